Background: an optimization exercise with open tools, aiming at small area. Do not read the settings as production practice.
Function was checked by simulation only, so behaviour that the tests miss may differ from the original.
The runs stand in the order in which they began. Some may have run side by side, so a run need not build on the results above it, and the first need not be the original design.
Not every run is shown, and edits may drop behaviour that the tests do not exercise.
The clock cells of runs 8 to 13 come from the design's own scripts or RTL, not from TritonCTS.
No driver is modelled on the clock port, so clock power and skew are understated where the tree is cut down; a real chip needs a root buffer or a tree.
No activity file was given, so power comes from the tool's default toggle rates.

## design/flow/design.v

```verilog
module minicomp_alu (
    input  wire [2:0] op,
    input  wire [7:0] a,
    input  wire [7:0] b,
    input  wire       cin,
    output reg  [7:0] c,
    output wire [3:0] f         
);
    localparam OP_ADD = 3'd0, OP_SHL = 3'd1, OP_SHR = 3'd2, OP_NOT = 3'd3,
               OP_AND = 3'd4, OP_OR  = 3'd5, OP_XOR = 3'd6, OP_CMP = 3'd7;
    reg carry;
    reg [8:0] sum;
    always @(*) begin
        sum   = {1'b0, a} + {1'b0, b} + {8'd0, cin};
        c     = 8'd0;
        carry = 1'b0;
        case (op)
            OP_ADD: begin c = sum[7:0];         carry = sum[8]; end
            OP_SHL: begin c = {a[6:0], cin};    carry = a[7];   end
            OP_SHR: begin c = {cin, a[7:1]};    carry = a[0];   end
            OP_NOT: c = ~a;
            OP_AND: c = a & b;
            OP_OR:  c = a | b;
            OP_XOR: c = a ^ b;
            default: c = 8'd0;                    
        endcase
    end
    wire zero    = (op != OP_CMP) && (c == 8'd0);
    wire equal   = (a == b);
    wire alarger = (a > b);
    assign f = {carry, alarger, equal, zero};
endmodule
module minicomp_core (
    input  wire       clk,
    input  wire       rst,           
    output wire [7:0] mem_addr,
    input  wire [7:0] mem_rdata,
    output wire       mem_we,
    output wire [7:0] mem_wdata,
    output wire [7:0] io_port,       
    output wire       io_rd,         
    input  wire [7:0] io_rdata,
    input  wire       io_present,    
    output wire       io_wr,         
    output wire [7:0] io_wdata
);
    localparam C_LD = 4'd0, C_ST = 4'd1, C_DATA = 4'd2, C_JMPR = 4'd3,
               C_JMP = 4'd4, C_JXXX = 4'd5, C_CLF = 4'd6, C_IO = 4'd7;
    localparam IO_IND = 2'd0, IO_INA = 2'd1, IO_OUTD = 2'd2, IO_OUTA = 2'd3;
    localparam OP_ADD = 3'd0, OP_CMP = 3'd7;
    reg [7:0] x [0:3];
    reg [7:0] pc, ir, mar, acc, tmp, ioaddr;
    reg [3:0] flags;
    reg [2:0] pos;
    wire [3:0] cls    = ir[7:4];
    wire [1:0] ra     = ir[3:2];
    wire [1:0] rb     = ir[1:0];
    wire       is_alu = ir[7];
    wire [2:0] alu_op = ir[6:4];
    wire [7:0] xa     = x[ra];
    wire [7:0] xb     = x[rb];
    wire       taken  = (flags & ir[3:0]) != 4'd0;
    reg  [2:0] u_op;
    reg  [7:0] u_a, u_b;
    reg        u_cin;
    wire [7:0] u_c;
    wire [3:0] u_f;
    always @(*) begin
        u_op  = OP_ADD;
        u_a   = pc;
        u_b   = 8'd1;
        u_cin = 1'b0;
        if (pos == 3'd3 && !is_alu && cls == C_CLF) begin
            u_a = 8'd0;                          
        end else if (pos == 3'd4 && is_alu) begin
            u_op  = alu_op;
            u_a   = xa;
            u_b   = tmp;
            u_cin = flags[3];
        end
    end
    minicomp_alu alu (
        .op(u_op), .a(u_a), .b(u_b), .cin(u_cin), .c(u_c), .f(u_f)
    );
    assign mem_addr  = mar;
    assign mem_wdata = xb;
    assign mem_we    = (pos == 3'd4) && !is_alu && (cls == C_ST);
    assign io_port   = ioaddr;
    assign io_wdata  = xb;
    assign io_rd     = (pos == 3'd3) && !is_alu && (cls == C_IO) && (ra == IO_IND);
    assign io_wr     = (pos == 3'd3) && !is_alu && (cls == C_IO) && (ra == IO_OUTD);
    integer i;
    always @(posedge clk) begin
        if (rst) begin
            for (i = 0; i < 4; i = i + 1) x[i] <= 8'd0;
            pc     <= 8'd0;
            ir     <= 8'd0;
            mar    <= 8'd0;
            acc    <= 8'd0;
            tmp    <= 8'd0;
            ioaddr <= 8'd0;
            flags  <= 4'd0;
            pos    <= 3'd0;
        end else begin
            pos <= (pos == 3'd6) ? 3'd0 : pos + 3'd1;
            case (pos)
                3'd0: begin
                    mar <= pc;
                    acc <= u_c;                  
                end
                3'd1: ir <= mem_rdata;
                3'd2: pc <= acc;
                3'd3: begin
                    if (is_alu) begin
                        tmp <= xb;
                    end else begin
                        case (cls)
                            C_LD, C_ST: mar <= xa;
                            C_DATA, C_JXXX: begin
                                mar <= pc;
                                acc <= u_c;      
                            end
                            C_JMPR: pc <= xb;
                            C_JMP:  mar <= pc;
                            C_CLF:  flags <= u_f;
                            C_IO: begin
                                case (ra)
                                    IO_IND:  if (io_present) x[rb] <= io_rdata;
                                    IO_INA:  x[rb] <= ioaddr;
                                    IO_OUTD: ;   
                                    IO_OUTA: ioaddr <= xb;
                                endcase
                            end
                            default: ;
                        endcase
                    end
                end
                3'd4: begin
                    if (is_alu) begin
                        acc   <= u_c;
                        flags <= u_f;
                    end else begin
                        case (cls)
                            C_LD, C_DATA: x[rb] <= mem_rdata;
                            C_JMP:        pc <= mem_rdata;
                            C_JXXX:       pc <= acc;
                            default: ;   
                        endcase
                    end
                end
                3'd5: begin
                    if (is_alu) begin
                        if (alu_op != OP_CMP) x[rb] <= acc;
                    end else begin
                        case (cls)
                            C_DATA: pc <= acc;
                            C_JXXX: if (taken) pc <= mem_rdata;
                            default: ;
                        endcase
                    end
                end
                default: ;                       
            endcase
        end
    end
endmodule
```

## design/flow/constraint.sdc

```tcl
create_clock -name core_clock -period 8.0 [get_ports {clk}]
set_input_delay 1.6000 -clock core_clock [delete_from_list [all_inputs] [get_ports {clk}]]
set_output_delay 1.6000 -clock core_clock [all_outputs]
set_load 0.01 [all_outputs]
```

## design/flow/run.sh

```bash
#!/bin/bash
# synth_recipe.tcl (not shown) runs the flow's synth.tcl, then flattens the netlist and writes it again
# the make line also repeats each setting of config.mk as NAME=value (left out here)
make -C /OpenROAD-flow-scripts/flow DESIGN_CONFIG=/design/flow/config.mk WORK_HOME=/design/flow/orfs CLKGATE_MAP_FILE= SYNTH_SCRIPT=/design/flow/synth_recipe.tcl finish
```

## design/flow/config.mk

```make
export PLATFORM = sky130hd
export DESIGN_NAME = minicomp_core
export DESIGN_NICKNAME = minicomp_core
export VERILOG_FILES = /design/flow/design.v
export SDC_FILE = /design/flow/constraint.sdc
export NUM_CORES = 4
export LEC_CHECK = 0
export CAP_MARGIN = 20
export CORE_MARGIN = 2
export CORE_UTILIZATION = 40
export PLACE_DENSITY = 0.6
export SLEW_MARGIN = 20
```

==> summary.txt, run 1 <==
Cells and area
  – Fraction of layout cells with a size suffix above 1: 0.0729
  – ANT cells: 0
  – Layout Area Growth over Synthesis: 15.3%
  – Nets@finish: 715

Floorplan
  – Die X: 124 um
  – Die ar.: 15400 sq um
  – Num ports: 54
  – Die height: 124 um
  – Total core area: 14000 sq um
  – # rows: 43
  – Initial core utilization: 0.414

Synthesis
  – Post-synth EDFFs: 32
  – Register area share after synthesis: 0.370
  – Mapped Nets: 695
  – Synth warn: 2
  – Mapped Cells: 647
  – Post-synth cell types: 65
  – Avg Cell Area, Syn: 8.95 sq um
  – Post-synth ARST share: 0
  – Mapped Area: 5790 sq um
  – Synth Register Bits: 91
  – Most used DFF post-synth: dfxtp_1

Placed design
  – Setup slack at placement: 3.53 ns
  – Hpwl dp: 13.9 mm
  – GPL Wtd Cong: 0.967
  – Port Buf Inserts: 53

Route
  – Drt pass-1 iters: 9
  – Initial drt markers: 609
  – Final ANT Viol Nets: 0
  – Via-to-Cell Ratio: 6.00
  – Vias: 5116
  – WL final: 18.6 mm
  – WL/cell: 21.8 um
  – # DRC: 0

Clock tree
  – CTS resizes: 0
  – Clk buf depth: 2
  – Worst-skew pair later-pin latency: 0.35 ns
  – H-Tree Depth: 3
  – Num CTS Buffers: 9
  – CTS Hold Bufs: 0
  – CTS Sinks: 91
  – Root Buffer: clkbuf_16
  – CTS tree: done
  – Post-CTS Setup Bufs: 0
  – Clk slew on worst S/H paths: 0.07 ns

Setup path
  – Crit-path slowest cell: ha_1
  – CP Class: register to register
  – Reg2reg start: pos[2]$_SDFF_PP0_
  – Critical Path RT: 8.29 ns
  – Worst setup path start: pos[2]$_SDFF_PP0_
  – CP Cell Sequence: inv_1 > ha_1 > and3b_1 > and2_1 > o21a_1 > inv_1 > fa_1 > fa_1 > and3b_1 > a311oi_2 > xor2_1 > a211oi_1 > and4_1 > a31o_1
  – CP max stage delay: 0.65 ns
  – Crit Path Max Fanout: 21
  – R2R setup slack: 3.39 ns
  – Crit path launch type: register
  – Worst Reg-to-Reg Cells: 14
  – Critical path data arrival time: 4.90 ns
  – Critical path endpoint category: register
  – Capturing point of the worst reg2reg path: flags[0]$_SDFFE_PP0P_

Power
  – Combinational power share: 0.243
  – Sw frac: 0.318
  – Power Density: 196 nW/um^2
  – Clock Power Share: 0.338
  – Peak VDD IR: 129 uV
  – Internal power: 0.000892 W
  – Reg power frac: 0.420
  – Tot Pwr: 0.00131 W
  – Psw: 0.000416 W
  – Leak pwr: 2.62 nW

Global route
  – Vias in the first global route: 5030
  – Grt peak-use layer: met2
  – GR Util met2: 0.400
  – Grt met1 use: 0.302
  – Initial antenna violation count: 0
  – Pin count of the biggest net entering global routing: 61
  – GRT met3 Usage: 0.0412
  – Global-route wire length before repair: 28.9 mm
  – Grt ovf: 0
  – GR Util All Layers: 0.239

Timing
  – Worst setup margin: 3.39 ns
  – Setup TNS: 0 ns
  – Final Slew Violations: 0
  – Final Setup Violations: 0
  – Unrepaired setup endpoints after global routing: no
  – Final critical-path share of the clock period: 0.576
  – Max transition margin: 0.354
  – Hold Fails Final Rpt: 0
  – Skew final: 0.00880 ns
  – Tmin final: 4.61 ns
  – Worst slew pin tran: 0.968 ns
  – Max Fclk: 217 MHz

Hold path
  – Worst Hold Class: register to register
  – Hold Path Depth: 2
  – Min-delay src: tmp[7]$_SDFFE_PP0P_
  – Worst Hold Endpoint: tmp[7]$_SDFFE_PP0P_

Flow run
  – Max Cap Violations: 0

Status
  – Status: finished clean
[logic make-up (layout without fill, tap and decap cells)]
| family | count (synthesis) | in the layout | synth area share |
|---|---|---|---|
| simple gates | 243 | 243 | 0.191 |
| compound gates | 143 | 143 | 0.170 |
| flops | 91 | 91 | 0.370 |
| buf+inv | 80 | 105 | 0.0603 |
| mux | 58 | 58 | 0.139 |
| fa+ha+maj | 29 | 29 | 0.0653 |
| xor+xnor | 3 | 3 | 0.00454 |
[cells in the mapped netlist, drive strengths merged, types with 7 or more instances]
library cell  instances  area (sq um)
buf                  21           128
o21ai                23           119
nor2                104           390
mux2i                39           390
nor2b                 7          43.8
inv                  28           105
mux4                 16           383
clkbuf               31           116
a222oi                8          80.1
a211oi               31           233
ha                   27           338
nand2                69           259
nor3                  9          45.0
nand2b               12          75.1
dfxtp                59          1180
nand3                11          60.1
a21oi                41           205
edfxtp               32           961
[final cells by class]
type                    instances  area [sq um]
fillers                      1340          7310
multi-input cells             476          3310
flip-flops and latches         91          2140
repair buffers                 61           586
clock buffers                   9           225
well taps                     180           225
inverters                      28           105
clock inverters                 7          80.1
[routing by layer]
| metal | up-vias | part of all wire |
|---|---|---|
| met5 | - | 0 |
| met4 | 0 | 0.043 |
| met3 | 43 | 0.066 |
| met2 | 237 | 0.47 |
| met1 | 2466 | 0.42 |
| li1 | 2370 | - |
[state kept, by name (all words and copies together) (netlist names), named ones only]
register / count
x: 32
acc: 8
ioaddr: 8
ir: 8
mar: 8
pc: 8
tmp: 8
flags: 4
pos: 3
[stage by stage]
step                      std cells   util  cell area (sq um)  hold WS, ns
after floorplan                 647      -               5790        0.431
after detailed placement        836  0.455               6360        0.447
after CTS                       852  0.477               6670        0.457
after global routing            852  0.477               6670        0.484
after global placement          836  0.455               6360        0.446
final                           852  0.477               6670        0.459
[worst max path at each step]
stage / end / slack [ns] / cells past startpoint
2_1_floorplan: flags[0]$_SDFFE_PP0P_ / 4.37 / 16
3_3_place_gp: x[0][3]$_SDFFCE_PN0P_ / 3.64 / 7
3_5_place_dp: x[0][3]$_SDFFCE_PN0P_ / 3.53 / 7
4_1_cts: io_wr / 3.51 / 6
5_1_grt: flags[0]$_SDFFE_PP0P_ / 3.11 / 14
6_report: flags[0]$_SDFFE_PP0P_ / 3.39 / 14
[layout by cell type, fill, tap and decap left out, drive strengths merged, types with 7 or more instances in the layout]
cell type and instances:
a211oi 31, a21oi 41, a222oi 8, buf 9, clkbuf 9, clkdlybuf4s50 52, dfxtp 59, edfxtp 32
ha 27, inv 32, mux2i 39, mux4 16, nand2 69, nand2b 12, nand3 11, nor2 104
nor2b 7, nor3 9, o21ai 23
[critical path, delay by kind of cell (launching register included)]
kind	cells	cell delay, ns
adders and majority gates	3	1.60
xor gates and xnor gates	1	0.13
and+or+nand+nor	4	1.00
DFF	1	0.44
buffers and inverters	2	0.31
AOI/OAI and AO/OA	4	1.06
[power by group through the flow]
stage	Clock, W	Sequential, W	Combinational (W)
after global placement	0	0.000557	0.000310
after detailed placement	0	0.000558	0.000311
after global routing	0.000465	0.000553	0.000346
final	0.000442	0.000549	0.000318
after floorplan	0	0.000542	0.000213
after CTS	0.000444	0.000548	0.000314
==> inputs of run 2 (changes only) <==
==> design/flow/design.v (replaced) <==
module minicomp_core (
    input  wire       clk,
    input  wire       rst,           
    output wire [7:0] mem_addr,
    input  wire [7:0] mem_rdata,
    output wire       mem_we,
    output wire [7:0] mem_wdata,
    output wire [7:0] io_port,       
    output wire       io_rd,         
    input  wire [7:0] io_rdata,
    input  wire       io_present,    
    output wire       io_wr,         
    output wire [7:0] io_wdata
);
    reg [7:0] x0, x1, x2, x3;        
    reg [7:0] pc, ioa, t;            
    reg [7:0] ir;                    
    reg [3:0] fl;                    
    reg [4:0] cnt;                   
    reg       clr;                   
    reg       k;                     
    wire [2:0] ph  = cnt[2:0];
    wire [1:0] stp = cnt[4:3];
    wire ph0 = (ph == 3'd0);
    wire ph7 = (ph == 3'd7);
    wire sF  = (stp == 2'd0);
    wire s1  = (stp == 2'd1);
    wire s2  = (stp == 2'd2);
    wire s3  = (stp == 2'd3);
    wire [1:0] ra = ir[3:2];
    wire [1:0] rb = ir[1:0];
    wire alu  = ir[7];
    wire [2:0] op = ir[6:4];
    wire c_ld   = !alu && op == 3'd0;
    wire c_st   = !alu && op == 3'd1;
    wire c_dat  = !alu && op == 3'd2;
    wire c_jmpr = !alu && op == 3'd3;
    wire c_jmp  = !alu && op == 3'd4;
    wire c_jxx  = !alu && op == 3'd5;
    wire c_clf  = !alu && op == 3'd6;
    wire c_io   = !alu && op == 3'd7;
    wire c_ind  = c_io && ra == 2'd0;
    wire c_ina  = c_io && ra == 2'd1;
    wire c_outd = c_io && ra == 2'd2;
    wire c_outa = c_io && ra == 2'd3;
    wire taken  = (fl & ir[3:0]) != 4'd0;
    wire swap = (c_ld && (s1 || s2)) || (c_st && (s2 || s3));
    wire sel_a = swap || (alu && s1);
    wire [1:0] rs = sel_a ? ra : rb;
    reg xs;
    always @(*) begin
        case (rs)
            2'd0: xs = x0[0];
            2'd1: xs = x1[0];
            2'd2: xs = x2[0];
            default: xs = x3[0];
        endcase
    end
    wire a = t[0];
    wire b = xs;
    reg  c, cy;
    always @(*) begin
        c  = 1'b0;
        cy = 1'b0;
        case (op)
            3'd0: begin c = a ^ b ^ fl[3]; cy = (a & b) | (a & fl[3]) | (b & fl[3]); end
            3'd1: begin c = fl[3]; cy = a; end
            3'd2: begin c = ph7 ? fl[3] : t[1]; cy = ph7 ? t[1] : fl[3]; end
            3'd3: c = ~a;
            3'd4: c = a & b;
            3'd5: c = a | b;
            3'd6: c = a ^ b;
            default: c = 1'b0;
        endcase
    end
    wire gt_n = (a & ~b) | (~(a ^ b) & ~ph0 & fl[2]);
    wire eq_n = ~(a ^ b) & (ph0 | fl[1]);
    wire z_n  = ~c & (ph0 | fl[0]) & (op != 3'd7);
    wire alu_wr = s2 && alu && op != 3'd7;
    wire t_wb   = s3 && (c_ld || c_dat || c_ind);
    wire ina_wr = s1 && c_ina;
    wire xwe    = swap || alu_wr || t_wb || ina_wr;
    wire wbit   = clr ? 1'b0 :
                  swap ? pc[0] :
                  ina_wr ? ioa[0] :
                  alu_wr ? c : t[0];
    wire we0 = clr || (xwe && rs == 2'd0);
    wire we1 = clr || (xwe && rs == 2'd1);
    wire we2 = clr || (xwe && rs == 2'd2);
    wire we3 = clr || (xwe && rs == 2'd3);
    wire cin  = ph0 | k;
    wire inc  = sF || (s2 && (c_dat || c_jmp || c_jxx));
    wire pc_x = swap || (s1 && c_jmpr);
    wire pc_t = s3 && (c_jmp || (c_jxx && taken));
    wire pc_in = clr ? 1'b0 :
                 pc_x ? xs :
                 pc_t ? t[0] :
                 inc ? (pc[0] ^ cin) : pc[0];
    wire io_in = clr ? 1'b0 : (s1 && c_outa) ? xs : ioa[0];
    wire t_ser = s1 && (c_st || c_outd || c_ind || alu);
    wire t_ldm = s2 && ph0 && (c_ld || c_dat || c_jmp || c_jxx);
    wire t_ldi = s2 && ph0 && c_ind && io_present;
    assign mem_addr  = pc;
    assign mem_wdata = t;
    assign io_wdata  = t;
    assign io_port   = ioa;
    assign mem_we    = s3 && ph0 && c_st && !clr;
    assign io_rd     = s2 && ph0 && c_ind;
    assign io_wr     = s2 && ph0 && c_outd;
    always @(posedge clk) begin
        x0 <= {we0 ? wbit : x0[0], x0[7:1]};
        x1 <= {we1 ? wbit : x1[0], x1[7:1]};
        x2 <= {we2 ? wbit : x2[0], x2[7:1]};
        x3 <= {we3 ? wbit : x3[0], x3[7:1]};
        pc  <= {pc_in, pc[7:1]};
        ioa <= {io_in, ioa[7:1]};
        k   <= pc[0] & cin;
        if (t_ldm)
            t <= {mem_rdata[0], mem_rdata[7:1]};
        else if (t_ldi)
            t <= {io_rdata[0], io_rdata[7:1]};
        else
            t <= {t_ser ? xs : t[0], t[7:1]};
        if (sF && ph0)
            ir <= mem_rdata;
        if (clr || (s1 && c_clf))
            fl <= 4'd0;
        else if (s2 && alu)
            fl <= {cy, gt_n, eq_n, z_n};
        if (rst) begin
            cnt <= 5'b11000;
            clr <= 1'b1;
        end else begin
            cnt <= cnt + 5'd1;
            if (ph7) clr <= 1'b0;
        end
    end
endmodule
==> run 2 against run 1 <==
  * Area after synthesis is 49% lower
  * Hold slack worse by 0.13 ns
  * Via count is 58% lower
  * Flip-flop and latch count is 16 lower
  * Clock-buffer cell count is 2 higher
  * First-iteration DRC count is 77% lower
  * Synthesized cell count is 58% lower
  * Global-route usage is 7.4 points lower
  * Still clean
  * Total power is 48% lower
  * Highest routed layer unchanged
  * Register-to-register slack better by 0.13 ns
  * Sequential power is about 30% lower
==> summary.txt, run 2 <==
Route
  – Vias: 2161
  – WL/cell: 15.0 um
  – Initial drt markers: 139
  – Final ANT Viol Nets: 0
  – Via-to-Cell Ratio: 5.15
  – # DRC: 0
  – WL final: 6.30 mm
  – Drt pass-1 iters: 5

Floorplan
  – Die height: 89.5 um
  – Initial core utilization: 0.408
  – Total core area: 7180 sq um
  – Die ar.: 8010 sq um
  – # rows: 31
  – Die X: 89.5 um
  – Num ports: 54

Timing
  – Final Slew Violations: 0
  – Max Fclk: 223 MHz
  – Max transition margin: 0.359
  – Worst setup margin: 3.52 ns
  – Final Setup Violations: 0
  – Tmin final: 4.48 ns
  – Unrepaired setup endpoints after global routing: no
  – Hold Fails Final Rpt: 0
  – Worst slew pin tran: 0.937 ns
  – Final Hold Slack: 0.328 ns
  – Setup TNS: 0 ns
  – Skew final: 0.0100 ns
  – Final critical-path share of the clock period: 0.560

Clock tree
  – H-Tree Depth: 3
  – Clk buf depth: 2
  – Post-CTS Setup Bufs: 0
  – Worst-skew pair later-pin latency: 0.35 ns
  – CTS Hold Bufs: 0
  – CTS Sinks: 75
  – CTS resizes: 0
  – Num CTS Buffers: 9
  – Clk slew on worst S/H paths: 0.08 ns
  – Root Buffer: clkbuf_8
  – CTS tree: done

Synthesis
  – Most used DFF post-synth: dfxtp_1
  – Avg Cell Area, Syn: 10.8 sq um
  – Synth warn: 1
  – Post-synth cell types: 50
  – Mapped Area: 2930 sq um
  – Synth Register Bits: 75
  – Post-synth EDFFs: 8
  – Register area share after synthesis: 0.541
  – Top cell type by total area after synthesis: dfxtp_1
  – Mapped Nets: 299
  – Share of the synthesized area in the top cell type: 0.459
  – Top-count cell post-synth: dfxtp_1
  – Post-synth top cells: dfxtp_1 (67), nor2_1 (20), mux2i_1 (16)
  – Largest cells by area after synthesis: dfxtp_1 (46%), edfxtp_1 (8.2%), mux2i_1 (5.5%), ha_1 (3.8%), nor2_1 (2.6%)
  – Post-synth ARST share: 0
  – Mapped Cells: 270

Status
  – Status: finished clean

Power
  – Power Density: 187 nW/um^2
  – Peak VDD IR: 105 uV
  – Leak pwr: 1.37 nW

Setup path
  – Critical path data arrival time: 4.74 ns
  – Crit Path Max Fanout: 20
  – Crit path launch type: register
  – Worst Reg-to-Reg Cells: 12
  – R2R setup slack: 3.52 ns
  – CP max stage delay: 0.64 ns
  – Crit-path slowest cell: edfxtp_1
  – Cell mode on critical path: nor4_1
  – Critical path endpoint category: register
  – CP Class: register to register
  – Capturing point of the worst reg2reg path: x3[7]$_DFF_P_
  – Reg2reg start: ir[4]$_DFFE_PP_
  – Critical Path RT: 8.26 ns
  – CP Cell Sequence: nor3b_1 > o41ai_4 > mux2i_2 > mux2_4 > inv_1 > fa_1 > and2b_1 > a2111oi_0 > nor4_1 > nor4_1 > o21ai_0 > a41oi_1
  – Crit path max-delay family: compound AO/OA/AOI/OAI gates
  – Buf/Inv on CP: 1
  – Worst setup path start: ir[4]$_DFFE_PP_

Cells and area
  – Most common cell after layout, fill and taps aside: dfxtp_1
  – ANT cells: 0
  – Nets@finish: 345
  – Register Area: 1580 sq um
  – Fillcell total: 660
  – Fraction of layout cells with a size suffix above 1: 0.0935
  – Most frequent cells in the layout: dfxtp_1 (67), clkdlybuf4s50_1 (53), nor2_1 (20), mux2i_1 (16), a21oi_1 (13)
  – Post-route cell area: 3660 sq um
  – Final Core Density: 0.511
  – Area of the multi-input gates: 1200 sq um
  – Layout Area Growth over Synthesis: 25.3%

Placed design
  – Hpwl dp: 4.44 mm
  – Setup slack at placement: 3.67 ns
  – Port Buf Inserts: 53
  – DP Area: 3480 sq um
  – GPL Wtd Cong: 0.895

Global route
  – GR Util All Layers: 0.165
  – Pin count of the biggest net entering global routing: 21
  – Vias in the first global route: 2024
  – Grt ovf: 0
  – Global-route wire length before repair: 9.82 mm
  – Initial antenna violation count: 0

Hold path
  – Hold Path Depth: 0
  – Worst Hold Endpoint: x3[1]$_DFF_P_
  – Min-delay src: x3[2]$_DFF_P_
  – Worst Hold Class: register to register

Flow run
  – Max Cap Violations: 0
run 2: cell types whose count changed in the layout (fill, tap and decap cells not counted), sizes merged, moves of 9 or more:
cell | previous run | this run
mux2i | 39 | 17
inv | 32 | 13
o21ai | 23 | 10
a21oi | 41 | 13
a211oi | 31 | 4
buf | 9 | 0
nand2 | 69 | 8
edfxtp | 32 | 8
ha | 27 | 9
nor2 | 104 | 20
mux4 | 16 | 0
run 2: power breakdown:
| part | internal [W] | switching (W) | total, W |
|---|---|---|---|
| clock | 0.000132 | 0.000134 | 0.000266 |
| combinational | 0.0000206 | 0.0000126 | 0.0000332 |
| sequential | 0.000383 | 0.00000375 | 0.000387 |
run 2: layer usage:
layer / global-route usage / vias to the layer above / wire (um)
li1: - / 1056 / -
met3: 0.0489 / 16 / 336
met4: 0.0801 / 0 / 138
met1: 0.215 / 1017 / 2910
met2: 0.250 / 72 / 2920
met5: 0 / - / 0
run 2: per-stage QoR:
| stage | total power [W] | instances |
|---|---|---|
| 5_1_grt | 0.000718 | 420 |
| 6_report | 0.000687 | 420 |
| 3_3_place_gp | 0.000429 | 404 |
| 2_1_floorplan | 0.000410 | 270 |
| 4_1_cts | 0.000699 | 420 |
| 3_5_place_dp | 0.000429 | 404 |
run 2: how the worst max path moves through the flow:
| stage | endpoint | cells past startpoint | slack (ns) |
|---|---|---|---|
| finish | x3[7]$_DFF_P_ | 12 | 3.52 |
| global route | x0[7]$_DFF_P_ | 12 | 3.25 |
| CTS | x3[7]$_DFF_P_ | 12 | 3.59 |
| detailed placement | x3[7]$_DFF_P_ | 12 | 3.67 |
| global placement | x2[7]$_DFF_P_ | 12 | 3.77 |
| floorplan | x2[7]$_DFF_P_ | 14 | 4.20 |
run 2: layout make-up:
class | instances | share of cell area
multi-input combinational | 165 | 0.326
clock inverter | 5 | 0.00956
timing repair buffer | 53 | 0.145
tap | 99 | 0.0338
sequential | 75 | 0.432
clock buffer | 11 | 0.0417
inverter | 12 | 0.0123
run 2: cells by family after synthesis:
group | Yosys count | share of synthesized area
fa+ha+maj | 10 | 0.0453
xor+xnor | 2 | 0.00599
simple gates | 75 | 0.139
compound gates | 56 | 0.138
mux | 22 | 0.0800
buf+inv | 30 | 0.0505
flops | 75 | 0.541
==> inputs of run 3 (changes only) <==
--- a/design/flow/config.mk
+++ b/design/flow/config.mk
@@ -5,6 +5,7 @@
 export SDC_FILE = /design/flow/constraint.sdc
 export NUM_CORES = 4
 export LEC_CHECK = 0
+export ABC_AREA = 1
 export CAP_MARGIN = 20
 export CORE_MARGIN = 2
 export CORE_UTILIZATION = 40
==> run 3 against run 2 <==
  * Still clean
  * Wire length decreased by 0.65%
  * Register-to-register slack improved by 1.0 ns
  * Final area decreased by 1.4%
  * Highest routed layer unchanged
==> summary.txt, run 3 <==
Power
  – Internal power: 0.000555 W
  – Clock Power Share: 0.388
  – Power Density: 203 nW/um^2
  – Sw frac: 0.244
  – Reg power frac: 0.535
  – Leak pwr: 1.53 nW
  – Psw: 0.000180 W
  – Peak VDD IR: 119 uV
  – Combinational power share: 0.077

Clock tree
  – H-Tree Depth: 3
  – CTS Sinks: 75
  – CTS Hold Bufs: 0
  – CTS resizes: 0
  – Num CTS Buffers: 9
  – Clk slew on worst S/H paths: 0.08 ns
  – Clk buf depth: 2
  – Worst-skew pair later-pin latency: 0.35 ns
  – CTS tree: done
  – Root Buffer: clkbuf_8
  – Post-CTS Setup Bufs: 0

Hold path
  – Hold Path Depth: 0
  – Min-delay src: x1[2]$_DFF_P_
  – Worst Hold Class: register to register
  – Worst Hold Endpoint: x1[1]$_DFF_P_

Cells and area
  – Nets@finish: 394
  – Area of the multi-input gates: 1030 sq um
  – Fraction of layout cells with a size suffix above 1: 0.0973
  – Layout Area Growth over Synthesis: 27.3%
  – Register Area: 1580 sq um
  – Fillcell total: 669
  – Most frequent cells in the layout: dfxtp_1 (67), clkdlybuf4s50_1 (53), nand2_1 (52), inv_1 (35), nor2_1 (30)
  – Most common cell after layout, fill and taps aside: dfxtp_1
  – ANT cells: 0

Setup path
  – CP Class: register to output pin
  – Reg2reg start: cnt[3]$_SDFF_PP1_
  – Critical path data arrival time: 2.45 ns
  – Crit path launch type: register
  – Critical path endpoint category: output pin
  – Crit-path slowest cell: clkdlybuf4s50_1
  – Capturing point of the worst reg2reg path: x0[7]$_DFF_P_
  – Critical Path RT: 6.40 ns
  – Crit Path Max Fanout: 10
  – Worst Reg-to-Reg Cells: 19
  – CP max stage delay: 0.57 ns
  – R2R setup slack: 4.54 ns
  – Cell mode on critical path: inv_1
  – CP Cell Sequence: inv_1 > ha_1 > inv_1 > nor2_1 > inv_1 > nor2_1 > inv_1 > nor2_8 > clkdlybuf4s50_1

Timing
  – Final Setup Violations: 0
  – Unrepaired setup endpoints after global routing: no
  – Final Hold Slack: 0.328 ns
  – Final critical-path share of the clock period: 0.506
  – Hold Fails Final Rpt: 0
  – Max Fclk: 247 MHz
  – Setup TNS: 0 ns
  – Worst slew pin tran: 0.777 ns
  – Skew final: 0.0148 ns
  – Tmin final: 4.05 ns
  – Final Slew Violations: 0
  – Max transition margin: 0.480

Global route
  – Pin count of the biggest net entering global routing: 17
  – Initial antenna violation count: 0
  – Vias in the first global route: 2237
  – Global-route wire length before repair: 10.5 mm
  – GR Util All Layers: 0.178
  – Grt ovf: 0

Route
  – WL/cell: 13.4 um
  – Via-to-Cell Ratio: 4.79
  – WL final: 6.26 mm
  – # DRC: 0
  – Final ANT Viol Nets: 0
  – Drt pass-1 iters: 4
  – Initial drt markers: 151
  – Vias: 2230

Synthesis
  – Largest cells by area after synthesis: dfxtp_1 (47%), edfxtp_1 (8.5%), nand2_1 (6.9%), inv_1 (4.6%), nand3_1 (4.4%)
  – Post-synth EDFFs: 8
  – Most used DFF post-synth: dfxtp_1
  – Synth Register Bits: 75
  – Mapped Cells: 313
  – Top cell type by total area after synthesis: dfxtp_1
  – Register area share after synthesis: 0.557
  – Avg Cell Area, Syn: 9.07 sq um
  – Synth warn: 1
  – Mapped Nets: 342
  – Post-synth ARST share: 0
  – Post-synth top cells: dfxtp_1 (67), nand2_1 (52), inv_1 (35)
  – Share of the synthesized area in the top cell type: 0.473
  – Post-synth cell types: 36
  – Mapped Area: 2840 sq um
  – Top-count cell post-synth: dfxtp_1

Floorplan
  – Total core area: 6830 sq um
  – Num ports: 54
  – Die X: 88.2 um
  – Initial core utilization: 0.415
  – Die height: 88.2 um
  – # rows: 30
  – Die ar.: 7780 sq um

Placed design
  – Port Buf Inserts: 53
  – Hpwl dp: 4.62 mm
  – GPL Wtd Cong: 0.928

Flow run
  – Max Cap Violations: 0

Status
  – Status: finished clean
[run 3: critical path: cells and delay by family (launching register included)]
kind	cells	cell delay, ns
flip-flops	1	0.34
buffers and inverters	5	0.94
AND/OR/NAND/NOR	3	0.69
adder cells (fa/ha/maj)	1	0.13
[run 3: logic make-up (layout without fill, tap and decap cells)]
kind of cell               Yosys count  in the layout  share of synthesized area
buffers and inverters               52            109                     0.0824
AOI/OAI and AO/OA                   42             42                     0.0913
adders and majority gates           10             10                     0.0467
DFF                                 75             75                      0.557
and+or+nand+nor                    134            134                      0.222
[run 3: how the worst max path moves through the flow]
stage,end,cells after the start,start
4_1_cts,io_rd,9,cnt[0]$_SDFF_PP0_
6_report,io_rd,9,cnt[0]$_SDFF_PP0_
5_1_grt,io_rd,9,cnt[0]$_SDFF_PP0_
3_5_place_dp,io_rd,9,cnt[0]$_SDFF_PP0_
3_3_place_gp,io_rd,9,cnt[0]$_SDFF_PP0_
2_1_floorplan,io_wr,8,cnt[0]$_SDFF_PP0_
[run 3: area by class of cell]
| cell class | instances | share of cell area |
|---|---|---|
| Multi-Input combinational cell | 186 | 0.285 |
| Sequential cell | 75 | 0.438 |
| Inverter | 40 | 0.0416 |
| Clock buffer | 10 | 0.0412 |
| Tap cell | 96 | 0.0332 |
| Timing Repair Buffer | 53 | 0.147 |
| Clock inverter | 6 | 0.0142 |
[run 3: power groups by stage]
stage	sequential, W	clock (W)	combinational, W
floorplan	0.000402	0	0.0000273
global placement	0.000402	0	0.0000560
detailed placement	0.000402	0	0.0000563
CTS	0.000393	0.000293	0.0000567
global route	0.000394	0.000310	0.0000613
finish	0.000393	0.000285	0.0000562
[run 3: per-layer routing]
metal | GRT usage | part of all wire
met5 | 0 | 0
met4 | 0.0689 | 0.012
met3 | 0.0588 | 0.066
met2 | 0.278 | 0.44
met1 | 0.232 | 0.48
[run 3: per-stage QoR]
stage          total power [W]  area [sq um]  setup slack [ns]  utilization  instances
2_1_floorplan         0.000430          2840              5.15            -        313
3_3_place_gp          0.000458          3400              4.41        0.498        450
3_5_place_dp          0.000458          3400              4.42        0.498        450
4_1_cts               0.000743          3600              4.00        0.528        466
5_1_grt               0.000766          3610              3.71        0.529        466
6_report              0.000734          3610              3.95        0.529        466
==> inputs of run 4 (changes only) <==
==> design/flow/flow/run.sh (new file) <==
#!/bin/bash
# Standard ORFS layout (standard.sh), with two changes to how it is built:
# the port buffers are the smallest buffer cell, and clock tree synthesis uses
# smaller clock buffers and no dummy loads. Full make output goes to standard.log;
# each ORFS step also keeps its own log under orfs/logs/.
set -euo pipefail
export BUFFER_PORTS_ARGS="-buffer_cell sky130_fd_sc_hd__buf_1"
export CTS_ARGS="-sink_clustering_enable -repair_clock_nets -dont_use_dummy_load -buf_list sky130_fd_sc_hd__clkbuf_8 -root_buf sky130_fd_sc_hd__clkbuf_8"
bash standard.sh > standard.log 2>&1
==> design/flow/standard.sh (new file) <==
#!/bin/bash
# synth_recipe.tcl (not shown) runs the flow's synth.tcl, then flattens the netlist and writes it again
# the make line also repeats each setting of config.mk as NAME=value (left out here)
make -C /OpenROAD-flow-scripts/flow DESIGN_CONFIG=/design/flow/config.mk WORK_HOME=/design/flow/orfs CLKGATE_MAP_FILE= SYNTH_SCRIPT=/design/flow/synth_recipe.tcl "${@:-finish}"
removed: design/flow/run.sh
==> run 4 against run 3 <==
  * Critical path type unchanged
  * Wire length shrank 4.4%
  * Clock-buffer cell count down 1
  * Hold slack worse by 0.019 ns
  * Total power down 12%
  * Via count shrank 0.31%
  * Clock skew up 0.016 ns
  * Combinational power shrank 34%
  * Fmax grew 8.0%
==> summary.txt, run 4 <==
Timing
  – Worst slew pin tran: 0.781 ns
  – Tmin final: 3.75 ns
  – Skew final: 0.0305 ns
  – Unrepaired setup endpoints after global routing: no
  – Final Setup Violations: 0
  – Hold Fails Final Rpt: 0
  – Final Slew Violations: 0
  – Setup TNS: 0 ns
  – Final critical-path share of the clock period: 0.469
  – Max transition margin: 0.477
  – Max Fclk: 267 MHz

Power
  – Combinational power share: 0.058
  – Tot Pwr: 0.000643 W
  – Sw frac: 0.221
  – Psw: 0.000142 W
  – Power Density: 201 nW/um^2
  – Clock Power Share: 0.330
  – Leak pwr: 1.36 nW
  – Internal power: 0.000501 W
  – Reg power frac: 0.612
  – Peak VDD IR: 177 uV

Clock tree
  – Num CTS Buffers: 9
  – Post-CTS Setup Bufs: 0
  – CTS tree: done
  – Clk buf depth: 2
  – Root Buffer: clkbuf_8
  – Clk slew on worst S/H paths: 0.09 ns
  – H-Tree Depth: 3
  – CTS Hold Bufs: 0
  – CTS resizes: 0
  – Worst-skew pair later-pin latency: 0.34 ns
  – CTS Sinks: 75

Cells and area
  – Nets@finish: 394
  – Most common cell after layout, fill and taps aside: dfxtp_1
  – ANT cells: 0
  – Most frequent cells in the layout: dfxtp_1 (67), buf_1 (53), nand2_1 (52), inv_1 (35), nor2_1 (30)
  – Layout Area Growth over Synthesis: 13.0%
  – Fraction of layout cells with a size suffix above 1: 0.0799
  – Fillcell total: 686

Floorplan
  – Num ports: 54
  – Total core area: 6830 sq um
  – Die X: 88.2 um
  – Die ar.: 7780 sq um
  – # rows: 30
  – Die height: 88.2 um
  – Initial core utilization: 0.415

Synthesis
  – Post-synth ARST share: 0
  – Register area share after synthesis: 0.557
  – Most used DFF post-synth: dfxtp_1
  – Avg Cell Area, Syn: 9.07 sq um
  – Top cell type by total area after synthesis: dfxtp_1
  – Post-synth cell types: 36
  – Mapped Area: 2840 sq um
  – Mapped Cells: 313
  – Top-count cell post-synth: dfxtp_1
  – Synth Register Bits: 75
  – Largest cells by area after synthesis: dfxtp_1 (47%), edfxtp_1 (8.5%), nand2_1 (6.9%), inv_1 (4.6%), nand3_1 (4.4%)
  – Post-synth top cells: dfxtp_1 (67), nand2_1 (52), inv_1 (35)
  – Mapped Nets: 342
  – Share of the synthesized area in the top cell type: 0.473
  – Post-synth EDFFs: 8
  – Synth warn: 1

Hold path
  – Worst Hold Endpoint: x3[2]$_DFF_P_
  – Worst Hold Class: register to register
  – Hold Path Depth: 0
  – Min-delay src: x3[3]$_DFF_P_

Route
  – WL/cell: 13.0 um
  – Drt pass-1 iters: 4
  – Via-to-Cell Ratio: 4.84
  – Final ANT Viol Nets: 0
  – WL final: 5.98 mm
  – # DRC: 0
  – Vias: 2223
  – Initial drt markers: 101

Setup path
  – CP max stage delay: 0.34 ns
  – Critical path endpoint category: output pin
  – R2R setup slack: 4.72 ns
  – CP Class: register to output pin
  – Crit path launch type: register
  – Reg2reg start: cnt[4]$_SDFF_PP1_
  – Cell mode on critical path: inv_1
  – Buf/Inv on CP: 5
  – Critical path data arrival time: 2.15 ns
  – Crit Path Max Fanout: 10
  – Worst Reg-to-Reg Cells: 18
  – Crit path max-delay family: simple AND/OR/NAND/NOR gates
  – WP depth: 9
  – CP Cell Sequence: inv_1 > ha_1 > inv_1 > nor2_1 > inv_1 > nor2_1 > inv_1 > nor2_8 > buf_1
  – Capturing point of the worst reg2reg path: x3[7]$_DFF_P_
  – Critical Path RT: 6.40 ns
  – Crit-path slowest cell: dfxtp_1

Global route
  – Grt ovf: 0
  – Vias in the first global route: 2130
  – Initial antenna violation count: 0
  – GR Util All Layers: 0.169
  – Pin count of the biggest net entering global routing: 17
  – Global-route wire length before repair: 10.0 mm

Placed design
  – GPL Wtd Cong: 0.921
  – Hpwl dp: 4.46 mm
  – Port Buf Inserts: 53

Flow run
  – Max Cap Violations: 0

Status
  – Status: finished clean
[run 4: changes by cell type in the layout (fill, tap and decap cells not counted)]
cell / change
inv_6: -2
inv_4: -1
inv_8: -1
clkinv_4: -1
clkbuf_16: -1
clkinvlp_4: -1
buf_1: +53
clkdlybuf4s50_1: -53
[run 4: cells by family after synthesis]
family	count (synthesis)	share of synthesized area
adder cells (fa/ha/maj)	10	0.0467
flip-flops	75	0.557
AO/OA/AOI/OAI	42	0.0913
AND/OR/NAND/NOR	134	0.222
buffers and inverters	52	0.0824
[run 4: power groups by stage]
stage | sequential, W | combinational (W) | clock (W)
floorplan | 0.000402 | 0.0000273 | 0
global placement | 0.000402 | 0.0000374 | 0
detailed placement | 0.000402 | 0.0000373 | 0
CTS | 0.000393 | 0.0000374 | 0.000223
global route | 0.000394 | 0.0000421 | 0.000240
finish | 0.000394 | 0.0000370 | 0.000212
[run 4: metrics by stage]
step,cells,area (sq um),hold WS [ns],setup slack (ns),utilization
final,459,3210,0.309,4.25,0.469
after floorplan,313,2840,0.310,5.15,-
after global routing,459,3210,0.318,4.05,0.469
after CTS,459,3200,0.308,4.29,0.468
after detailed placement,450,3070,0.312,4.66,0.450
after global placement,450,3070,0.311,4.64,0.450
[run 4: final cells by class]
| type | instances | area, sq um | share of cell area |
|---|---|---|---|
| Multi-Input combinational cell | 186 | 1030 | 0.322 |
| Timing Repair Buffer | 53 | 199 | 0.0621 |
| Inverter | 40 | 150 | 0.0468 |
| Clock buffer | 9 | 124 | 0.0386 |
| Tap cell | 96 | 120 | 0.0375 |
| Sequential cell | 75 | 1580 | 0.493 |
[run 4: worst max-delay path by stage]
| stage | startpoint | to | slack [ns] |
|---|---|---|---|
| after global routing | cnt[0]$_SDFF_PP0_ | io_rd | 4.05 |
| after global placement | cnt[0]$_SDFF_PP0_ | io_rd | 4.64 |
| final | cnt[0]$_SDFF_PP0_ | io_rd | 4.25 |
| after floorplan | cnt[0]$_SDFF_PP0_ | io_wr | 5.15 |
| after CTS | cnt[0]$_SDFF_PP0_ | io_rd | 4.29 |
| after detailed placement | cnt[0]$_SDFF_PP0_ | io_rd | 4.66 |
[run 4: routing by layer]
layer / global-route usage / up-vias / wire (um)
met5: 0 / - / 0
met4: 0.0702 / 0 / 79
met3: 0.0513 / 8 / 490
met2: 0.254 / 88 / 2610
met1: 0.229 / 1002 / 2800
li1: - / 1125 / -
==> inputs of run 5 (changes only) <==
==> design/flow/flow/run.sh (replaced) <==
#!/bin/bash
# Own layout flow: the standard flow (standard.sh), with
#  1. the standard synthesis, unchanged, followed by an area-oriented re-mapping of
#     the combinational logic only (flow/resyn.ys; flip-flops untouched);
#  2. port buffers of the smallest buffer cell;
#  3. clock tree synthesis with small clock buffers and no dummy loads.
# Each tool's full output goes to its own log in this folder; ORFS steps also keep
# their logs under orfs/logs/.
set -euo pipefail
W=$(pwd)
R=$W/orfs/results/${FLOW_PLATFORM}/minicomp_core/base
LIB=$FLOW_HOME/platforms/${FLOW_PLATFORM}/lib/sky130_fd_sc_hd__tt_025C_1v80.lib
YOSYS=$FLOW_HOME/../tools/install/yosys/bin/yosys
[[ -x $YOSYS ]] || YOSYS=yosys
export BUFFER_PORTS_ARGS="-buffer_cell sky130_fd_sc_hd__buf_1"
export CTS_ARGS="-sink_clustering_enable -repair_clock_nets -dont_use_dummy_load -buf_list sky130_fd_sc_hd__clkbuf_8 -root_buf sky130_fd_sc_hd__clkbuf_8 -sink_clustering_size 40 -sink_clustering_max_diameter 100"

bash standard.sh synth > synth.log 2>&1
cp $R/1_2_yosys.v $W/std_1_2_yosys.v
sed -e "s#@LIB@#$LIB#g" -e "s#@IN@#$W/std_1_2_yosys.v#g" -e "s#@OUT@#$W/resyn_1_2_yosys.v#g" \
    -e "s#@TOP@#$FLOW_TOP#g" -e "s#@ABC@#$W/flow/resyn.abc#g" flow/resyn.ys > resyn_run.ys
$YOSYS -s resyn_run.ys > resyn.log 2>&1
cp $W/resyn_1_2_yosys.v $R/1_2_yosys.v
bash standard.sh do-1_synth > synth_odb.log 2>&1
bash standard.sh > standard.log 2>&1
==> design/flow/flow/resyn.abc (new file) <==
strash
&get -n
&deepsyn -T 20
&put
dch -f
map -a
mfs2
strash
dch -f
map -a
topo
==> design/flow/flow/resyn.ys (new file) <==
# Re-map the combinational logic of the standard synthesis netlist for area.
# The flip-flops are kept as they are (same instances, names and cell types):
# they are black boxes here, so abc only sees the logic between them.
read_liberty -ignore_miss_func @LIB@
read_verilog @IN@
hierarchy -top @TOP@
blackbox sky130_fd_sc_hd__*df*
flatten
opt_clean -purge
abc -liberty @LIB@ -dont_use *probe* -dont_use *lpflow* -dont_use *clkdly* -dont_use *dlygate* -dont_use *dlymetal* -script @ABC@
read_liberty -lib -ignore_redef @LIB@
splitnets
opt_clean -purge
hilomap -singleton -hicell sky130_fd_sc_hd__conb_1 HI -locell sky130_fd_sc_hd__conb_1 LO
insbuf -buf sky130_fd_sc_hd__buf_1 A X
check -assert
stat -liberty @LIB@
write_verilog -noattr -nohex -nodec @OUT@
==> run 5 against run 4 <==
  * Via count down 16%
  * First-iteration DRC count down 32%
  * Still clean
  * Flip-flop and latch count unchanged
  * Global-route usage down 0.69 points
  * Critical path type is now register to register
==> summary.txt, run 5 <==
Status
  – Status: finished clean

Clock tree
  – Root Buffer: clkbuf_8
  – Worst-skew pair later-pin latency: 0.33 ns
  – Num CTS Buffers: 9
  – Post-CTS Setup Bufs: 0
  – CTS resizes: 0
  – CTS tree: done
  – Clk slew on worst S/H paths: 0.07 ns
  – Clk buf depth: 2
  – H-Tree Depth: 3
  – CTS Hold Bufs: 0
  – CTS Sinks: 75

Hold path
  – Worst Hold Class: register to register
  – Min-delay src: x2[6]$_DFF_P_
  – Hold Path Depth: 0

Synthesis
  – Mapped Cells: 268
  – Synth warn: 1
  – Avg Cell Area, Syn: 9.20 sq um
  – Mapped Nets: 287
  – Mapped Area: 2470 sq um

Power
  – Tot Pwr: 0.000628 W
  – Leak pwr: 1.00 nW
  – Reg power frac: 0.620
  – Internal power: 0.000495 W
  – Combinational power share: 0.043
  – Power Density: 223 nW/um^2
  – Sw frac: 0.212
  – Psw: 0.000133 W
  – Peak VDD IR: 143 uV
  – Clock Power Share: 0.337

Floorplan
  – Total core area: 5960 sq um
  – Die height: 82.5 um
  – Die ar.: 6810 sq um
  – Die X: 82.5 um
  – # rows: 28
  – Initial core utilization: 0.414
  – Num ports: 54

Placed design
  – Port Buf Inserts: 53
  – GPL Wtd Cong: 0.963
  – DP Area: 2690 sq um
  – DP Cell Count: 378
  – Hpwl dp: 3.76 mm

Timing
  – Final Setup Violations: 0
  – Final Hold Slack: 0.311 ns
  – Unrepaired setup endpoints after global routing: no
  – Tmin final: 3.90 ns
  – Hold Fails Final Rpt: 0
  – Worst slew pin tran: 0.666 ns
  – Max Fclk: 256 MHz
  – Max transition margin: 0.554
  – Final Slew Violations: 0
  – Setup TNS: 0 ns
  – Skew final: 0.0201 ns
  – Final critical-path share of the clock period: 0.488

Cells and area
  – Register Area: 1580 sq um
  – Area of the multi-input gates: 698 sq um
  – Fraction of layout cells with a size suffix above 1: 0.0321
  – ANT cells: 0
  – Nets@finish: 333
  – Post-route cell area: 2820 sq um
  – Finished Layout Cells: 387
  – Most frequent cells in the layout: dfxtp_1 (67), buf_1 (53), nor2_1 (40), clkinv_1 (33), nand2_1 (22)
  – Layout Area Growth over Synthesis: 14.4%
  – Most common cell after layout, fill and taps aside: dfxtp_1
  – Fillcell total: 589

Route
  – Vias: 1871
  – Final ANT Viol Nets: 0
  – Initial drt markers: 69
  – Drt pass-1 iters: 4
  – Via-to-Cell Ratio: 4.83
  – WL final: 4.93 mm
  – # DRC: 0
  – WL/cell: 12.7 um

Setup path
  – CP Class: register to register
  – Crit-path slowest cell: dfxtp_1
  – Critical Path RT: 8.25 ns
  – Cell mode on critical path: nand2_1
  – Critical path data arrival time: 4.15 ns
  – Reg2reg start: cnt[3]$_SDFF_PP1_
  – Worst setup path start: cnt[3]$_SDFF_PP1_
  – Crit path launch type: register
  – CP Cell Sequence: clkinv_1 > nor3_1 > nand2_1 > nand2_1 > nand2_1 > clkinv_1 > a21oi_1 > o21ai_0 > clkinv_1 > nor2_1 > nor2_1 > o21ai_0 > nand2_1 > clkinv_1 > nand2_1 > a22oi_1 > xnor2_1 > o2111ai_1 > o211ai_1 > o21ai_0 > nand3_1 > o21ai_0
  – CP max stage delay: 0.53 ns
  – Critical path endpoint category: register
  – Crit Path Max Fanout: 10
  – Worst Reg-to-Reg Cells: 22

Global route
  – Pin count of the biggest net entering global routing: 15
  – Global-route wire length before repair: 7.96 mm
  – Grt ovf: 0
  – Vias in the first global route: 1702
  – GR Util All Layers: 0.163
  – Initial antenna violation count: 0

Flow run
  – Max Cap Violations: 0
==> run 5: cell count changes in the layout (fill, tap and decap cells not counted), sizes merged, moves of 4 or more <==
cell	before	now
ha	9	0
o22ai	1	8
nand4	8	1
inv	39	0
clkinv	1	33
nand2	58	22
nand3	28	11
a31oi	7	2
o21ai	12	21
o211ai	2	6
nor2	33	40
==> run 5: critical path, delay by kind of cell (launching register included) <==
kind | cells | cell delay, ns
AND/OR/NAND/NOR | 9 | 1.07
XOR/XNOR | 1 | 0.10
AO/OA/AOI/OAI | 8 | 1.49
flip-flops | 1 | 0.53
buffers and inverters | 4 | 0.65
==> run 5: layout make-up <==
class	instances	share of cell area
clock buffers	9	0.0439
inverters	33	0.0439
multi-input cells	142	0.248
flip-flops and latches	75	0.561
well taps	75	0.0333
repair buffers	53	0.0705
==> run 5: power groups by stage <==
stage                     Combinational, W  Sequential [W]  Clock, W
after floorplan                  0.0000199        0.000396         0
after global routing             0.0000307        0.000390  0.000235
after CTS                        0.0000273        0.000389  0.000221
after global placement           0.0000274        0.000398         0
after detailed placement         0.0000273        0.000398         0
final                            0.0000270        0.000389  0.000212
==> run 5: metrics by stage <==
| step | utilization | worst slack [ns] |
|---|---|---|
| after floorplan | - | 4.83 |
| after global placement | 0.452 | 4.32 |
| after detailed placement | 0.452 | 4.16 |
| after CTS | 0.473 | 4.13 |
| after global routing | 0.474 | 3.51 |
| final | 0.474 | 4.10 |
==> run 5: worst paths after layout <==
| kind | end | slack, ns |
|---|---|---|
| worst max-delay path | x2[7]$_DFF_P_ | 4.10 |
| worst min register to register | x2[5]$_DFF_P_ | 0.31 |
| worst max register to register | x2[7]$_DFF_P_ | 4.10 |
| worst min-delay path | x2[5]$_DFF_P_ | 0.31 |
==> run 5: metal layers <==
layer  global-route usage  vias to the layer above  wire [um]
met5                    0                        -          0
met4               0.0705                        0         92
met3               0.0522                       11        325
met2                0.250                       72       2200
met1                0.210                      814       2310
li1                     -                      974          -
==> inputs of run 6 (changes only) <==
--- a/design/flow/flow/run.sh
+++ b/design/flow/flow/run.sh
@@ -13,7 +13,7 @@
 YOSYS=$FLOW_HOME/../tools/install/yosys/bin/yosys
 [[ -x $YOSYS ]] || YOSYS=yosys
 export BUFFER_PORTS_ARGS="-buffer_cell sky130_fd_sc_hd__buf_1"
-export CTS_ARGS="-sink_clustering_enable -repair_clock_nets -dont_use_dummy_load -buf_list sky130_fd_sc_hd__clkbuf_8 -root_buf sky130_fd_sc_hd__clkbuf_8 -sink_clustering_size 40 -sink_clustering_max_diameter 100"
+export CTS_ARGS="-sink_clustering_enable -repair_clock_nets -dont_use_dummy_load -buf_list sky130_fd_sc_hd__clkbuf_16 -root_buf sky130_fd_sc_hd__clkbuf_16 -sink_clustering_size 80 -sink_clustering_max_diameter 200"
 
 bash standard.sh synth > synth.log 2>&1
 cp $R/1_2_yosys.v $W/std_1_2_yosys.v
==> run 6 against run 5 <==
  * Still clean on timing, DRC and antenna
  * Sequential power about the same
  * Clock power increased by 52%
  * Hold slack improved by 0.00090 ns
  * Utilization increased by 1.7 points
  * Via count increased by 0.21%
  * Final area increased by 3.6%
  * Wire length about the same
  * Area after synthesis unchanged
  * Register-to-register slack got worse by 0.03 ns
  * Flip-flop and latch count unchanged
  * Total power increased by 18%
  * Largest cell class unchanged
==> summary.txt, run 6 <==
Status
  – Status: finished clean

Timing
  – Unrepaired setup endpoints after global routing: no
  – Setup TNS: 0 ns
  – Worst setup margin: 4.07 ns
  – Final Slew Violations: 0
  – Final Setup Violations: 0
  – Worst slew pin tran: 0.661 ns
  – Skew final: 0.0157 ns
  – Max Fclk: 254 MHz
  – Max transition margin: 0.557
  – Final critical-path share of the clock period: 0.491
  – Tmin final: 3.93 ns
  – Hold Fails Final Rpt: 0

Setup path
  – Crit-path slowest cell: dfxtp_1
  – Capturing point of the worst reg2reg path: x2[7]$_DFF_P_
  – Cell mode on critical path: nand2_1
  – Critical Path RT: 8.24 ns
  – CP Cell Sequence: clkinv_1 > nor3_1 > nand2_1 > nand2_1 > nand2_1 > clkinv_1 > a21oi_1 > o21ai_0 > clkinv_1 > nor2_1 > nor2_1 > o21ai_0 > nand2_1 > clkinv_1 > nand2_1 > a22oi_1 > xnor2_1 > o2111ai_1 > o211ai_1 > o21ai_0 > nand3_1 > o21ai_0
  – Worst Reg-to-Reg Cells: 22
  – Critical path data arrival time: 4.17 ns
  – Crit Path Max Fanout: 10
  – Worst setup path start: cnt[3]$_SDFF_PP1_
  – Crit path launch type: register
  – CP Class: register to register
  – Reg2reg start: cnt[3]$_SDFF_PP1_
  – CP max stage delay: 0.53 ns
  – R2R setup slack: 4.07 ns
  – Critical path endpoint category: register

Power
  – Peak VDD IR: 203 uV
  – Internal power: 0.000592 W
  – Sw frac: 0.199
  – Power Density: 253 nW/um^2
  – Psw: 0.000147 W
  – Clock Power Share: 0.435
  – Combinational power share: 0.037
  – Reg power frac: 0.528
  – Leak pwr: 1.05 nW

Clock tree
  – CTS tree: done
  – CTS Sinks: 75
  – Clk slew on worst S/H paths: 0.05 ns
  – CTS Hold Bufs: 0
  – Num CTS Buffers: 9
  – Clk buf depth: 2
  – Root Buffer: clkbuf_16
  – H-Tree Depth: 3
  – Post-CTS Setup Bufs: 0
  – Worst-skew pair later-pin latency: 0.32 ns
  – CTS resizes: 0

Placed design
  – GPL Wtd Cong: 0.963
  – Hpwl dp: 3.76 mm
  – Setup slack at placement: 4.16 ns
  – Port Buf Inserts: 53
  – DP Area: 2690 sq um

Route
  – WL final: 4.93 mm
  – Initial drt markers: 64
  – Vias: 1875
  – Final ANT Viol Nets: 0
  – Via-to-Cell Ratio: 4.84
  – # DRC: 0
  – WL/cell: 12.7 um
  – Drt pass-1 iters: 4

Cells and area
  – Layout Area Growth over Synthesis: 18.5%
  – Fraction of layout cells with a size suffix above 1: 0.0321
  – Fillcell total: 581
  – Nets@finish: 333
  – Post-route cell area: 2920 sq um
  – ANT cells: 0
  – Most common cell after layout, fill and taps aside: dfxtp_1
  – Most frequent cells in the layout: dfxtp_1 (67), buf_1 (53), nor2_1 (40), clkinv_1 (33), nand2_1 (22)

Hold path
  – Worst Hold Endpoint: x2[5]$_DFF_P_
  – Hold Path Depth: 0
  – Min-delay src: x2[6]$_DFF_P_
  – Worst Hold Class: register to register

Floorplan
  – Die height: 82.5 um
  – Die ar.: 6810 sq um
  – # rows: 28
  – Num ports: 54
  – Total core area: 5960 sq um
  – Die X: 82.5 um
  – Initial core utilization: 0.414

Synthesis
  – Mapped Area: 2470 sq um
  – Mapped Nets: 287
  – Mapped Cells: 268
  – Synth warn: 1
  – Avg Cell Area, Syn: 9.20 sq um

Global route
  – Vias in the first global route: 1703
  – Global-route wire length before repair: 8.07 mm
  – GR Util All Layers: 0.165
  – Initial antenna violation count: 0
  – Grt ovf: 0
  – Pin count of the biggest net entering global routing: 15

Flow run
  – Max Cap Violations: 0
[run 6: metal layers]
metal	wire length, um	vias to the layer above	GRT usage
met2	2230	67	0.252
met3	293	11	0.0522
met5	0	-	0
met4	106	0	0.0803
li1	-	970	-
met1	2300	827	0.212
[run 6: critical path, delay by kind of cell (launching register included)]
family / cells / cell delay, ns
AOI/OAI and AO/OA: 8 / 1.52
and+or+nand+nor: 9 / 1.06
buffers and inverters: 4 / 0.65
DFF: 1 / 0.53
xor gates and xnor gates: 1 / 0.10
[run 6: cell type report]
class / count / area, sq um / share of cell area
timing repair buffer: 53 / 199 / 0.0681
multi-input combinational: 142 / 698 / 0.239
sequential: 75 / 1580 / 0.541
inverter: 33 / 124 / 0.0424
clock buffer: 9 / 225 / 0.0771
tap: 75 / 93.8 / 0.0321
[run 6: power groups by stage]
stage	registers [W]	clock network (W)	logic, W
2_1_floorplan	0.000396	0	0.0000199
3_3_place_gp	0.000398	0	0.0000274
3_5_place_dp	0.000398	0	0.0000273
4_1_cts	0.000390	0.000331	0.0000273
5_1_grt	0.000390	0.000347	0.0000307
6_report	0.000390	0.000322	0.0000270
[run 6: stage by stage]
stage	power, W	cells	util	hold WS [ns]
6_report	0.000739	387	0.491	0.311
5_1_grt	0.000769	387	0.491	0.322
4_1_cts	0.000749	387	0.490	0.314
3_5_place_dp	0.000425	378	0.452	0.312
3_3_place_gp	0.000425	378	0.452	0.311
2_1_floorplan	0.000416	268	-	0.310
[run 6: worst max path at each step]
stage	endpoint	cells past startpoint
finish	x2[7]$_DFF_P_	22
global route	x0[7]$_DFF_P_	22
CTS	x0[7]$_DFF_P_	22
detailed placement	x0[7]$_DFF_P_	22
global placement	x3[7]$_DFF_P_	22
floorplan	x2[7]$_DFF_P_	22
==> inputs of run 7 (changes only) <==
--- a/design/flow/design.v
+++ b/design/flow/design.v
@@ -56,26 +56,28 @@
             default: xs = x3[0];
         endcase
     end
-    wire a = t[0];
-    wire b = xs;
+    wire a  = t[0];
+    wire b  = xs;
+    wire d  = a ^ b;
+    wire f3 = fl[3];
     reg  c, cy;
     always @(*) begin
         c  = 1'b0;
         cy = 1'b0;
         case (op)
-            3'd0: begin c = a ^ b ^ fl[3]; cy = (a & b) | (a & fl[3]) | (b & fl[3]); end
-            3'd1: begin c = fl[3]; cy = a; end
-            3'd2: begin c = ph7 ? fl[3] : t[1]; cy = ph7 ? t[1] : fl[3]; end
+            3'd0: begin c = d ^ f3; cy = d ? f3 : a; end
+            3'd1: begin c = f3; cy = a; end
+            3'd2: begin c = ph7 ? f3 : t[1]; cy = ph7 ? t[1] : f3; end
             3'd3: c = ~a;
             3'd4: c = a & b;
             3'd5: c = a | b;
-            3'd6: c = a ^ b;
+            3'd6: c = d;
             default: c = 1'b0;
         endcase
     end
-    wire gt_n = (a & ~b) | (~(a ^ b) & ~ph0 & fl[2]);
-    wire eq_n = ~(a ^ b) & (ph0 | fl[1]);
-    wire z_n  = ~c & (ph0 | fl[0]) & (op != 3'd7);
+    wire gt_n = d ? a : fl[2];
+    wire eq_n = ~d & fl[1];
+    wire z_n  = ~c & fl[0];
     wire alu_wr = s2 && alu && op != 3'd7;
     wire t_wb   = s3 && (c_ld || c_dat || c_ind);
     wire ina_wr = s1 && c_ina;
@@ -125,6 +127,8 @@
             ir <= mem_rdata;
         if (clr || (s1 && c_clf))
             fl <= 4'd0;
+        else if (s1 && alu)
+            fl[2:0] <= {2'b01, op != 3'd7};
         else if (s2 && alu)
             fl <= {cy, gt_n, eq_n, z_n};
         if (rst) begin
--- a/design/flow/flow/run.sh
+++ b/design/flow/flow/run.sh
@@ -13,7 +13,7 @@
 YOSYS=$FLOW_HOME/../tools/install/yosys/bin/yosys
 [[ -x $YOSYS ]] || YOSYS=yosys
 export BUFFER_PORTS_ARGS="-buffer_cell sky130_fd_sc_hd__buf_1"
-export CTS_ARGS="-sink_clustering_enable -repair_clock_nets -dont_use_dummy_load -buf_list sky130_fd_sc_hd__clkbuf_16 -root_buf sky130_fd_sc_hd__clkbuf_16 -sink_clustering_size 80 -sink_clustering_max_diameter 200"
+export CTS_ARGS="-sink_clustering_enable -repair_clock_nets -dont_use_dummy_load -buf_list sky130_fd_sc_hd__clkbuf_8 -root_buf sky130_fd_sc_hd__clkbuf_8 -sink_clustering_size 40 -sink_clustering_max_diameter 100"
 
 bash standard.sh synth > synth.log 2>&1
 cp $R/1_2_yosys.v $W/std_1_2_yosys.v
==> run 7 against run 6 <==
  * Worst setup slack got worse by 0.16 ns
  * Hold slack got worse by 0.0019 ns
  * Utilization decreased by 1.7 points
==> summary.txt, run 7 <==
Cells and area
  – Fillcell total: 567
  – Most frequent cells in the layout: dfxtp_1 (67), buf_1 (53), nor2_1 (47), clkinv_1 (33)
  – Fraction of layout cells with a size suffix above 1: 0.0316
  – Layout Area Growth over Synthesis: 14.4%
  – Nets@finish: 337
  – Most common cell after layout, fill and taps aside: dfxtp_1
  – ANT cells: 0

Status
  – Status: finished clean

Timing
  – Tmin final: 4.09 ns
  – Final Setup Violations: 0
  – Setup TNS: 0 ns
  – Final critical-path share of the clock period: 0.512
  – Hold Fails Final Rpt: 0
  – Max Fclk: 244 MHz
  – Unrepaired setup endpoints after global routing: no
  – Worst slew pin tran: 0.724 ns
  – Max transition margin: 0.513
  – Skew final: 0.0184 ns
  – Final Slew Violations: 0

Floorplan
  – Die ar.: 6810 sq um
  – Die X: 82.5 um
  – Initial core utilization: 0.414
  – Num ports: 54
  – Total core area: 5960 sq um
  – Die height: 82.5 um
  – # rows: 28

Route
  – Drt pass-1 iters: 4
  – WL final: 4.78 mm
  – Initial drt markers: 130
  – # DRC: 0
  – WL/cell: 12.2 um
  – Final ANT Viol Nets: 0
  – Vias: 1899
  – Via-to-Cell Ratio: 4.86

Setup path
  – R2R setup slack: 3.91 ns
  – Critical path data arrival time: 4.30 ns
  – CP max stage delay: 0.46 ns
  – CP Class: register to register
  – Critical path endpoint category: register
  – Crit Path Max Fanout: 7
  – Cell mode on critical path: clkinv_1
  – Critical Path RT: 8.21 ns
  – Reg2reg start: cnt[3]$_SDFF_PP1_
  – Crit-path slowest cell: dfxtp_1
  – Crit path launch type: register
  – Worst Reg-to-Reg Cells: 27
  – Capturing point of the worst reg2reg path: x0[7]$_DFF_P_

Placed design
  – GPL Wtd Cong: 0.942
  – Hpwl dp: 3.55 mm
  – Port Buf Inserts: 53

Clock tree
  – CTS Hold Bufs: 0
  – CTS Sinks: 75
  – CTS resizes: 0
  – CTS tree: done
  – Num CTS Buffers: 9
  – H-Tree Depth: 3
  – Clk slew on worst S/H paths: 0.08 ns
  – Clk buf depth: 2
  – Worst-skew pair later-pin latency: 0.34 ns
  – Post-CTS Setup Bufs: 0
  – Root Buffer: clkbuf_8

Global route
  – Pin count of the biggest net entering global routing: 15
  – Grt ovf: 0
  – Vias in the first global route: 1678
  – GR Util All Layers: 0.156
  – Global-route wire length before repair: 7.67 mm
  – Initial antenna violation count: 0

Hold path
  – Worst Hold Class: register to register
  – Worst Hold Endpoint: x3[2]$_DFF_P_
  – Hold Path Depth: 0
  – Min-delay src: x3[3]$_DFF_P_

Power
  – Tot Pwr: 0.000621 W
  – Power Density: 220 nW/um^2
  – Peak VDD IR: 115 uV
  – Leak pwr: 0.996 nW

Synthesis
  – Synth warn: 1
  – Mapped Area: 2470 sq um
  – Mapped Nets: 290
  – Mapped Cells: 271
  – Avg Cell Area, Syn: 9.10 sq um

Flow run
  – Max Cap Violations: 0
-- run 7: how the worst max path moves through the flow --
stage | endpoint | cells past startpoint | from | slack, ns
2_1_floorplan | x0[7]$_DFF_P_ | 27 | cnt[3]$_SDFF_PP1_ | 4.68
3_3_place_gp | x3[7]$_DFF_P_ | 27 | cnt[3]$_SDFF_PP1_ | 4.15
3_5_place_dp | x0[7]$_DFF_P_ | 27 | cnt[3]$_SDFF_PP1_ | 3.94
5_1_grt | x1[7]$_DFF_P_ | 27 | cnt[3]$_SDFF_PP1_ | 3.26
6_report | x0[7]$_DFF_P_ | 27 | cnt[3]$_SDFF_PP1_ | 3.91
4_1_cts | x0[7]$_DFF_P_ | 27 | cnt[3]$_SDFF_PP1_ | 3.92
-- run 7: area by class of cell --
cell class | count | area (sq um) | share of cell area
flip-flops and latches | 75 | 1580 | 0.561
multi-input cells | 145 | 693 | 0.246
repair buffers | 54 | 204 | 0.0723
clock buffers | 9 | 124 | 0.0439
inverters | 33 | 124 | 0.0439
well taps | 75 | 93.8 | 0.0333
-- run 7: through the flow --
stage                     setup slack, ns  utilization  hold slack (ns)  instance area, sq um  cells
after detailed placement             3.94        0.453            0.312                  2700    382
after global placement               4.15        0.452            0.310                  2690    381
final                                3.91        0.474            0.310                  2820    391
after CTS                            3.92        0.474            0.308                  2820    391
after floorplan                      4.68            -            0.310                  2470    271
after global routing                 3.26        0.474            0.321                  2820    391
-- run 7: metal layers --
layer	track usage	share of wire
met4	0.0820	0.025
met1	0.195	0.48
met2	0.232	0.42
met3	0.0587	0.081
met5	0	0
-- run 7: worst max-delay path: cells and delay by family (launching register included) --
| family | cells | cell delay, ns |
|---|---|---|
| simple gates | 12 | 1.45 |
| compound gates | 8 | 1.21 |
| flops | 1 | 0.46 |
| buf+inv | 7 | 0.85 |
-- run 7: power breakdown --
part	leakage [nW]	internal [W]	total (W)	switching, W
Clock	0.0647	0.000100	0.000209	0.000109
Combinational	0.317	0.00000847	0.0000233	0.0000149
Sequential	0.615	0.000385	0.000389	0.00000406
==> inputs of run 8 (changes only) <==
--- a/design/flow/flow/run.sh
+++ b/design/flow/flow/run.sh
@@ -3,7 +3,9 @@
 #  1. the standard synthesis, unchanged, followed by an area-oriented re-mapping of
 #     the combinational logic only (flow/resyn.ys; flip-flops untouched);
 #  2. port buffers of the smallest buffer cell;
-#  3. clock tree synthesis with small clock buffers and no dummy loads.
+#  3. after clock tree synthesis, its tree is replaced by 4 clock buffers
+#     (sky130_fd_sc_hd__clkbuf_8), each feeding the registers of one quarter of the core
+#     (flow/post_cts.tcl.in, run as ORFS's POST_CTS_TCL hook).
 # Each tool's full output goes to its own log in this folder; ORFS steps also keep
 # their logs under orfs/logs/.
 set -euo pipefail
@@ -15,6 +17,9 @@
 export BUFFER_PORTS_ARGS="-buffer_cell sky130_fd_sc_hd__buf_1"
 export CTS_ARGS="-sink_clustering_enable -repair_clock_nets -dont_use_dummy_load -buf_list sky130_fd_sc_hd__clkbuf_8 -root_buf sky130_fd_sc_hd__clkbuf_8 -sink_clustering_size 40 -sink_clustering_max_diameter 100"
 
+sed -e "s/@N@/4/g" -e "s/@BUF@/sky130_fd_sc_hd__clkbuf_8/g" flow/post_cts.tcl.in > $W/post_cts.tcl
+export POST_CTS_TCL=$W/post_cts.tcl
+
 bash standard.sh synth > synth.log 2>&1
 cp $R/1_2_yosys.v $W/std_1_2_yosys.v
 sed -e "s#@LIB@#$LIB#g" -e "s#@IN@#$W/std_1_2_yosys.v#g" -e "s#@OUT@#$W/resyn_1_2_yosys.v#g" \
==> design/flow/flow/post_cts.tcl.in (new file) <==
# Replace the clock tree that clock_tree_synthesis built with @N@ clock buffer(s)
# of type @BUF@, driven by the clock port, that feed every register directly.
set block [ord::get_db_block]
set clk_net [$block findNet clk]
set sinks {}
set tree {}
set todo [list $clk_net]
while {[llength $todo] > 0} {
  set net [lindex $todo 0]
  set todo [lrange $todo 1 end]
  foreach it [$net getITerms] {
    if {![$it isInputSignal] && [$it getIoType] ne "INPUT"} { continue }
    set inst [$it getInst]
    set m [[$inst getMaster] getName]
    if {[string match "sky130_fd_sc_hd__clkbuf_*" $m] || [string match "sky130_fd_sc_hd__clkinv_*" $m]} {
      lappend tree $inst
      foreach o [$inst getITerms] {
        if {[$o getIoType] eq "OUTPUT" && [$o getNet] ne "NULL"} { lappend todo [$o getNet] }
      }
    } else {
      lappend sinks $it
    }
  }
}
puts "post_cts: [llength $tree] tree cells, [llength $sinks] sinks"
# remove the tree
foreach inst $tree {
  foreach o [$inst getITerms] {
    if {[$o getIoType] eq "OUTPUT"} {
      set n [$o getNet]
      if {$n ne "NULL"} {
        foreach it [$n getITerms] { $it disconnect }
        odb::dbNet_destroy $n
      }
    }
  }
  odb::dbInst_destroy $inst
}
set master [[ord::get_db] findMaster @BUF@]
set nbuf @N@
# split the sinks into nbuf groups (nbuf a power of two) by recursive bisection
# at the median, alternating between x and y
proc ctr {it axis} {
  set b [[$it getInst] getBBox]
  if {$axis eq "x"} { return [expr {([$b xMin] + [$b xMax]) / 2}] }
  return [expr {([$b yMin] + [$b yMax]) / 2}]
}
proc bisect {grp axis depth} {
  if {$depth == 0} { return [list $grp] }
  set s [lsort -integer -index 1 [lmap it $grp {list $it [ctr $it $axis]}]]
  set h [expr {[llength $s] / 2}]
  set a [lmap p [lrange $s 0 [expr {$h - 1}]] {lindex $p 0}]
  set b [lmap p [lrange $s $h end] {lindex $p 0}]
  set nx [expr {$axis eq "x" ? "y" : "x"}]
  return [concat [bisect $a $nx [expr {$depth - 1}]] [bisect $b $nx [expr {$depth - 1}]]]
}
set depth 0
while {(1 << $depth) < $nbuf} { incr depth }
set i 0
foreach grp [bisect $sinks x $depth] {
  set gx 0; set gy 0
  foreach it $grp {
    set gx [expr {$gx + [ctr $it x]}]
    set gy [expr {$gy + [ctr $it y]}]
  }
  set gx [expr {$gx / [llength $grp]}]; set gy [expr {$gy / [llength $grp]}]
  set buf [odb::dbInst_create $block $master "clkroot_$i"]
  $buf setLocation $gx $gy
  $buf setPlacementStatus PLACED
  set net [odb::dbNet_create $block "clknet_root_$i"]
  $net setSigType CLOCK
  [$buf findITerm A] connect $clk_net
  [$buf findITerm X] connect $net
  foreach it $grp { $it connect $net }
  incr i
}
detailed_placement
check_placement -verbose
estimate_parasitics -placement
report_clock_skew
==> run 8 against run 7 <==
  * Die area did not move
  * Flip-flop and latch count unchanged
  * Sequential power about the same
  * Area after synthesis stayed put
  * Wire length shrank 2.2%
  * Total power is 13% lower
  * First-iteration DRC count fell by 18%
  * Highest routed layer unchanged
  * Hold slack improved by 0.026 ns
  * Critical path type unchanged
  * Fmax down 0.31%
  * Combinational power about the same
  * Largest cell class unchanged
  * Still clean
  * Sequential share of layout area increased by 1.4 points
==> summary.txt, run 8 <==
Status
  – Status: finished clean

Setup path
  – Reg2reg start: cnt[3]$_SDFF_PP1_
  – Critical Path RT: 8.05 ns
  – Critical path endpoint category: register
  – Critical path data arrival time: 4.15 ns
  – CP Class: register to register
  – Capturing point of the worst reg2reg path: x0[7]$_DFF_P_
  – Crit Path Max Fanout: 7
  – Worst Reg-to-Reg Cells: 27
  – R2R setup slack: 3.90 ns
  – Crit path launch type: register

Placed design
  – DP Area: 2700 sq um
  – Port Buf Inserts: 53
  – GPL Wtd Cong: 0.942
  – Setup slack at placement: 3.94 ns
  – Hpwl dp: 3.55 mm

Route
  – # DRC: 0
  – Via-to-Cell Ratio: 4.84
  – Vias: 1870
  – Final ANT Viol Nets: 0
  – WL/cell: 12.1 um
  – Initial drt markers: 106
  – Drt pass-1 iters: 4
  – WL final: 4.67 mm

Floorplan
  – # rows: 28
  – Die ar.: 6810 sq um
  – Die X: 82.5 um
  – Num ports: 54
  – Die height: 82.5 um
  – Initial core utilization: 0.414
  – Total core area: 5960 sq um

Timing
  – Tmin final: 4.10 ns
  – Setup TNS: 0 ns
  – Final Slew Violations: 0
  – Worst setup margin: 3.90 ns
  – Final critical-path share of the clock period: 0.513
  – Max transition margin: 0.512
  – Worst slew pin tran: 0.726 ns
  – Max Fclk: 244 MHz
  – Unrepaired setup endpoints after global routing: no
  – Final Setup Violations: 0
  – Hold Fails Final Rpt: 0
  – Skew final: 0.00710 ns

Cells and area
  – Fillcell total: 571
  – Nets@finish: 332
  – Area of the multi-input gates: 693 sq um
  – Fraction of layout cells with a size suffix above 1: 0.0161
  – Post-route cell area: 2750 sq um
  – Layout Area Growth over Synthesis: 11.6%
  – Register Area: 1580 sq um
  – ANT cells: 0
  – Most common cell after layout, fill and taps aside: dfxtp_1
  – Most frequent cells in the layout: dfxtp_1 (67), buf_1 (53), nor2_1 (47), clkinv_1 (33)

Synthesis
  – Mapped Cells: 271
  – Avg Cell Area, Syn: 9.10 sq um
  – Synth warn: 1
  – Mapped Nets: 290
  – Mapped Area: 2470 sq um

Global route
  – GRT met3 Usage: 0.0500
  – Grt met1 use: 0.195
  – Global-route wire length before repair: 7.47 mm
  – Grt peak-use layer: met2
  – Pin count of the biggest net entering global routing: 20
  – Initial antenna violation count: 0
  – GR Util All Layers: 0.146
  – Vias in the first global route: 1635
  – Grt ovf: 0
  – GR Util met2: 0.225

Clock tree
  – CTS Sinks: 75
  – Clk slew on worst S/H paths: 0.10 ns
  – Worst-skew pair later-pin latency: 0.16 ns

Hold path
  – Worst Hold Endpoint: x3[2]$_DFF_P_
  – Worst Hold Class: register to register
  – Hold Path Depth: 0
  – Min-delay src: x3[3]$_DFF_P_

Power
  – Peak VDD IR: 173 uV
  – Leak pwr: 0.960 nW
  – Power Density: 197 nW/um^2

Flow run
  – Max Cap Violations: 0
-- run 8: worst max-delay path, cell delays in order (launching register included) --
cell and delay, ns:
dfxtp_1 0.47, clkinv_1 0.18, nor2_1 0.17, clkinv_1 0.15, nor2_1 0.14, nand2_1 0.09
nand2_1 0.06, nand2_1 0.09, clkinv_1 0.08, a21oi_1 0.06, o21ai_0 0.40, clkinv_1 0.19
nor2_1 0.13, o21ai_0 0.08, nand2_1 0.16, clkinv_1 0.11, nor2_1 0.13, nor2_1 0.07
clkinv_1 0.06, a21oi_1 0.07, nor2_1 0.10, clkinv_1 0.09, nor3_1 0.23, nand2_1 0.09
o2111ai_1 0.12, a21oi_1 0.11, a21oi_1 0.24, o21ai_0 0.12
-- run 8: final cells by class --
class	instances	share of cell area
timing repair buffer	54	0.0741
tap	75	0.0341
inverter	33	0.0450
buffer	4	0.0200
multi-input combinational	145	0.252
sequential	75	0.575
-- run 8: stage by stage --
stage / hold WS [ns] / instances / total power, W / utilization
after global placement: 0.310 / 381 / 0.000420 / 0.452
after floorplan: 0.310 / 271 / 0.000413 / -
final: 0.336 / 386 / 0.000542 / 0.462
after global routing: 0.342 / 386 / 0.000566 / 0.462
after detailed placement: 0.312 / 382 / 0.000420 / 0.453
-- run 8: power by group --
part / internal [W] / leakage [nW] / switching [W] / total (W)
clock network: 0.0000465 / 0.0288 / 0.0000841 / 0.000131
logic: 0.00000847 / 0.317 / 0.0000149 / 0.0000233
registers: 0.000384 / 0.615 / 0.00000406 / 0.000388
total: 0.000439 / 0.960 / 0.000103 / 0.000542
-- run 8: how the worst max path moves through the flow --
stage	cells after the start	start	slack, ns	to
floorplan	27	cnt[3]$_SDFF_PP1_	4.68	x0[7]$_DFF_P_
global placement	27	cnt[3]$_SDFF_PP1_	4.15	x3[7]$_DFF_P_
detailed placement	27	cnt[3]$_SDFF_PP1_	3.94	x0[7]$_DFF_P_
global route	27	cnt[3]$_SDFF_PP1_	3.25	x1[7]$_DFF_P_
finish	27	cnt[3]$_SDFF_PP1_	3.90	x0[7]$_DFF_P_
-- run 8: metal layers --
layer	vias up	wire length, um
met2	75	2000
met1	820	2270
met4	0	44
met5	-	0
li1	972	-
met3	3	354
==> inputs of run 9 (changes only) <==
--- a/design/flow/design.v
+++ b/design/flow/design.v
@@ -44,7 +44,7 @@
     wire c_outd = c_io && ra == 2'd2;
     wire c_outa = c_io && ra == 2'd3;
     wire taken  = (fl & ir[3:0]) != 4'd0;
-    wire swap = (c_ld && (s1 || s2)) || (c_st && (s2 || s3));
+    wire swap  = (c_ld && (s1 || s2)) || (c_st && (s2 || s3));
     wire sel_a = swap || (alu && s1);
     wire [1:0] rs = sel_a ? ra : rb;
     reg xs;
@@ -59,33 +59,24 @@
     wire a  = t[0];
     wire b  = xs;
     wire d  = a ^ b;
+    wire g  = a & b;
     wire f3 = fl[3];
-    reg  c, cy;
-    always @(*) begin
-        c  = 1'b0;
-        cy = 1'b0;
-        case (op)
-            3'd0: begin c = d ^ f3; cy = d ? f3 : a; end
-            3'd1: begin c = f3; cy = a; end
-            3'd2: begin c = ph7 ? f3 : t[1]; cy = ph7 ? t[1] : f3; end
-            3'd3: c = ~a;
-            3'd4: c = a & b;
-            3'd5: c = a | b;
-            3'd6: c = d;
-            default: c = 1'b0;
-        endcase
-    end
-    wire gt_n = d ? a : fl[2];
-    wire eq_n = ~d & fl[1];
-    wire z_n  = ~c & fl[0];
-    wire alu_wr = s2 && alu && op != 3'd7;
+    wire c_lo = op[1] ? (op[0] ? ~a : (ph7 ? f3 : t[1]))    
+                      : (op[0] ? f3 : d ^ f3);                
+    wire c_hi = (g & ~op[1]) | (d & (op[0] | op[1]));        
+    wire c    = op[2] ? c_hi : c_lo;
+    wire cy   = op[2] ? 1'b0 :
+                op[1] ? (!op[0] && (ph7 ? t[1] : f3)) :
+                        (op[0] ? a : (d ? f3 : a));
+    wire upd  = s2 && alu;
+    wire clrf = clr || (s1 && c_clf);
+    wire init = s1 && alu;
+    wire alu_wr = upd && op != 3'd7;
     wire t_wb   = s3 && (c_ld || c_dat || c_ind);
     wire ina_wr = s1 && c_ina;
     wire xwe    = swap || alu_wr || t_wb || ina_wr;
-    wire wbit   = clr ? 1'b0 :
-                  swap ? pc[0] :
-                  ina_wr ? ioa[0] :
-                  alu_wr ? c : t[0];
+    wire wbit   = !clr && ((swap && pc[0]) || (ina_wr && ioa[0]) ||
+                           (alu_wr && c) || (t_wb && t[0]));
     wire we0 = clr || (xwe && rs == 2'd0);
     wire we1 = clr || (xwe && rs == 2'd1);
     wire we2 = clr || (xwe && rs == 2'd2);
@@ -94,20 +85,19 @@
     wire inc  = sF || (s2 && (c_dat || c_jmp || c_jxx));
     wire pc_x = swap || (s1 && c_jmpr);
     wire pc_t = s3 && (c_jmp || (c_jxx && taken));
-    wire pc_in = clr ? 1'b0 :
-                 pc_x ? xs :
-                 pc_t ? t[0] :
-                 inc ? (pc[0] ^ cin) : pc[0];
-    wire io_in = clr ? 1'b0 : (s1 && c_outa) ? xs : ioa[0];
-    wire t_ser = s1 && (c_st || c_outd || c_ind || alu);
-    wire t_ldm = s2 && ph0 && (c_ld || c_dat || c_jmp || c_jxx);
-    wire t_ldi = s2 && ph0 && c_ind && io_present;
+    wire pc_in = !clr && ((pc_x && xs) || (pc_t && t[0]) ||
+                          (!pc_x && !pc_t && (pc[0] ^ (inc && cin))));
+    wire io_in = !clr && ((s1 && c_outa) ? xs : ioa[0]);
+    wire t_cp = s1 && (alu || c_st || c_outd);
+    wire ldm  = s2 && ph0 && (c_ld || c_dat || c_jmp || c_jxx);
+    wire ldi  = s2 && ph0 && c_ind;
+    wire [7:0] t_or = ({8{ldm}} & mem_rdata) | ({8{ldi}} & io_rdata);
     assign mem_addr  = pc;
     assign mem_wdata = t;
     assign io_wdata  = t;
     assign io_port   = ioa;
     assign mem_we    = s3 && ph0 && c_st && !clr;
-    assign io_rd     = s2 && ph0 && c_ind;
+    assign io_rd     = ldi;
     assign io_wr     = s2 && ph0 && c_outd;
     always @(posedge clk) begin
         x0 <= {we0 ? wbit : x0[0], x0[7:1]};
@@ -117,20 +107,15 @@
         pc  <= {pc_in, pc[7:1]};
         ioa <= {io_in, ioa[7:1]};
         k   <= pc[0] & cin;
-        if (t_ldm)
-            t <= {mem_rdata[0], mem_rdata[7:1]};
-        else if (t_ldi)
-            t <= {io_rdata[0], io_rdata[7:1]};
-        else
-            t <= {t_ser ? xs : t[0], t[7:1]};
+        t   <= {s2 ? t[0] : (t_cp & xs), t[7:1]} | {t_or[0], t_or[7:1]};
         if (sF && ph0)
             ir <= mem_rdata;
-        if (clr || (s1 && c_clf))
-            fl <= 4'd0;
-        else if (s1 && alu)
-            fl[2:0] <= {2'b01, op != 3'd7};
-        else if (s2 && alu)
-            fl <= {cy, gt_n, eq_n, z_n};
+        else if (ldi && !io_present)
+            ir[2] <= 1'b1;               
+        fl[3] <= !clrf && (upd ? cy : fl[3]);
+        fl[2] <= !clrf && !init && ((upd && d) ? a : fl[2]);
+        fl[1] <= !clrf && (init || (fl[1] && !(upd && d)));
+        fl[0] <= !clrf && (init ? op != 3'd7 : (fl[0] && !(upd && c)));
         if (rst) begin
             cnt <= 5'b11000;
             clr <= 1'b1;
--- a/design/flow/flow/run.sh
+++ b/design/flow/flow/run.sh
@@ -1,7 +1,8 @@
 #!/bin/bash
 # Own layout flow: the standard flow (standard.sh), with
 #  1. the standard synthesis, unchanged, followed by an area-oriented re-mapping of
-#     the combinational logic only (flow/resyn.ys; flip-flops untouched);
+#     the combinational logic only (flow/resyn.ys with the abc scripts
+#     flow/resyn_*.abc, smallest result kept; flip-flops untouched);
 #  2. port buffers of the smallest buffer cell;
 #  3. after clock tree synthesis, its tree is replaced by 4 clock buffers
 #     (sky130_fd_sc_hd__clkbuf_8), each feeding the registers of one quarter of the core
@@ -22,9 +23,23 @@
 
 bash standard.sh synth > synth.log 2>&1
 cp $R/1_2_yosys.v $W/std_1_2_yosys.v
-sed -e "s#@LIB@#$LIB#g" -e "s#@IN@#$W/std_1_2_yosys.v#g" -e "s#@OUT@#$W/resyn_1_2_yosys.v#g" \
-    -e "s#@TOP@#$FLOW_TOP#g" -e "s#@ABC@#$W/flow/resyn.abc#g" flow/resyn.ys > resyn_run.ys
-$YOSYS -s resyn_run.ys > resyn.log 2>&1
-cp $W/resyn_1_2_yosys.v $R/1_2_yosys.v
+# several abc scripts, run side by side; the smallest netlist is kept
+for S in a b c d e; do
+  sed -e "s#@LIB@#$LIB#g" -e "s#@IN@#$W/std_1_2_yosys.v#g" -e "s#@OUT@#$W/resyn_$S.v#g" \
+      -e "s#@TOP@#$FLOW_TOP#g" -e "s#@ABC@#$W/flow/resyn_$S.abc#g" flow/resyn.ys > resyn_$S.ys
+  $YOSYS -s resyn_$S.ys > resyn_$S.log 2>&1 &
+done
+wait
+best=""; best_area=""
+for S in a b c d e; do
+  area=$(grep -s "Chip area for module" resyn_$S.log | tail -1 | awk '{print $NF}')
+  [[ -n "$area" && -f resyn_$S.v ]] || continue
+  echo "resyn_$S: $area" >> resyn_pick.log
+  if [[ -z "$best" ]] || awk -v a="$area" -v b="$best_area" 'BEGIN{exit !(a < b)}'; then
+    best=$S; best_area=$area
+  fi
+done
+echo "picked resyn_$best ($best_area)" >> resyn_pick.log
+cp $W/resyn_$best.v $R/1_2_yosys.v
 bash standard.sh do-1_synth > synth_odb.log 2>&1
 bash standard.sh > standard.log 2>&1
==> design/flow/flow/resyn_a.abc (new file) <==
strash
dch
map -a
mfs2
strash
dch -f
map -a
topo
==> design/flow/flow/resyn_b.abc (new file) <==
strash
dc2
dch -f
map -a
mfs2
strash
dc2
dch -f
map -a
mfs2
strash
dch -f
map -a
topo
==> design/flow/flow/resyn_c.abc (new file) <==
strash
&get -n
&deepsyn -T 10 -S 1
&put
dch -f
map -a
mfs2
strash
dch -f
map -a
topo
==> design/flow/flow/resyn_d.abc (new file) <==
strash
&get -n
&dch
&nf -a
&put
mfs2
strash
dch -f
map -a
topo
==> design/flow/flow/resyn_e.abc (new file) <==
strash
&get -n
&deepsyn -T 20
&put
dch -f
map -a
mfs2
strash
dch -f
map -a
topo
removed: design/flow/flow/resyn.abc
==> run 9 against run 8 <==
  * Still clean on timing, DRC and antenna
  * Final area stayed put
  * Die area hardly changed
  * Utilization is 0.27 points higher
  * Total power is 3.1% lower
  * Combinational power is 58% lower
  * Fmax is 2.6% lower
  * Final cell count is 3.1% lower
  * Register-to-register slack worse by 0.11 ns
==> summary.txt, run 9 <==
Cells and area
  – Most frequent cells in the layout: dfxtp_1 (67), buf_1 (53), nor2_1 (39), clkinv_1 (31), nand2_1 (20)
  – Layout Area Growth over Synthesis: 11.7%
  – Fillcell total: 561
  – Most common cell after layout, fill and taps aside: dfxtp_1
  – Nets@finish: 320
  – ANT cells: 0
  – Fraction of layout cells with a size suffix above 1: 0.0401

Clock tree
  – CTS Sinks: 75
  – Worst-skew pair later-pin latency: 0.16 ns
  – Clk slew on worst S/H paths: 0.11 ns

Setup path
  – Crit Path Max Fanout: 5
  – Crit path max-delay family: simple AND/OR/NAND/NOR gates
  – Crit path launch type: register
  – Critical path data arrival time: 4.25 ns
  – CP Class: register to register
  – CP max stage delay: 0.49 ns
  – Critical path endpoint category: register
  – Critical Path RT: 8.03 ns
  – Crit-path slowest cell: nor3b_1
  – Buf/Inv on CP: 4
  – CP Cell Sequence: clkinv_1 > nor2_1 > clkinv_1 > nor2_1 > a211oi_1 > nand3_1 > o21a_1 > nand2_1 > o21ai_0 > clkinv_1 > o21ai_0 > nand2_1 > nand2_1 > clkinv_1 > nor2_1 > nor4_1 > o311ai_0 > nor3b_1 > a21oi_1
  – Cell mode on critical path: clkinv_1

Global route
  – GR Util met2: 0.249
  – Global-route wire length before repair: 8.17 mm
  – GR Util All Layers: 0.161
  – Grt met1 use: 0.217
  – GRT met3 Usage: 0.0337
  – Pin count of the biggest net entering global routing: 20
  – Initial antenna violation count: 0
  – Grt ovf: 0
  – Grt peak-use layer: met2
  – Vias in the first global route: 1671

Synthesis
  – Mapped Cells: 259
  – Synth warn: 1
  – Mapped Area: 2460 sq um
  – Mapped Nets: 278
  – Avg Cell Area, Syn: 9.51 sq um

Timing
  – Skew final: 0.00458 ns
  – Worst slew pin tran: 0.568 ns
  – Unrepaired setup endpoints after global routing: no
  – Max transition margin: 0.620
  – Final Setup Violations: 0
  – Final Slew Violations: 0
  – Tmin final: 4.22 ns
  – Setup TNS: 0 ns
  – Hold Fails Final Rpt: 0
  – Final critical-path share of the clock period: 0.527
  – Max Fclk: 237 MHz

Power
  – Peak VDD IR: 134 uV
  – Tot Pwr: 0.000526 W
  – Power Density: 191 nW/um^2
  – Leak pwr: 0.953 nW

Route
  – Final ANT Viol Nets: 0
  – Via-to-Cell Ratio: 5.04
  – Vias: 1885
  – Drt pass-1 iters: 4
  – WL/cell: 13.4 um
  – # DRC: 0
  – WL final: 5.03 mm
  – Initial drt markers: 163

Floorplan
  – Die ar.: 6800 sq um
  – Initial core utilization: 0.416
  – Num ports: 54
  – # rows: 28
  – Die height: 82.5 um
  – Total core area: 5920 sq um
  – Die X: 82.5 um

Status
  – Status: finished clean

Placed design
  – GPL Wtd Cong: 0.953
  – Hpwl dp: 3.83 mm
  – Port Buf Inserts: 53

Flow run
  – Max Cap Violations: 0

Hold path
  – Worst Hold Class: register to register
==> run 9: metal layers <==
metal,share of wire,vias to the layer above
met5,0,-
met1,0.49,843
li1,-,948
met4,0.023,0
met2,0.42,82
met3,0.068,12
==> run 9: report_power, final <==
part           internal, W   total (W)  switching, W
Clock            0.0000466    0.000134     0.0000875
Combinational   0.00000369  0.00000988    0.00000619
Sequential        0.000381    0.000382   0.000000950
==> run 9: through the flow <==
stage | util | std cells | worst slack [ns] | hold slack, ns | instance area, sq um
finish | 0.465 | 374 | 3.78 | 0.336 | 2750
global route | 0.465 | 374 | 3.17 | 0.344 | 2750
detailed placement | 0.455 | 370 | 3.84 | 0.312 | 2700
floorplan | - | 259 | 4.65 | 0.310 | 2460
global placement | 0.455 | 370 | 4.01 | 0.310 | 2700
==> run 9: cell type report <==
cell class              count  area, sq um  area share
repair buffers             54          206      0.0750
flip-flops and latches     75         1580       0.575
plain buffers               4         55.1      0.0200
multi-input cells         135          698       0.254
inverters                  31          116      0.0423
well taps                  75         93.8      0.0341
==> run 9: path summary, 6_finish.rpt <==
check / cells after the start / end / slack [ns] / from
max: 19 / x1[7]$_DFF_P_ / 3.78 / ir[6]$_DFFE_PP_
min: 0 / x0[2]$_DFF_P_ / 0.34 / x0[3]$_DFF_P_
max reg2reg: 19 / x1[7]$_DFF_P_ / 3.78 / ir[6]$_DFFE_PP_
min reg2reg: 0 / x0[2]$_DFF_P_ / 0.34 / x0[3]$_DFF_P_
==> inputs of run 10 (changes only) <==
--- a/design/flow/flow/run.sh
+++ b/design/flow/flow/run.sh
@@ -23,23 +23,28 @@
 
 bash standard.sh synth > synth.log 2>&1
 cp $R/1_2_yosys.v $W/std_1_2_yosys.v
-# several abc scripts, run side by side; the smallest netlist is kept
-for S in a b c d e; do
-  sed -e "s#@LIB@#$LIB#g" -e "s#@IN@#$W/std_1_2_yosys.v#g" -e "s#@OUT@#$W/resyn_$S.v#g" \
-      -e "s#@TOP@#$FLOW_TOP#g" -e "s#@ABC@#$W/flow/resyn_$S.abc#g" flow/resyn.ys > resyn_$S.ys
-  $YOSYS -s resyn_$S.ys > resyn_$S.log 2>&1 &
+# Two rounds; in each, several abc scripts run side by side on the round's input,
+# and the smallest netlist so far is kept (round 1 starts from the standard
+# synthesis, round 2 from round 1's pick).
+best_v=$W/std_1_2_yosys.v; best_area=""
+for round in 1 2; do
+  in_v=$best_v
+  for S in a b c d e; do
+    sed -e "s#@LIB@#$LIB#g" -e "s#@IN@#$in_v#g" -e "s#@OUT@#$W/resyn${round}_$S.v#g" \
+        -e "s#@TOP@#$FLOW_TOP#g" -e "s#@ABC@#$W/flow/resyn_$S.abc#g" flow/resyn.ys > resyn${round}_$S.ys
+    $YOSYS -s resyn${round}_$S.ys > resyn${round}_$S.log 2>&1 &
+  done
+  wait
+  for S in a b c d e; do
+    area=$(grep -s "Chip area for module" resyn${round}_$S.log | tail -1 | awk '{print $NF}')
+    [[ -n "$area" && -f resyn${round}_$S.v ]] || continue
+    echo "resyn${round}_$S: $area" >> resyn_pick.log
+    if [[ -z "$best_area" ]] || awk -v a="$area" -v b="$best_area" 'BEGIN{exit !(a < b)}'; then
+      best_v=$W/resyn${round}_$S.v; best_area=$area
+    fi
+  done
 done
-wait
-best=""; best_area=""
-for S in a b c d e; do
-  area=$(grep -s "Chip area for module" resyn_$S.log | tail -1 | awk '{print $NF}')
-  [[ -n "$area" && -f resyn_$S.v ]] || continue
-  echo "resyn_$S: $area" >> resyn_pick.log
-  if [[ -z "$best" ]] || awk -v a="$area" -v b="$best_area" 'BEGIN{exit !(a < b)}'; then
-    best=$S; best_area=$area
-  fi
-done
-echo "picked resyn_$best ($best_area)" >> resyn_pick.log
-cp $W/resyn_$best.v $R/1_2_yosys.v
+echo "picked $best_v ($best_area)" >> resyn_pick.log
+cp $best_v $R/1_2_yosys.v
 bash standard.sh do-1_synth > synth_odb.log 2>&1
 bash standard.sh > standard.log 2>&1
==> design/flow/flow/resyn_a.abc (replaced) <==
strash
&get -n
&st
&dch -f
&nf -a -p -R 1000 -F 8 -A 8 -C 32
&put
mfs2
strash
&get -n
&dch -f
&nf -a -p -R 1000 -F 8 -A 8 -C 32
&put
topo
==> design/flow/flow/resyn_b.abc (replaced) <==
strash
&get -n
&st
&dch -f
&nf -a -R 1000
&put
mfs2
strash
&get -n
&dch -f
&nf -a -R 1000
&put
mfs2
strash
&get -n
&dch -f
&nf -a -R 1000
&put
topo
==> design/flow/flow/resyn_c.abc (replaced) <==
strash
&get -n
&st
&dch -f
&nf -a -R 100
&put
mfs2
strash
&get -n
&dch -f
&nf -a -R 100
&put
topo
==> design/flow/flow/resyn_d.abc (replaced) <==
strash
&get -n
&deepsyn -T 8 -S 3
&st
&dch -f
&nf -a -p -R 1000
&put
mfs2
strash
&get -n
&dch -f
&nf -a -p -R 1000
&put
topo
==> run 10 against run 9 <==
  * Register-to-register slack got worse by 0.098 ns
  * Synthesized cell count decreased by 16%
  * Wire length decreased by 12%
  * Via count decreased by 9.3%
  * Largest cell class unchanged
  * Combinational power decreased by 9.9%
  * Largest power group unchanged
  * Utilization decreased by 0.53 points
  * Still clean on timing, DRC and antenna
  * First-iteration DRC count decreased by 47%
  * Global-route usage decreased by 1.5 points
  * Clock skew increased by 0.0049 ns
==> summary.txt, run 10 <==
Status
  – Status: finished clean

Floorplan
  – Initial core utilization: 0.412
  – # rows: 28
  – Die height: 81.8 um
  – Die ar.: 6700 sq um
  – Die X: 81.8 um
  – Num ports: 54
  – Total core area: 5890 sq um

Global route
  – Grt ovf: 0
  – GR Util All Layers: 0.146
  – Vias in the first global route: 1581
  – Initial antenna violation count: 0
  – Global-route wire length before repair: 7.31 mm
  – Pin count of the biggest net entering global routing: 20

Hold path
  – Min-delay src: x3[3]$_DFF_P_
  – Worst Hold Class: register to register

Timing
  – Worst setup margin: 3.69 ns
  – Setup TNS: 0 ns
  – Hold Fails Final Rpt: 0
  – Tmin final: 4.31 ns
  – Final Slew Violations: 0
  – Final Setup Violations: 0
  – Max transition margin: 0.563
  – Final critical-path share of the clock period: 0.539
  – Max Fclk: 232 MHz
  – Unrepaired setup endpoints after global routing: no
  – Worst slew pin tran: 0.654 ns
  – Skew final: 0.00946 ns

Flow run
  – Max Cap Violations: 0

Power
  – Peak VDD IR: 126 uV
  – Sw frac: 0.173
  – Clock Power Share: 0.249
  – Combinational power share: 0.017
  – Power Density: 193 nW/um^2
  – Reg power frac: 0.734
  – Internal power: 0.000431 W
  – Leak pwr: 0.932 nW
  – Psw: 0.0000904 W

Clock tree
  – CTS Sinks: 75
  – Worst-skew pair later-pin latency: 0.16 ns
  – Clk slew on worst S/H paths: 0.11 ns

Cells and area
  – Most common cell after layout, fill and taps aside: dfxtp_1
  – Fraction of layout cells with a size suffix above 1: 0.0195
  – ANT cells: 0
  – Layout Area Growth over Synthesis: 11.6%
  – Nets@finish: 278
  – Most frequent cells in the layout: dfxtp_1 (67), buf_1 (53), nor2_1 (18), nand2_1 (14), o21ai_0 (11)

Synthesis
  – Synth warn: 1
  – Mapped Nets: 237
  – Avg Cell Area, Syn: 11.1 sq um
  – Mapped Cells: 218
  – Mapped Area: 2420 sq um

Route
  – Initial drt markers: 87
  – # DRC: 0
  – Drt pass-1 iters: 4
  – WL final: 4.43 mm
  – Vias: 1710
  – Final ANT Viol Nets: 0
  – WL/cell: 13.3 um
  – Via-to-Cell Ratio: 5.15

Placed design
  – GPL Wtd Cong: 0.893
  – Setup slack at placement: 3.71 ns
  – Hpwl dp: 3.25 mm
  – Port Buf Inserts: 53

Setup path
  – Critical path endpoint category: register
  – Critical Path RT: 8.03 ns
  – Crit Path Max Fanout: 10
  – Crit path launch type: register
  – CP Class: register to register
  – Worst setup path start: cnt[3]$_SDFF_PP1_
  – Critical path data arrival time: 4.34 ns
  – Reg2reg start: cnt[3]$_SDFF_PP1_
-- run 10: worst paths after layout --
| kind | to | slack [ns] | cells past startpoint |
|---|---|---|---|
| hold / removal | x3[2]$_DFF_P_ | 0.33 | 0 |
| setup reg to reg | x0[7]$_DFF_P_ | 3.69 | 14 |
| setup / recovery | x0[7]$_DFF_P_ | 3.69 | 14 |
| hold reg to reg | x3[2]$_DFF_P_ | 0.33 | 0 |
-- run 10: layout make-up --
type	instances	area, sq um
Buffer	4	55.1
Fill cell	577	3180
Inverter	3	11.3
Multi-Input combinational cell	122	763
Sequential cell	75	1580
Tap cell	75	93.8
Timing Repair Buffer	53	199
-- run 10: power by group through the flow --
stage	logic (W)	registers [W]	clock network [W]
global placement	0.00000879	0.000391	0
floorplan	0.00000405	0.000391	0
detailed placement	0.00000888	0.000391	0
finish	0.00000890	0.000383	0.000130
global route	0.0000101	0.000383	0.000151
-- run 10: stage by stage --
step | instance area (sq um) | util | std cells | total power (W) | hold WS (ns)
3_3_place_gp | 2650 | 0.450 | 328 | 0.000400 | 0.311
2_1_floorplan | 2420 | - | 218 | 0.000395 | 0.310
5_1_grt | 2700 | 0.459 | 332 | 0.000545 | 0.342
6_report | 2700 | 0.459 | 332 | 0.000522 | 0.334
3_5_place_dp | 2650 | 0.450 | 328 | 0.000400 | 0.312
-- run 10: layer usage --
metal  global-route usage  routed length (um)
met1                0.198                2200
met4               0.0650                  77
met2                0.222                1830
met3               0.0330                 317
met5                    0                   0
-- run 10: worst max-delay path: stages, from the launching register on --
cell	delay, ns
dfxtp_1	0.48
nor2b_1	0.59
o21ai_0	0.17
o21ai_0	0.37
a21oi_1	0.16
mux2_1	0.44
mux4_2	0.52
xnor2_1	0.30
nor2_1	0.13
xnor2_1	0.15
o221ai_1	0.12
o21ai_0	0.21
o21ai_0	0.10
a21oi_1	0.29
a311oi_1	0.15
==> inputs of run 11 (changes only) <==
--- a/design/flow/design.v
+++ b/design/flow/design.v
@@ -17,8 +17,7 @@
     reg [7:0] ir;                    
     reg [3:0] fl;                    
     reg [4:0] cnt;                   
-    reg       clr;                   
-    reg       k;                     
+    reg       q;                     
     wire [2:0] ph  = cnt[2:0];
     wire [1:0] stp = cnt[4:3];
     wire ph0 = (ph == 3'd0);
@@ -27,6 +26,7 @@
     wire s1  = (stp == 2'd1);
     wire s2  = (stp == 2'd2);
     wire s3  = (stp == 2'd3);
+    wire clr = s3 && q;
     wire [1:0] ra = ir[3:2];
     wire [1:0] rb = ir[1:0];
     wire alu  = ir[7];
@@ -81,7 +81,7 @@
     wire we1 = clr || (xwe && rs == 2'd1);
     wire we2 = clr || (xwe && rs == 2'd2);
     wire we3 = clr || (xwe && rs == 2'd3);
-    wire cin  = ph0 | k;
+    wire cin  = ph0 | q;
     wire inc  = sF || (s2 && (c_dat || c_jmp || c_jxx));
     wire pc_x = swap || (s1 && c_jmpr);
     wire pc_t = s3 && (c_jmp || (c_jxx && taken));
@@ -106,7 +106,6 @@
         x3 <= {we3 ? wbit : x3[0], x3[7:1]};
         pc  <= {pc_in, pc[7:1]};
         ioa <= {io_in, ioa[7:1]};
-        k   <= pc[0] & cin;
         t   <= {s2 ? t[0] : (t_cp & xs), t[7:1]} | {t_or[0], t_or[7:1]};
         if (sF && ph0)
             ir <= mem_rdata;
@@ -118,10 +117,10 @@
         fl[0] <= !clrf && (init ? op != 3'd7 : (fl[0] && !(upd && c)));
         if (rst) begin
             cnt <= 5'b11000;
-            clr <= 1'b1;
+            q   <= 1'b1;
         end else begin
             cnt <= cnt + 5'd1;
-            if (ph7) clr <= 1'b0;
+            q   <= !ph7 && (clr || (inc && pc[0] && cin));
         end
     end
 endmodule
==> run 11 against run 10 <==
  * Final cell count increased by 0.30%
  * Area after synthesis decreased by 1.4%
  * Combinational power increased by 19%
  * Register-to-register slack improved by 0.09 ns
  * Die area decreased by 1.3%
  * Clock skew increased by 0.0093 ns
  * Critical path type unchanged
==> summary.txt, run 11 <==
Status
  – Status: finished clean

Cells and area
  – Layout Area Growth over Synthesis: 11.9%
  – Post-route cell area: 2680 sq um
  – ANT cells: 0
  – Nets@finish: 279
  – Most common cell after layout, fill and taps aside: dfxtp_1
  – Most frequent cells in the layout: dfxtp_1 (66), buf_1 (53), nor2_1 (23), nand2_1 (14)
  – Final Core Density: 0.457
  – Fillcell total: 576
  – Fraction of layout cells with a size suffix above 1: 0.0233

Power
  – Leak pwr: 0.927 nW
  – Power Density: 195 nW/um^2
  – Peak VDD IR: 154 uV

Timing
  – Hold Fails Final Rpt: 0
  – Worst slew pin tran: 0.692 ns
  – Max Fclk: 236 MHz
  – Final Slew Violations: 0
  – Unrepaired setup endpoints after global routing: no
  – Skew final: 0.0188 ns
  – Tmin final: 4.23 ns
  – Max transition margin: 0.536
  – Final Setup Violations: 0
  – Final critical-path share of the clock period: 0.529
  – Setup TNS: 0 ns

Clock tree
  – Worst-skew pair later-pin latency: 0.17 ns
  – CTS Sinks: 74
  – Clk slew on worst S/H paths: 0.11 ns

Route
  – WL final: 4.61 mm
  – Vias: 1709
  – Via-to-Cell Ratio: 5.13
  – Drt pass-1 iters: 4
  – # DRC: 0
  – WL/cell: 13.8 um
  – Initial drt markers: 141
  – Final ANT Viol Nets: 0

Synthesis
  – Mapped Area: 2390 sq um
  – Mapped Cells: 219
  – Avg Cell Area, Syn: 10.9 sq um
  – Mapped Nets: 238
  – Synth warn: 1

Placed design
  – Port Buf Inserts: 53
  – DP Area: 2620 sq um
  – Hpwl dp: 3.43 mm
  – GPL Wtd Cong: 0.893

Global route
  – Global-route wire length before repair: 7.29 mm
  – Grt ovf: 0
  – GR Util All Layers: 0.146
  – Vias in the first global route: 1553
  – Pin count of the biggest net entering global routing: 20
  – Initial antenna violation count: 0

Setup path
  – Worst Reg-to-Reg Cells: 12
  – Crit Path Max Fanout: 13
  – CP Class: register to register
  – Critical Path RT: 8.04 ns
  – Crit path launch type: register
  – Critical path endpoint category: register
  – Critical path data arrival time: 4.27 ns

Hold path
  – Hold Path Depth: 0
  – Worst Hold Class: register to register

Floorplan
  – Initial core utilization: 0.408
  – Die ar.: 6610 sq um
  – Die height: 81.3 um
  – # rows: 28
  – Num ports: 54
  – Die X: 81.3 um
  – Total core area: 5850 sq um

Flow run
  – Max Cap Violations: 0
run 11: path summary, 6_finish.rpt:
check | from | endpoint | slack (ns)
setup / recovery | ir[7]$_DFFE_PP_ | x1[7]$_DFF_P_ | 3.77
hold / removal | x1[3]$_DFF_P_ | x1[2]$_DFF_P_ | 0.33
setup reg to reg | ir[7]$_DFFE_PP_ | x1[7]$_DFF_P_ | 3.77
hold reg to reg | x1[3]$_DFF_P_ | x1[2]$_DFF_P_ | 0.33
run 11: area by class of cell:
| cell class | instances | area [sq um] | share of cell area |
|---|---|---|---|
| flip-flops and latches | 74 | 1560 | 0.584 |
| multi-input cells | 126 | 762 | 0.285 |
| repair buffers | 53 | 199 | 0.0744 |
| well taps | 75 | 93.8 | 0.0351 |
| plain buffers | 4 | 55.1 | 0.0206 |
| inverters | 1 | 3.75 | 0.00140 |
run 11: worst max-delay path: stages, from the launching register on:
cell and delay (ns):
edfxtp_1 0.55, or3_1 0.44, o31ai_1 0.47, nor2_1 0.17, mux2i_1 0.39, mux4_2 0.62
xnor2_1 0.26, or2_0 0.26, xor2_1 0.18, o221ai_1 0.12, o21ai_0 0.26, and2_0 0.29
a21oi_1 0.09
run 11: where the power goes:
group	internal (W)	switching [W]
Clock	0.0000465	0.0000852
Sequential	0.000376	0.00000193
Combinational	0.00000466	0.00000591
Total	0.000427	0.0000930
run 11: routing by layer:
layer | part of all wire | GRT usage | wire length, um | vias up
li1 | - | - | - | 851
met1 | 0.49 | 0.198 | 2280 | 782
met2 | 0.42 | 0.225 | 1920 | 69
met3 | 0.070 | 0.0333 | 323 | 7
met4 | 0.019 | 0.0576 | 89 | 0
met5 | 0 | 0 | 0 | -
run 11: per-stage QoR:
step / setup slack, ns / hold WS (ns) / cells / total power, W
final: 3.77 / 0.334 / 333 / 0.000520
after global routing: 3.35 / 0.334 / 333 / 0.000544
after detailed placement: 3.83 / 0.312 / 329 / 0.000397
after global placement: 4.02 / 0.311 / 329 / 0.000397
after floorplan: 4.39 / 0.310 / 219 / 0.000391
==> inputs of run 12 (changes only) <==
==> design/flow/flow/resyn_d.abc (replaced) <==
strash
&get -n
&deepsyn -T 30 -S 51
&st
&dch -f
&nf -a -p -R 1000
&put
mfs2
strash
&get -n
&dch -f
&nf -a -p -R 1000
&put
topo
==> design/flow/flow/resyn_e.abc (replaced) <==
strash
&get -n
&deepsyn -T 30 -S 23
&st
&dch -f
&nf -a -p -R 1000
&put
mfs2
strash
&get -n
&dch -f
&nf -a -p -R 1000
&put
topo
==> run 12 against run 11 <==
  * Critical path depth unchanged
  * Synthesized cell count unchanged
  * Largest cell class unchanged
  * Flip-flop and latch count did not move
  * Clock skew did not move
  * Highest routed layer unchanged
  * Still clean
  * Final area did not move
  * Largest power group unchanged
==> summary.txt, run 12 <==
Status
  – Status: finished clean

Setup path
  – Worst Reg-to-Reg Cells: 12
  – Critical path endpoint category: register
  – Critical Path RT: 8.04 ns
  – Crit Path Max Fanout: 13
  – CP Class: register to register
  – Crit path launch type: register
  – Critical path data arrival time: 4.27 ns

Power
  – Tot Pwr: 0.000520 W
  – Power Density: 195 nW/um^2
  – Leak pwr: 0.927 nW
  – Peak VDD IR: 154 uV

Floorplan
  – # rows: 28
  – Die X: 81.3 um
  – Die height: 81.3 um
  – Total core area: 5850 sq um
  – Die ar.: 6610 sq um
  – Initial core utilization: 0.408
  – Num ports: 54

Global route
  – Global-route wire length before repair: 7.29 mm
  – Vias in the first global route: 1553
  – Initial antenna violation count: 0
  – Grt met1 use: 0.198
  – Grt peak-use layer: met2
  – Pin count of the biggest net entering global routing: 20
  – GR Util All Layers: 0.146
  – GR Util met2: 0.225
  – GRT met3 Usage: 0.0333
  – Grt ovf: 0

Timing
  – Final Hold Slack: 0.334 ns
  – Tmin final: 4.23 ns
  – Worst slew pin tran: 0.692 ns
  – Setup TNS: 0 ns
  – Max Fclk: 236 MHz
  – Max transition margin: 0.536
  – Final Slew Violations: 0
  – Hold Fails Final Rpt: 0
  – Final Setup Violations: 0
  – Final critical-path share of the clock period: 0.529
  – Unrepaired setup endpoints after global routing: no
  – Skew final: 0.0188 ns

Hold path
  – Worst Hold Class: register to register
  – Hold Path Depth: 0

Synthesis
  – Mapped Area: 2390 sq um
  – Avg Cell Area, Syn: 10.9 sq um
  – Synth warn: 1
  – Mapped Cells: 219
  – Mapped Nets: 238

Cells and area
  – Fillcell total: 576
  – Most common cell after layout, fill and taps aside: dfxtp_1
  – Nets@finish: 279
  – Layout Area Growth over Synthesis: 11.9%
  – Most frequent cells in the layout: dfxtp_1 (66), buf_1 (53), nor2_1 (23), nand2_1 (14)
  – Finished Layout Cells: 333
  – ANT cells: 0
  – Fraction of layout cells with a size suffix above 1: 0.0233
  – Final Core Density: 0.457

Flow run
  – Max Cap Violations: 0

Route
  – Vias: 1709
  – WL final: 4.61 mm
  – Initial drt markers: 141
  – WL/cell: 13.8 um
  – # DRC: 0
  – Drt pass-1 iters: 4
  – Via-to-Cell Ratio: 5.13
  – Final ANT Viol Nets: 0

Placed design
  – Hpwl dp: 3.43 mm
  – DP Cell Count: 329
  – GPL Wtd Cong: 0.893
  – Port Buf Inserts: 53

Clock tree
  – Worst-skew pair later-pin latency: 0.17 ns
  – CTS Sinks: 74
  – Clk slew on worst S/H paths: 0.11 ns
==> run 12: power by group <==
| group | switching (W) | leakage, nW | internal [W] | total (W) |
|---|---|---|---|---|
| combinational | 0.00000591 | 0.295 | 0.00000466 | 0.0000106 |
| sequential | 0.00000193 | 0.604 | 0.000376 | 0.000378 |
| clock | 0.0000852 | 0.0288 | 0.0000465 | 0.000132 |
| total | 0.0000930 | 0.927 | 0.000427 | 0.000520 |
==> run 12: critical path, cell delays in order (launching register included) <==
cell and delay, ns:
edfxtp_1 0.55, or3_1 0.44, o31ai_1 0.47, nor2_1 0.17
mux2i_1 0.39, mux4_2 0.62, xnor2_1 0.26, or2_0 0.26
xor2_1 0.18, o221ai_1 0.12, o21ai_0 0.26, and2_0 0.29
a21oi_1 0.09
==> run 12: final timing paths <==
check	from	endpoint	slack [ns]
setup / recovery	ir[7]$_DFFE_PP_	x1[7]$_DFF_P_	3.77
hold / removal	x1[3]$_DFF_P_	x1[2]$_DFF_P_	0.33
setup reg to reg	ir[7]$_DFFE_PP_	x1[7]$_DFF_P_	3.77
hold reg to reg	x1[3]$_DFF_P_	x1[2]$_DFF_P_	0.33
==> run 12: routing by layer <==
layer	vias to the layer above	wire length, um
met4	0	89
met3	7	323
met5	-	0
li1	851	-
met1	782	2280
met2	69	1920
==> run 12: area by class of cell <==
class | count | area, sq um | area share
flip-flops and latches | 74 | 1560 | 0.584
multi-input cells | 126 | 762 | 0.285
repair buffers | 53 | 199 | 0.0744
well taps | 75 | 93.8 | 0.0351
plain buffers | 4 | 55.1 | 0.0206
inverters | 1 | 3.75 | 0.00140
==> run 12: through the flow <==
| step | setup slack [ns] | cell area (sq um) |
|---|---|---|
| global route | 3.35 | 2680 |
| finish | 3.77 | 2680 |
| floorplan | 4.39 | 2390 |
| global placement | 4.02 | 2620 |
| detailed placement | 3.83 | 2620 |
==> inputs of run 13 (changes only) <==
--- a/design/flow/config.mk
+++ b/design/flow/config.mk
@@ -8,6 +8,6 @@
 export ABC_AREA = 1
 export CAP_MARGIN = 20
 export CORE_MARGIN = 2
-export CORE_UTILIZATION = 40
-export PLACE_DENSITY = 0.6
+export CORE_UTILIZATION = 60
+export PLACE_DENSITY = 0.75
 export SLEW_MARGIN = 20
==> run 13 against run 12 <==
  * Clock skew fell by 0.0091 ns
  * Via count is 1.3% higher
  * Hold slack worse by 0.0020 ns
  * Wire length decreased by 2.1%
  * Utilization increased by 25 points
  * Clock power barely moved
  * Combinational power hardly changed
  * Final cell count fell by 8.1%
  * Flip-flop and latch count did not move
  * First-iteration DRC count fell by 52%
  * Area after synthesis is the same
  * Sequential power about the same
  * Largest cell class unchanged
==> summary.txt, run 13 <==
Global route
  – Grt met1 use: 0.290
  – Pin count of the biggest net entering global routing: 20
  – GRT met3 Usage: 0.0372
  – Grt peak-use layer: met2
  – Initial antenna violation count: 0
  – Vias in the first global route: 1546
  – Grt ovf: 0
  – Global-route wire length before repair: 7.29 mm
  – GR Util met2: 0.373
  – GR Util All Layers: 0.223

Route
  – Via-to-Cell Ratio: 5.66
  – WL/cell: 14.7 um
  – Vias: 1732
  – # DRC: 0
  – Drt pass-1 iters: 4
  – Initial drt markers: 68
  – Final ANT Viol Nets: 0
  – WL final: 4.51 mm

Cells and area
  – Most frequent cells in the layout: dfxtp_1 (66), buf_1 (53), nor2_1 (23), nand2_1 (14)
  – Post-route cell area: 2640 sq um
  – Fraction of layout cells with a size suffix above 1: 0.0233
  – Finished Layout Cells: 306
  – ANT cells: 0
  – Layout Area Growth over Synthesis: 10.5%
  – Nets@finish: 279
  – Final Core Density: 0.706
  – Most common cell after layout, fill and taps aside: dfxtp_1
  – Fillcell total: 303

Timing
  – Final Setup Violations: 0
  – Unrepaired setup endpoints after global routing: no
  – Hold Fails Final Rpt: 0
  – Max Fclk: 235 MHz
  – Skew final: 0.00962 ns
  – Tmin final: 4.26 ns
  – Worst slew pin tran: 0.692 ns
  – Max transition margin: 0.536
  – Final Slew Violations: 0
  – Final critical-path share of the clock period: 0.533
  – Setup TNS: 0 ns
  – Worst setup margin: 3.74 ns

Setup path
  – Critical path endpoint category: register
  – CP Class: register to register
  – Crit path launch type: register
  – Worst setup path start: ir[7]$_DFFE_PP_
  – Crit Path Max Fanout: 13
  – CP endpoint: x0[7]$_DFF_P_
  – Critical Path RT: 8.04 ns
  – Capturing point of the worst reg2reg path: x0[7]$_DFF_P_
  – Critical path data arrival time: 4.30 ns
  – Reg2reg start: ir[7]$_DFFE_PP_
  – Worst Reg-to-Reg Cells: 12
  – R2R setup slack: 3.74 ns

Synthesis
  – Mapped Cells: 219
  – Avg Cell Area, Syn: 10.9 sq um
  – Mapped Area: 2390 sq um
  – Synth warn: 1
  – Mapped Nets: 238

Clock tree
  – Worst-skew pair later-pin latency: 0.16 ns
  – Clk slew on worst S/H paths: 0.10 ns
  – CTS Sinks: 74

Floorplan
  – # rows: 22
  – Die ar.: 4500 sq um
  – Num ports: 54
  – Die height: 67.1 um
  – Initial core utilization: 0.638
  – Die X: 67.1 um
  – Total core area: 3740 sq um

Power
  – Power Density: 196 nW/um^2
  – Peak VDD IR: 148 uV
  – Leak pwr: 0.927 nW

Placed design
  – DP Cell Count: 302
  – DP Area: 2590 sq um
  – Port Buf Inserts: 53
  – Setup slack at placement: 3.89 ns
  – GPL Wtd Cong: 0.898
  – Hpwl dp: 3.33 mm

Status
  – Status: finished clean

Hold path
  – Worst Hold Class: register to register

Flow run
  – Max Cap Violations: 0
-- run 13: layout make-up --
cell class | count | area [sq um] | area share
flip-flops and latches | 74 | 1560 | 0.591
multi-input cells | 126 | 762 | 0.288
repair buffers | 53 | 199 | 0.0753
well taps | 48 | 60.1 | 0.0227
plain buffers | 4 | 55.1 | 0.0208
inverters | 1 | 3.75 | 0.00142
-- run 13: per-stage QoR --
stage / hold WS, ns / total power (W)
3_5_place_dp: 0.312 / 0.000397
5_1_grt: 0.341 / 0.000534
6_report: 0.332 / 0.000517
3_3_place_gp: 0.310 / 0.000397
2_1_floorplan: 0.310 / 0.000391
-- run 13: critical path: stages, from the launching register on --
cell and delay (ns):
edfxtp_1 0.54, or3_1 0.44, o31ai_1 0.47, nor2_1 0.19, mux2i_1 0.42, mux4_2 0.64, xnor2_1 0.23, or2_0 0.27
xor2_1 0.18, o221ai_1 0.11, o21ai_0 0.28, and2_0 0.27, a21oi_1 0.10
-- run 13: how the worst min path moves through the flow --
stage,start,end,cells past startpoint
after floorplan,x0[1]$_DFF_P_,x0[0]$_DFF_P_,0
final,x0[2]$_DFF_P_,x0[1]$_DFF_P_,0
after global routing,x1[1]$_DFF_P_,x1[0]$_DFF_P_,0
after detailed placement,x3[7]$_DFF_P_,x3[6]$_DFF_P_,0
after global placement,x1[1]$_DFF_P_,x1[0]$_DFF_P_,0
-- run 13: metal layers --
| metal | routed length [um] | up-vias |
|---|---|---|
| li1 | - | 848 |
| met4 | 70 | 0 |
| met3 | 371 | 5 |
| met5 | 0 | - |
| met2 | 2040 | 86 |
| met1 | 2030 | 793 |
-- run 13: report_power, final --
group | internal, W | total [W] | leakage (nW) | switching, W
registers | 0.000376 | 0.000378 | 0.604 | 0.00000203
logic | 0.00000466 | 0.0000105 | 0.295 | 0.00000582
clock network | 0.0000465 | 0.000129 | 0.0288 | 0.0000823

==> port drivers added, routing unchanged <==
The flow's constraints put no driver on any port. The routed layouts listed below were extracted and timed again, unchanged, in two steps. Step 1, drivers: a clkbuf_16 drives clk and a buf_2 each remaining input, both assumed. Step 2 also shifts input and output timing later by t, the mid clock arrival at the registers, as if the neighbouring blocks saw the same clock. a / b / c = ideal ports / drivers / drivers and shift; a / b = the first two.
| run | t (ns) | setup WS [ns] | worst data-port slew with drivers (ns) |
|---|---|---|---|
| run 1 | 0.382 | 3.392 / 3.392 / 3.392 | 0.04 |
| run 2 | 0.374 | 3.520 / 3.520 / 3.520 | 0.05 |
| run 3 | 0.369 | 3.953 / 3.924 / 4.293 | 0.03 |
| run 4 | 0.357 | 4.252 / 4.220 / 4.577 | 0.03 |
| run 5 | 0.352 | 4.095 / 4.095 / 4.095 | 0.03 |
| run 6 | 0.348 | 4.069 / 4.069 / 4.069 | 0.03 |
| run 7 | 0.362 | 3.908 / 3.908 / 3.908 | 0.03 |
| run 8 | 0.212 | 3.895 / 3.895 / 3.895 | 0.03 |
| run 9 | 0.215 | 3.783 / 3.783 / 3.783 | 0.03 |
| run 10 | 0.213 | 3.686 / 3.686 / 3.686 | 0.03 |
| run 11 | 0.213 | 3.771 / 3.771 / 3.771 | 0.04 |
| run 12 | 0.213 | 3.771 / 3.771 / 3.771 | 0.04 |
| run 13 | 0.210 | 3.738 / 3.738 / 3.738 | 0.03 |
After both steps every run listed still meets setup and hold.
